From an optimization exercise on the open Yosys and OpenROAD flow, aimed at small area, a short achievable clock period and few clock cycles; shortcuts taken in it are not production practice. Function was checked by simulation only, so behaviour that the tests miss may differ from the original. Runs are listed by start time; runs that overlapped did not see each other's results, and the first one shown may already differ from the original design. Some runs may be left out. An edit can pass the tests and still lose a function that they never use.

==> design/flow/design.v <==
module ence464_core (
    input             clk,
    input             rst,         
    input             cmd_valid,
    output            cmd_ready,
    input      [31:0] cmd,
    input      [31:0] ticks,       
    input             full_dh,     
    input             full_dy,     
    input             full_ah,     
    input             full_ay,     
    output reg        rsp_valid,
    output reg [2:0]  rsp_status,
    output reg [15:0] rsp_data,
    output reg [7:0]  rsp_events,
    output reg [3:0]  rsp_fatal,
    output reg [11:0] pub_disp_h,
    output reg [8:0]  pub_disp_y,
    output reg [6:0]  pub_act_h,
    output reg [6:0]  pub_act_y
);
    localparam [2:0] ST_OK = 3'd0, ST_BLOCKED = 3'd1, ST_ILL_CMD = 3'd2,
                     ST_ILL_OPND = 3'd3, ST_PROTOCOL = 3'd4, ST_HALTED = 3'd5,
                     ST_FATAL = 3'd6;
    localparam [1:0] HS_WFS = 2'd0, HS_SMP = 2'd1, HS_WFC = 2'd2, HS_CTL = 2'd3;
    localparam [3:0] OP_ILL = 4'd0, OP_BAD = 4'd1, OP_WR = 4'd2, OP_RD = 4'd3,
                     OP_MEAN = 4'd4, OP_EDGE = 4'd5, OP_REF = 4'd6, OP_YAW = 4'd7,
                     OP_SMP = 4'd8, OP_CTL = 4'd9, OP_TAKE_S = 4'd10,
                     OP_GIVE_C = 4'd11, OP_TAKE_C = 4'd12, OP_GIVE_S = 4'd13,
                     OP_SET_H = 4'd14, OP_SET_Y = 4'd15;
    localparam [1:0] K_NONE = 2'd0, K_SMP = 2'd1, K_CTL = 2'd2, K_REF = 2'd3;
    localparam [29:0] RELOAD_VALUE = 30'd1000000000;
    localparam [20:0] Q_UNIT = 21'd1953125;      
    wire [3:0] k_in = cmd[3:0];
    reg  [3:0] op_in;
    always @(*) begin
        op_in = OP_ILL;
        if ((cmd & 32'hFFFEF000) == 32'h10000000) op_in = OP_WR;
        if ((cmd & 32'hFFFEFFF0) == 32'h11000000)
            op_in = (cmd[16] ? (k_in >= 4'd10) : (k_in >= 4'd5)) ? OP_BAD : OP_RD;
        if ((cmd & 32'hFFFEFFFF) == 32'h12000000) op_in = OP_MEAN;
        if ((cmd & 32'hFFFFFFFC) == 32'h20000000) op_in = OP_EDGE;
        if (cmd == 32'h21000000) op_in = OP_REF;
        if (cmd == 32'h22000000) op_in = OP_YAW;
        if ((cmd & 32'hFFFFF000) == 32'h30000000) op_in = OP_SMP;
        if (cmd == 32'h40000000) op_in = OP_CTL;
        if (cmd == 32'h50000000) op_in = OP_TAKE_S;
        if (cmd == 32'h51000000) op_in = OP_GIVE_C;
        if (cmd == 32'h52000000) op_in = OP_TAKE_C;
        if (cmd == 32'h53000000) op_in = OP_GIVE_S;
        if ((cmd & 32'hFFFFFFF0) == 32'h60000000)
            op_in = (k_in > 4'd10) ? OP_BAD : OP_SET_H;
        if ((cmd & 32'hFFFFFFE0) == 32'h61000000)
            op_in = (cmd[4:0] > 5'd23) ? OP_BAD : OP_SET_Y;
    end
    reg        rdy;
    reg        rst_r;         
    reg        s1_v;
    reg [3:0]  s1_op;
    reg [11:0] s1_opd;
    reg        s1_sel;
    reg [29:0] s1_tk;
    reg        s1_tk_hi;      
    reg        s1_reload;     
    reg [3:0]  s1_full;       
    assign cmd_ready = rdy;
    always @(posedge clk) begin
        rst_r <= rst;
        if (rst) s1_v <= 1'b0;
        else if (rdy) s1_v <= cmd_valid;
        if (rdy) begin
            s1_op     <= op_in;
            s1_opd    <= cmd[11:0];
            s1_sel    <= cmd[16];
            s1_tk     <= ticks[29:0];
            s1_tk_hi  <= |ticks[31:30];
            s1_reload <= ticks < 32'd400000000;
            s1_full   <= {full_ay, full_ah, full_dy, full_dh};
        end
    end
    reg [11:0] rf0 [0:4];
    reg [4:0]  rf0_ok;        
    reg [2:0]  rf0_wr;
    reg [11:0] rf1 [0:9];
    reg [9:0]  rf1_ok;
    reg [3:0]  rf1_wr;
    reg [14:0] sum0;          
    reg [15:0] sum1;
    reg signed [8:0] qd_cnt;
    reg        qd_pa, qd_pb;
    reg        qd_ref_en;
    reg [11:0] smp_ground;
    reg        smp_cal_done;
    reg [11:0] ch_h;
    reg signed [8:0] ch_y;
    reg [3:0]  tgt_h;
    reg [4:0]  tgt_y;
    reg signed [47:0] pidh_i;    
    reg signed [47:0] pidy_i;    
    reg [29:0] last_ticks;
    reg [1:0]  hs;
    reg        fatal_s, fatal_c;
    reg [2:0]  eng_cnt;       
    reg [2:0]  dh_cnt;        
    reg [2:0]  smp_cnt;       
    wire [3:0]  op    = s1_op;
    wire        sel   = s1_sel;
    wire [11:0] val12 = s1_opd;
    wire [3:0]  k     = s1_opd[3:0];
    wire        go    = s1_v & rdy;
    wire is_rd  = op == OP_RD;
    wire is_smp = op == OP_SMP;
    wire [3:0]  k_eff   = is_rd ? k : 4'd0;
    wire [3:0]  rd0_pos = {1'b0, rf0_wr} + k_eff;
    wire [2:0]  rd0_idx = (rd0_pos >= 4'd5) ? rd0_pos - 4'd5 : rd0_pos[2:0];
    wire [4:0]  rd1_pos = {1'b0, rf1_wr} + {1'b0, k_eff};
    wire [3:0]  rd1_idx = (rd1_pos >= 5'd10) ? rd1_pos - 5'd10 : rd1_pos[3:0];
    wire [11:0] rd0_val = rf0_ok[rd0_idx] ? rf0[rd0_idx] : 12'd0;
    wire [11:0] rd1_val = rf1_ok[rd1_idx] ? rf1[rd1_idx] : 12'd0;
    wire        use1    = sel & ~is_smp;
    wire [11:0] old_val = use1 ? rd1_val : rd0_val;
    wire signed [12:0] delta = $signed({1'b0, val12}) - $signed({1'b0, old_val});
    wire [15:0] sum_cur = use1 ? sum1 : {1'b0, sum0};
    wire [15:0] sum_new = sum_cur + {{3{delta[12]}}, delta};
    wire [14:0] s0x      = is_smp ? sum_new[14:0] : sum0;
    wire [15:0] mean_num = use1 ? sum1 + 16'd5 : {s0x, 1'b0} + 16'd5;
    wire [11:0] mean     = mean_num / 16'd10;
    wire [3:0] dir_idx = {qd_pb, qd_pa, s1_opd[1], s1_opd[0]};
    reg signed [1:0] dir;
    always @(*) begin
        case (dir_idx)
            4'd1, 4'd7, 4'd8, 4'd14: dir = -2'sd1;
            4'd2, 4'd4, 4'd11, 4'd13: dir = 2'sd1;
            default: dir = 2'sd0;
        endcase
    end
    wire signed [9:0] cnt_sum  = qd_cnt + dir;
    wire signed [9:0] cnt_norm = (cnt_sum > 10'sd224)  ? cnt_sum - 10'sd448 :
                                 (cnt_sum < -10'sd223) ? cnt_sum + 10'sd448 : cnt_sum;
    wire        cnt_neg = qd_cnt[8];
    wire [7:0]  cnt_abs = cnt_neg ? -qd_cnt[7:0] : qd_cnt[7:0];
    wire [13:0] deg_p   = cnt_abs * 6'd45;
    wire [7:0]  deg_a   = deg_p / 14'd56;
    wire signed [8:0] yaw_deg = cnt_neg ? -$signed({1'b0, deg_a}) : $signed({1'b0, deg_a});
    wire        cal_now    = !smp_cal_done && tgt_h == 4'd0;
    wire [11:0] ground_eff = cal_now ? mean : smp_ground;
    wire [12:0] hag_d      = {1'b0, ground_eff} - {1'b0, mean};
    wire [11:0] hag        = hag_d[12] ? 12'd0 : hag_d[11:0];
    wire [30:0] el_d   = {1'b0, last_ticks} - {1'b0, s1_tk};
    wire        dt_bad = s1_tk_hi | el_d[30] | (el_d == 31'd0);
    wire [29:0] el_new = el_d[29:0];
    reg [10:0] tgt_h100;
    always @(*) tgt_h100 = tgt_h * 7'd100;
    wire signed [12:0] eh     = $signed({2'b0, tgt_h100}) - $signed({1'b0, ch_h});
    wire               parked = (tgt_h == 4'd0) && (ch_h <= 12'd10);
    wire               clr_h  = (eh > -13'sd20) && (eh < 13'sd20);
    wire signed [12:0] Eh     = eh + (parked ? 13'sd0 : 13'sd500);
    reg signed [10:0] y_target;
    always @(*) begin
        if (tgt_y == 5'd23) y_target = 11'sd179;
        else                y_target = -11'sd165 + $signed({6'b0, tgt_y}) * 11'sd15;
    end
    wire signed [10:0] ye1      = y_target - ch_y;
    wire signed [10:0] ye2      = ye1 - 11'sd360;
    wire signed [10:0] ye1_abs  = (ye1 < 0) ? -ye1 : ye1;
    wire signed [10:0] ye2_abs  = (ye2 < 0) ? -ye2 : ye2;
    wire signed [10:0] ey11     = (ye2_abs < ye1_abs) ? -ye2 : -ye1;
    wire signed [9:0]  ey       = ey11[9:0];
    wire               clr_y    = (ey > -10'sd2) && (ey < 10'sd2);
    wire signed [9:0]  Ey       = ey + (parked ? 10'sd0 : 10'sd40);
    reg [29:0] el;
    reg [31:0] el3;
    reg [15:0] mh;            
    reg [15:0] mEh;           
    reg [12:0] my;            
    reg [12:0] mEy;           
    reg [11:0] lh;            
    reg [8:0]  ly;            
    reg signed [32:0] dh;     
    reg signed [29:0] dy;     
    reg        eng_y;         
    reg        pub_h, pub_y;
    reg [27:0] v_w;           
    reg        v_pend, v_axis_y, v_neg, v_big, v_pub;
    function [3:0] booth8;
        input [3:0] b;
        begin
            case (b)
                4'b0000, 4'b1111: booth8 = 4'b0000;
                4'b0001, 4'b0010: booth8 = 4'b0001;
                4'b0011, 4'b0100: booth8 = 4'b0010;
                4'b0101, 4'b0110: booth8 = 4'b0011;
                4'b0111:          booth8 = 4'b0100;
                4'b1000:          booth8 = 4'b1100;
                4'b1001, 4'b1010: booth8 = 4'b1011;
                4'b1011, 4'b1100: booth8 = 4'b1010;
                default:          booth8 = 4'b1001;    
            endcase
        end
    endfunction
    function signed [32:0] bmul_el;
        input [3:0]  dg;
        input [29:0] e1;
        input [31:0] e3;
        reg   [32:0] m;
        begin
            case (dg[2:0])
                3'd1:    m = {3'b0, e1};
                3'd2:    m = {2'b0, e1, 1'b0};
                3'd3:    m = {1'b0, e3};
                3'd4:    m = {1'b0, e1, 2'b0};
                default: m = 33'd0;
            endcase
            bmul_el = dg[3] ? -$signed(m) : $signed(m);
        end
    endfunction
    function signed [22:0] bmul_c;
        input [3:0] dg;
        reg   [22:0] m;
        begin
            case (dg[2:0])
                3'd1:    m = 23'd390625;
                3'd2:    m = 23'd781250;
                3'd3:    m = 23'd1171875;
                3'd4:    m = 23'd1562500;
                default: m = 23'd0;
            endcase
            bmul_c = dg[3] ? -$signed(m) : $signed(m);
        end
    endfunction
    wire [3:0] dg_h  = booth8(mh[3:0]);
    wire [3:0] dg_Eh = booth8(mEh[15:12]);
    wire [3:0] dg_y  = booth8(my[3:0]);
    wire [3:0] dg_Ey = booth8(mEy[12:9]);
    wire signed [48:0] hs_sum = pidh_i + bmul_el(dg_h, el, el3);
    wire signed [48:0] ys_sum = pidy_i + bmul_el(dg_y, el, el3);
    wire signed [32:0] dh_nx  = (dh <<< 3) + bmul_c(dg_Eh);
    wire signed [29:0] dy_nx  = (dy <<< 3) + bmul_c(dg_Ey);
    wire signed [48:0] xh     = {hs_sum[36:0], lh};
    wire signed [48:0] xy     = {ys_sum[39:0], ly};
    wire signed [47:0] xh_sat = (xh[48] ^ xh[47]) ? {xh[48], {47{~xh[48]}}} : xh[47:0];
    wire signed [47:0] xy_sat = (xy[48] ^ xy[47]) ? {xy[48], {47{~xy[48]}}} : xy[47:0];
    wire signed [38:0] vh     = $signed(xh[48:11]) + dh_nx;
    wire signed [39:0] vy     = $signed(xy[48:10]) + dy_nx;
    wire               vh_neg = vh[38];
    wire               vh_big = vh >= 39'sd390625000;        
    wire               vy_neg = vy[39];
    wire               vy_big = vy >= 40'sd33593750;         
    wire [27:0]        vy5    = {vy[25:0], 2'b00} + {2'b00, vy[25:0]};
    reg [27:0] dv_r;
    reg [6:0]  dv_q;
    reg [28:0] dv_t;
    integer j;
    always @(*) begin
        dv_r = v_w;
        for (j = 6; j >= 0; j = j - 1) begin
            dv_t = {1'b0, dv_r} - ({8'd0, Q_UNIT} << j);
            dv_q[j] = ~dv_t[28];
            if (~dv_t[28]) dv_r = dv_t[27:0];
        end
    end
    wire [6:0] duty = v_neg ? 7'd0 : v_big ? (v_axis_y ? 7'd85 : 7'd99) : dv_q;
    reg        e_v;
    reg [2:0]  e_st;
    reg        e_hd;
    reg [1:0]  e_kind, e_sub;
    reg        e_r;
    reg        hold_w;
    reg [11:0] hold_d;
    reg        hold_sx;
    reg        eng_load;
    reg        d_v   [1:6];
    reg [2:0]  d_st  [1:6];
    reg        d_hd  [1:6];
    reg [1:0]  d_kind[1:6];
    reg [1:0]  d_sub [1:6];
    reg        d_r   [1:6];
    reg [11:0] d_hold;
    reg        d_hold_sx;
    function is_data;
        input [3:0] o;
        is_data = (o == OP_RD) | (o == OP_MEAN) | (o == OP_YAW);
    endfunction
    always @(*) begin
        e_v = go; e_st = ST_OK; e_hd = 1'b0; e_kind = K_NONE; e_sub = 2'd0; e_r = 1'b0;
        hold_w = 1'b0; hold_d = 12'd0; hold_sx = 1'b0; eng_load = 1'b0;
        case (op)
            OP_BAD: e_st = ST_ILL_OPND;
            OP_RD: begin
                e_hd = 1'b1; hold_w = 1'b1; hold_d = sel ? rd1_val : rd0_val;
            end
            OP_MEAN: begin
                e_hd = 1'b1; hold_w = 1'b1; hold_d = mean;
            end
            OP_YAW: begin
                e_hd = 1'b1; hold_w = 1'b1; hold_sx = 1'b1;
                hold_d = {{3{yaw_deg[8]}}, yaw_deg};
            end
            OP_REF: if (qd_ref_en) e_kind = K_REF;
            OP_SMP: begin
                if (fatal_s) e_st = ST_HALTED;
                else if (hs != HS_SMP) e_st = ST_PROTOCOL;
                else begin
                    e_kind = K_SMP;
                    if (s1_full[0])      begin e_st = ST_FATAL; e_sub = 2'd1; end
                    else if (s1_full[1]) begin e_st = ST_FATAL; e_sub = 2'd2; end
                end
            end
            OP_CTL: begin
                if (fatal_c) e_st = ST_HALTED;
                else if (hs != HS_CTL) e_st = ST_PROTOCOL;
                else begin
                    e_kind = K_CTL;
                    if (dt_bad) begin e_st = ST_FATAL; e_sub = 2'd1; end
                    else begin
                        eng_load = 1'b1;
                        e_r = s1_reload;
                        if (s1_full[2])      begin e_st = ST_FATAL; e_sub = 2'd2; end
                        else if (s1_full[3]) begin e_st = ST_FATAL; e_sub = 2'd3; end
                    end
                end
            end
            OP_TAKE_S: begin
                if (fatal_s) e_st = ST_HALTED;
                else if (hs != HS_WFS) e_st = ST_BLOCKED;
            end
            OP_GIVE_C: begin
                if (fatal_s) e_st = ST_HALTED;
                else if (hs != HS_SMP) e_st = ST_PROTOCOL;
            end
            OP_TAKE_C: begin
                if (fatal_c) e_st = ST_HALTED;
                else if (hs != HS_WFC) e_st = ST_BLOCKED;
            end
            OP_GIVE_S: begin
                if (fatal_c) e_st = ST_HALTED;
                else if (hs != HS_CTL) e_st = ST_PROTOCOL;
            end
            OP_ILL: e_st = ST_ILL_CMD;
            default: ;
        endcase
        if (!go) begin hold_w = 1'b0; eng_load = 1'b0; end
    end
    wire smp_pub = go & is_smp & ~fatal_s & (hs == HS_SMP) & ~s1_full[0];
    wire [2:0] eng_nx = eng_load ? 3'd5 : (eng_cnt != 3'd0) ? eng_cnt - 3'd1 : 3'd0;
    wire [2:0] hold_nx = hold_w  ? 3'd5 : (dh_cnt  != 3'd0) ? dh_cnt  - 3'd1 : 3'd0;
    wire [2:0] smp_nx = smp_pub  ? 3'd6 : (smp_cnt != 3'd0) ? smp_cnt - 3'd1 : 3'd0;
    wire       s1v_nx = rdy ? cmd_valid : s1_v;
    wire [3:0] s1op_nx = rdy ? op_in : s1_op;
    wire       stall_nx = s1v_nx & (((s1op_nx == OP_CTL) & (eng_nx != 3'd0)) |
                                    (is_data(s1op_nx) & (hold_nx != 3'd0)) |
                                    ((s1op_nx == OP_SMP) & (smp_nx != 3'd0)));
    integer i;
    always @(posedge clk) begin
        d_v[1] <= e_v & ~rst_r; d_st[1] <= e_st; d_hd[1] <= e_hd;
        d_kind[1] <= e_kind; d_sub[1] <= e_sub; d_r[1] <= e_r;
        for (i = 2; i <= 6; i = i + 1) begin
            d_v[i] <= d_v[i-1] & ~rst_r; d_st[i] <= d_st[i-1]; d_hd[i] <= d_hd[i-1];
            d_kind[i] <= d_kind[i-1]; d_sub[i] <= d_sub[i-1]; d_r[i] <= d_r[i-1];
        end
        rsp_valid  <= d_v[6] & ~rst & ~rst_r;
        rsp_status <= d_st[6];
        rsp_data   <= d_hd[6] ? {{4{d_hold_sx & d_hold[11]}}, d_hold} : 16'd0;
        case (d_kind[6])
            K_SMP: begin
                rsp_events <= (d_sub[6] == 2'd0) ? 8'h0D : (d_sub[6] == 2'd1) ? 8'h01 : 8'h05;
                rsp_fatal  <= {2'b00, d_sub[6]};
            end
            K_CTL: begin
                rsp_events <= {1'b0, d_r[6], (d_sub[6] == 2'd0),
                               (d_sub[6] == 2'd0) | (d_sub[6] == 2'd3), 4'b0010};
                rsp_fatal  <= (d_sub[6] == 2'd1) ? 4'd5 : (d_sub[6] == 2'd2) ? 4'd3 :
                              (d_sub[6] == 2'd3) ? 4'd4 : 4'd0;
            end
            K_REF: begin
                rsp_events <= 8'h80;
                rsp_fatal  <= 4'd0;
            end
            default: begin
                rsp_events <= 8'h00;
                rsp_fatal  <= 4'd0;
            end
        endcase
        if (hold_w) begin
            d_hold    <= hold_d;
            d_hold_sx <= hold_sx;
        end
        if (v_pend && v_pub) begin
            if (v_axis_y) pub_act_y <= duty;
            else          pub_act_h <= duty;
        end
        if (rst_r) begin
            rdy          <= 1'b1;
            eng_cnt      <= 3'd0;
            dh_cnt       <= 3'd0;
            smp_cnt      <= 3'd0;
            v_pend       <= 1'b0;
            rf0_ok       <= 5'd0;
            rf1_ok       <= 10'd0;
            rf0_wr       <= 3'd0;
            rf1_wr       <= 4'd0;
            sum0         <= 15'd0;
            sum1         <= 16'd0;
            qd_cnt       <= 9'sd0;
            qd_pa        <= 1'b0;
            qd_pb        <= 1'b0;
            qd_ref_en    <= 1'b1;
            smp_ground   <= 12'd0;
            smp_cal_done <= 1'b0;
            ch_h         <= 12'd0;
            ch_y         <= 9'sd0;
            tgt_h        <= 4'd0;
            tgt_y        <= 5'd0;
            pidh_i       <= 48'sd0;
            pidy_i       <= 48'sd0;
            last_ticks   <= RELOAD_VALUE;
            hs           <= HS_WFS;
            fatal_s      <= 1'b0;
            fatal_c      <= 1'b0;
        end else begin
            rdy     <= ~stall_nx;
            eng_cnt <= eng_nx;
            dh_cnt  <= hold_nx;
            smp_cnt <= smp_nx;
            v_pend <= 1'b0;
            if (eng_cnt != 3'd0) begin
                mh  <= {{3{mh[15]}}, mh[15:3]};
                mEh <= {mEh[12:0], 3'b000};
                dh  <= dh_nx;
                if (eng_cnt == 3'd1) begin
                    pidh_i   <= xh_sat;
                    v_pend   <= 1'b1;
                    v_axis_y <= 1'b0;
                    v_neg    <= vh_neg;
                    v_big    <= vh_big;
                    v_w      <= vh[28:1];
                    v_pub    <= pub_h;
                end else begin
                    pidh_i <= {{2{hs_sum[48]}}, hs_sum[48:3]};
                    lh     <= {hs_sum[2:0], lh[11:3]};
                end
                if (eng_y) begin
                    my  <= {{3{my[12]}}, my[12:3]};
                    mEy <= {mEy[9:0], 3'b000};
                    dy  <= dy_nx;
                    if (eng_cnt == 3'd2) begin
                        pidy_i   <= xy_sat;
                        v_pend   <= 1'b1;
                        v_axis_y <= 1'b1;
                        v_neg    <= vy_neg;
                        v_big    <= vy_big;
                        v_w      <= vy5;
                        v_pub    <= pub_y;
                        eng_y    <= 1'b0;
                    end else begin
                        pidy_i <= {{2{ys_sum[48]}}, ys_sum[48:3]};
                        ly     <= {ys_sum[2:0], ly[8:3]};
                    end
                end
            end
            if (go) begin
                case (op)
                OP_WR: begin
                    if (sel) begin
                        rf1[rf1_wr] <= val12;
                        rf1_ok[rf1_wr] <= 1'b1;
                        sum1 <= sum_new;
                        rf1_wr <= (rf1_wr == 4'd9) ? 4'd0 : rf1_wr + 4'd1;
                    end else begin
                        rf0[rf0_wr] <= val12;
                        rf0_ok[rf0_wr] <= 1'b1;
                        sum0 <= sum_new[14:0];
                        rf0_wr <= (rf0_wr == 3'd4) ? 3'd0 : rf0_wr + 3'd1;
                    end
                end
                OP_EDGE: begin
                    qd_cnt <= cnt_norm[8:0];
                    qd_pa  <= s1_opd[0];
                    qd_pb  <= s1_opd[1];
                end
                OP_REF: qd_ref_en <= 1'b0;
                OP_SMP: begin
                    if (!fatal_s && hs == HS_SMP) begin
                        rf0[rf0_wr] <= val12;
                        rf0_ok[rf0_wr] <= 1'b1;
                        sum0 <= sum_new[14:0];
                        rf0_wr <= (rf0_wr == 3'd4) ? 3'd0 : rf0_wr + 3'd1;
                        if (cal_now) begin
                            smp_ground   <= mean;
                            smp_cal_done <= 1'b1;
                        end
                        ch_h <= hag;
                        ch_y <= yaw_deg;
                        if (s1_full[0]) fatal_s <= 1'b1;
                        else begin
                            pub_disp_h <= hag;
                            if (s1_full[1]) fatal_s <= 1'b1;
                            else pub_disp_y <= yaw_deg;
                        end
                    end
                end
                OP_CTL: begin
                    if (!fatal_c && hs == HS_CTL) begin
                        if (dt_bad) fatal_c <= 1'b1;
                        else begin
                            last_ticks <= s1_reload ? RELOAD_VALUE : s1_tk;
                            if (s1_full[2] | s1_full[3]) fatal_c <= 1'b1;
                            el    <= el_new;
                            el3   <= {2'b0, el_new} + {1'b0, el_new, 1'b0};
                            mh    <= {{2{eh[12]}}, eh, 1'b0};
                            mEh   <= {{2{Eh[12]}}, Eh, 1'b0};
                            dh    <= 33'sd0;
                            pub_h <= ~s1_full[2];
                            if (clr_h) pidh_i <= 48'sd0;
                            eng_y <= ~s1_full[2];
                            pub_y <= ~s1_full[2] & ~s1_full[3];
                            my    <= {{2{ey[9]}}, ey, 1'b0};
                            mEy   <= {{2{Ey[9]}}, Ey, 1'b0};
                            dy    <= 30'sd0;
                            if (clr_y && !s1_full[2]) pidy_i <= 48'sd0;
                        end
                    end
                end
                OP_TAKE_S: if (!fatal_s && hs == HS_WFS) hs <= HS_SMP;
                OP_GIVE_C: if (!fatal_s && hs == HS_SMP) hs <= HS_WFC;
                OP_TAKE_C: if (!fatal_c && hs == HS_WFC) hs <= HS_CTL;
                OP_GIVE_S: if (!fatal_c && hs == HS_CTL) hs <= HS_WFS;
                OP_SET_H: tgt_h <= s1_opd[3:0];
                OP_SET_Y: tgt_y <= s1_opd[4:0];
                default: ;
                endcase
            end
        end
    end
endmodule
==> design/flow/run.sh <==
#!/bin/bash
# synth_recipe.tcl (not shown) runs the flow's synth.tcl, then flattens the netlist and writes it again
# the make line also repeats each setting of config.mk as NAME=value (left out here)
make -C /OpenROAD-flow-scripts/flow DESIGN_CONFIG=/design/flow/config.mk WORK_HOME=/design/flow/orfs CLKGATE_MAP_FILE= SYNTH_SCRIPT=/design/flow/synth_recipe.tcl finish
==> design/flow/config.mk <==
export PLATFORM = sky130hd
export DESIGN_NAME = ence464_core
export DESIGN_NICKNAME = ence464_core
export VERILOG_FILES = /design/flow/design.v
export SDC_FILE = /design/flow/constraint.sdc
export NUM_CORES = 4
export LEC_CHECK = 0
export CAP_MARGIN = 20
export CORE_MARGIN = 2
export CORE_UTILIZATION = 40
export SLEW_MARGIN = 20
==> design/flow/constraint.sdc <==
create_clock -name core_clock -period 80.0 [get_ports {clk}]
set_input_delay 16.0000 -clock core_clock [delete_from_list [all_inputs] [get_ports {clk}]]
set_output_delay 16.0000 -clock core_clock [all_outputs]
set_load 0.01 [all_outputs]
==> results of run 1 <==
[final timing paths]
| check | startpoint | end | slack [ps] | depth (start not counted) |
|---|---|---|---|---|
| min | d_st[5][2] | d_st[6][2] | 320 | 0 |
| max reg2reg | s1_op[3] | ch_h[1] | 60080 | 72 |
| max | s1_op[3] | ch_h[1] | 60080 | 72 |
| min reg2reg | d_st[5][2] | d_st[6][2] | 320 | 0 |
[per-layer routing]
metal	global-route usage, %	vias up	part of all wire [%]
met5	0	-	0.0069
met4	6.85	2	3.1
met3	2.57	264	5.0
met2	36.3	1457	47
met1	28.9	26800	45
li1	-	27200	-
[cells by family after synthesis]
logic type | synth area share [%]
compound gates | 21.3
xor+xnor | 7.82
fa+ha+maj | 11.7
buf+inv | 4.88
flops | 34.1
mux | 4.10
other cells | 0.00569
simple gates | 16.1
[layout make-up]
class                   instances  area, um^2
fillers                     15600       90100
multi-input cells            5797       40300
flip-flops and latches        868       22500
clock buffers                 142        2880
well taps                    2175        2720
inverters                     518        1950
clock inverters                51         619
repair buffers                220        2010
[through the flow]
stage | instance area [um^2] | setup WS [ps]
after floorplan | 65800 | 61210
after global routing | 73000 | 58790
after CTS | 73000 | 60030
after detailed placement | 69500 | 60220
after global placement | 69500 | 60100
final | 73000 | 60080
[sequential cells by signal, summed over array words and instances (netlist names), 18 cells and up]
| signal | cells |
|---|---|
| d_st | 18 |
| dh | 30 |
| dy | 27 |
| el | 30 |
| el3 | 31 |
| last_ticks | 30 |
| pidh_i | 48 |
| pidy_i | 48 |
| rf0 | 60 |
| rf1 | 120 |
| s1_tk | 30 |
| v_w | 28 |
[worst max-delay path: cells and delay by family (launching register included)]
kind,cells,cell delay (ps)
buffers and inverters,4,810
xor gates and xnor gates,5,1170
DFF,1,470
muxes,3,910
and+or+nand+nor,19,5730
adders and majority gates,7,1850
AOI/OAI and AO/OA,34,8780
[synthesized netlist by cell type (46+ instances only)]
cell type	instances	share of area [%]
clkbuf_1	244	1.4
mux2i_1	156	2.4
and3_1	68	0.65
nand2_1	757	4.3
o21bai_1	117	1.3
inv_1	514	2.9
a21oi_1	598	4.5
a211oi_1	68	0.78
a21o_1	121	1.4
o21ai_0	432	3.3
a31oi_1	91	0.86
nor2b_1	94	0.89
xnor2_1	403	5.4
nor2_1	601	3.4
and2_1	75	0.71
dfxtp_1	359	11
a221oi_1	133	1.8
a22oi_1	50	0.57
nor3_1	191	1.5
a22o_1	61	0.81
xor2_1	180	2.4
edfxtp_1	509	23
nand3_1	139	1.1
nand2b_1	88	0.84
ha_1	543	10
or3_1	58	0.55
o21a_1	46	0.52
==> summary.md, run 1 <==
| Metric | Value |
|---|---|
| Die Span X | 410 um |
| Post-Route Utilization | 44.7% |
| Number of global-route vias before repair | 52.5k |
| Yosys warnings | 7 |
| Routed Antenna Nets | 0 |
| Max Clock Freq | 50.2 MHz |
| Sequential area share after synthesis | 34.1% |
| Hold_ws | 320 ps |
| Dpl cells | 9578 |
| Fin Setup TNS | 0 ps |
| Share of layout cells above drive strength 1 | 6.17% |
| Syn_area_per_cell | 8.78 um^2 |
| Largest net degree at the start of global routing | 132 |
| Delay of the slowest cell on the worst path | 930 ps |
| Syn Nets | 8143 |
| Number of buffers created by CTS | 102 |
| Vert. Die Dim | 410 um |
| Initial antenna violation count | 1 |
| Via count | 55.7k |
| Cell count after synthesis | 7497 |
| Most frequent cells in the layout | nand2_1, a21oi_1, nor2_1, ha_1, inv_1 |
| Post-DP HPWL | 141 mm |
| Final Cycle Share | 24.9% |
| Arr. time, crit path | 20470 ps |
| CTS Root Cell | clkbuf_16 |
| First-pass GRT wire length | 294 mm |
| Commonest non-fill, non-tap cell in the layout | nand2_1 |
| Final #Nets | 8153 |
| DIE AREA | 168000 um^2 |
| Setup CP Type | reg -> reg |
| # H-tree levels | 3 |
| Via density | 5.70 |
| Max-Cap Viols | 0 |
| Required time worst endpoint | 80550 ps |
| DR pass1 iterations | 6 |
| CTS tree | built |
| Distinct cells, synth | 131 |
| Placer Congestion | 0.928 |
| Bufs on Longest Clock Path | 3 |
| Crit path max fanout | 27 |
| Crit end category | flop |
| FF+latch count, synth | 868 |
| Initial Util | 40.4% |
| RSZ-0062 raised after global routing | no |
| Post-synth ARST share | 0% |
| Worst path slowest cell | nor3b_1 |
| Fin. Hold Viols | 0 |
| Worst skew pair latency | 740 ps |
| DRC viols | 0 |
| Post-synth EDFFs | 509 |
| Core area | 163000 um^2 |
| Worst slew pin tran | 1130 ps |
| Buffers on Ports | 137 |
| Gr ovfl total | 0 |
| Cts hold-fix bufs | 0 |
| Layout area overhead | 10.9% |
| Status | timing/DRC/antenna clean |
| Total GRT Usage | 21.6% |
| # resized after CTS | 0 |
| CP startpoint kind | flop |
| TritonCTS sink count | 868 |
| Area of the mapped netlist | 65800 um^2 |
| Final min period | 19920 ps |
| Max Slew Vio Count | 0 |
| Final Skew | 54.2 ps |
| Worst min-delay path class | reg -> reg |
| Io pins | 139 |
| # diodes | 0 |
| Final Non-Filler Cells | 9771 |
| Routed WL per cell | 19.3 um |
| Final wirelength | 188 mm |
| Most used cell, CP | a21o_1 |
| Endpoints failing setup | 0 |
| Primary FF master, synth | edfxtp_1 |
| Worst-path clk slew | 70 ps |
| Post-CTS Setup Bufs | 0 |
| Drt initial violations | 4388 |
| Slew headroom | 24.2% |
| Placement Rows | 148 |
Testbench counts, summed over its fixed seeds: cycles 31,717.
Power of run 1 is not shown: the default activity estimate is doubtful for this run.
==> run 2: changes to the inputs <==
==> design/flow/design.v (replaced) <==
module ence464_core (
    input             clk,
    input             rst,         
    input             cmd_valid,
    output            cmd_ready,
    input      [31:0] cmd,
    input      [31:0] ticks,       
    input             full_dh,     
    input             full_dy,     
    input             full_ah,     
    input             full_ay,     
    output reg        rsp_valid,
    output reg [2:0]  rsp_status,
    output reg [15:0] rsp_data,
    output reg [7:0]  rsp_events,
    output reg [3:0]  rsp_fatal,
    output reg [11:0] pub_disp_h,
    output reg [8:0]  pub_disp_y,
    output reg [6:0]  pub_act_h,
    output reg [6:0]  pub_act_y
);
    localparam [2:0] ST_OK = 3'd0, ST_BLOCKED = 3'd1, ST_ILL_CMD = 3'd2,
                     ST_ILL_OPND = 3'd3, ST_PROTOCOL = 3'd4, ST_HALTED = 3'd5,
                     ST_FATAL = 3'd6;
    localparam [1:0] HS_WFS = 2'd0, HS_SMP = 2'd1, HS_WFC = 2'd2, HS_CTL = 2'd3;
    localparam [3:0] OP_ILL = 4'd0, OP_BAD = 4'd1, OP_WR = 4'd2, OP_RD = 4'd3,
                     OP_MEAN = 4'd4, OP_EDGE = 4'd5, OP_REF = 4'd6, OP_YAW = 4'd7,
                     OP_SMP = 4'd8, OP_CTL = 4'd9, OP_TAKE_S = 4'd10,
                     OP_GIVE_C = 4'd11, OP_TAKE_C = 4'd12, OP_GIVE_S = 4'd13,
                     OP_SET_H = 4'd14, OP_SET_Y = 4'd15;
    localparam [1:0] K_NONE = 2'd0, K_SMP = 2'd1, K_CTL = 2'd2, K_REF = 2'd3;
    localparam [29:0] RELOAD_VALUE = 30'd1000000000;
    localparam [20:0] Q_UNIT = 21'd1953125;      
    wire in_ctl  = cmd[31:24] == 8'h40;
    wire in_smp  = cmd[31:24] == 8'h30;
    wire in_data = (cmd[31:24] == 8'h11) | (cmd[31:24] == 8'h12) | (cmd[31:24] == 8'h22);
    reg        rdy;
    reg        rst_r;         
    reg        s1_v;
    reg [7:0]  s1_top;        
    reg        s1_z1;         
    reg        s1_z2;         
    reg [11:0] s1_opd;
    reg        s1_sel;
    reg [29:0] s1_tk;
    reg        s1_tk_hi;      
    reg [3:0]  s1_full;       
    reg        nrdy;
    assign cmd_ready = ~nrdy;
    always @(posedge clk) begin
        rst_r <= rst;
        if (rst) s1_v <= 1'b0;
        else if (rdy) s1_v <= cmd_valid;
        if (rdy) begin
            s1_top    <= cmd[31:24];
            s1_z1     <= ~|cmd[23:17];
            s1_z2     <= ~|cmd[15:12];
            s1_opd    <= cmd[11:0];
            s1_sel    <= cmd[16];
            s1_tk     <= ticks[29:0];
            s1_tk_hi  <= |ticks[31:30];
            s1_full   <= {full_ay, full_ah, full_dy, full_dh};
        end
    end
    reg [11:0] rf0 [0:4];
    reg [4:0]  rf0_ok;        
    reg [11:0] rf1 [0:9];
    reg [9:0]  rf1_ok;
    reg [14:0] sum0;          
    reg [15:0] sum1;
    reg signed [8:0] qd_cnt;
    reg        qd_pa, qd_pb;
    reg        qd_ref_en;
    reg [11:0] smp_ground;
    reg        smp_cal_done;
    reg [11:0] ch_h;
    reg signed [8:0] ch_y;
    reg [3:0]  tgt_h;
    reg [4:0]  tgt_y;
    reg signed [47:0] pidh_i;    
    reg signed [47:0] pidy_i;    
    reg [29:0] last_ticks;
    reg [1:0]  hs;
    reg        fatal_s, fatal_c;
    reg [2:0]  eng_cnt;       
    reg [2:0]  dh_cnt;        
    reg [2:0]  smp_cnt;       
    wire [3:0] k_s   = s1_opd[3:0];
    wire z_lo   = s1_z1 & s1_z2;                  
    wire z_lo16 = z_lo & ~s1_sel;                 
    wire m_wr    = (s1_top == 8'h10) & z_lo;
    wire m_rd    = (s1_top == 8'h11) & z_lo & ~|s1_opd[11:4];
    wire m_mean  = (s1_top == 8'h12) & z_lo & ~|s1_opd;
    wire m_edge  = (s1_top == 8'h20) & z_lo16 & ~|s1_opd[11:2];
    wire m_ref   = (s1_top == 8'h21) & z_lo16 & ~|s1_opd;
    wire m_yaw   = (s1_top == 8'h22) & z_lo16 & ~|s1_opd;
    wire m_smp   = (s1_top == 8'h30) & z_lo16;
    wire m_ctl   = (s1_top == 8'h40) & z_lo16 & ~|s1_opd;
    wire m_takes = (s1_top == 8'h50) & z_lo16 & ~|s1_opd;
    wire m_givec = (s1_top == 8'h51) & z_lo16 & ~|s1_opd;
    wire m_takec = (s1_top == 8'h52) & z_lo16 & ~|s1_opd;
    wire m_gives = (s1_top == 8'h53) & z_lo16 & ~|s1_opd;
    wire m_seth  = (s1_top == 8'h60) & z_lo16 & ~|s1_opd[11:4];
    wire m_sety  = (s1_top == 8'h61) & z_lo16 & ~|s1_opd[11:5];
    wire rd_bad  = s1_sel ? (k_s >= 4'd10) : (k_s >= 4'd5);
    wire m_bad   = (m_rd & rd_bad) | (m_seth & (k_s > 4'd10)) | (m_sety & (s1_opd[4:0] > 5'd23));
    wire m_rdok  = m_rd & ~rd_bad;
    wire m_sethok = m_seth & ~(k_s > 4'd10);
    wire m_setyok = m_sety & ~(s1_opd[4:0] > 5'd23);
    wire [3:0] op = ({4{m_bad}}    & OP_BAD)    | ({4{m_wr}}     & OP_WR)     |
                    ({4{m_rdok}}   & OP_RD)     | ({4{m_mean}}   & OP_MEAN)   |
                    ({4{m_edge}}   & OP_EDGE)   | ({4{m_ref}}    & OP_REF)    |
                    ({4{m_yaw}}    & OP_YAW)    | ({4{m_smp}}    & OP_SMP)    |
                    ({4{m_ctl}}    & OP_CTL)    | ({4{m_takes}}  & OP_TAKE_S) |
                    ({4{m_givec}}  & OP_GIVE_C) | ({4{m_takec}}  & OP_TAKE_C) |
                    ({4{m_gives}}  & OP_GIVE_S) | ({4{m_sethok}} & OP_SET_H)  |
                    ({4{m_setyok}} & OP_SET_Y);
    reg  ge_rl, ge_vh, ge_vy;
    reg  g0, e0, g1, e1, g2, e2;
    integer b;
    wire [28:0] vh_lo, vy_lo;
    localparam [28:0] C_RL = 29'd400000000, C_VH = 29'd390625000, C_VY = 29'd33593750;
    always @(*) begin
        g0 = 1'b0; e0 = 1'b1; g1 = 1'b0; e1 = 1'b1; g2 = 1'b0; e2 = 1'b1;
        for (b = 28; b >= 0; b = b - 1) begin
            g0 = g0 | (e0 & s1_tk[b] & ~C_RL[b]);
            e0 = e0 & ~(s1_tk[b] ^ C_RL[b]);
            g1 = g1 | (e1 & vh_lo[b] & ~C_VH[b]);
            e1 = e1 & ~(vh_lo[b] ^ C_VH[b]);
            g2 = g2 | (e2 & vy_lo[b] & ~C_VY[b]);
            e2 = e2 & ~(vy_lo[b] ^ C_VY[b]);
        end
        ge_rl = g0 | e0;
        ge_vh = g1 | e1;
        ge_vy = g2 | e2;
    end
    wire s1_reload = ~(s1_tk_hi | s1_tk[29] | ge_rl);
    wire        sel   = s1_sel;
    wire [11:0] val12 = s1_opd;
    wire [3:0]  k     = s1_opd[3:0];
    wire        go    = s1_v & rdy;
    wire is_smp = op == OP_SMP;
    wire smp_ex = go & is_smp & ~fatal_s & (hs == HS_SMP);    
    wire [11:0] rd0_val = rf0_ok[k[2:0]] ? rf0[k[2:0]] : 12'd0;
    wire [11:0] rd1_val = rf1_ok[k] ? rf1[k] : 12'd0;
    wire [11:0] old0    = rf0_ok[0] ? rf0[0] : 12'd0;
    wire [11:0] old1    = rf1_ok[0] ? rf1[0] : 12'd0;
    wire        use1    = sel & ~is_smp;
    wire [11:0] old_val = use1 ? old1 : old0;
    wire signed [12:0] delta = $signed({1'b0, val12}) - $signed({1'b0, old_val});
    wire [15:0] sum_cur = use1 ? sum1 : {1'b0, sum0};
    wire [15:0] sum_new = sum_cur + {{3{delta[12]}}, delta};
    reg         s3_smp, s3_mean, s3_sel, s3_cal;
    wire [15:0] mean_num = (s3_mean & s3_sel) ? sum1 + 16'd5 : {sum0, 1'b0} + 16'd5;
    wire [11:0] mean     = mean_num / 16'd10;
    wire [3:0] dir_idx = {qd_pb, qd_pa, s1_opd[1], s1_opd[0]};
    reg signed [1:0] dir;
    always @(*) begin
        case (dir_idx)
            4'd1, 4'd7, 4'd8, 4'd14: dir = -2'sd1;
            4'd2, 4'd4, 4'd11, 4'd13: dir = 2'sd1;
            default: dir = 2'sd0;
        endcase
    end
    wire signed [9:0] cnt_sum  = qd_cnt + dir;
    wire signed [9:0] cnt_norm = (cnt_sum > 10'sd224)  ? cnt_sum - 10'sd448 :
                                 (cnt_sum < -10'sd223) ? cnt_sum + 10'sd448 : cnt_sum;
    wire        cnt_neg = qd_cnt[8];
    wire [7:0]  cnt_abs = cnt_neg ? -qd_cnt[7:0] : qd_cnt[7:0];
    wire [13:0] deg_p   = cnt_abs * 6'd45;
    wire [7:0]  deg_a   = deg_p / 14'd56;
    wire signed [8:0] yaw_deg = cnt_neg ? -$signed({1'b0, deg_a}) : $signed({1'b0, deg_a});
    wire [11:0] ground_eff = s3_cal ? mean : smp_ground;
    wire [12:0] hag_d      = {1'b0, ground_eff} - {1'b0, mean};
    wire [11:0] hag        = hag_d[12] ? 12'd0 : hag_d[11:0];
    wire [30:0] el_d   = {1'b0, last_ticks} - {1'b0, s1_tk};
    wire        dt_bad = s1_tk_hi | el_d[30] | (el_d == 31'd0);
    wire [29:0] el_new = el_d[29:0];
    reg [10:0] tgt_h100;
    always @(*) tgt_h100 = tgt_h * 7'd100;
    wire signed [12:0] eh     = $signed({2'b0, tgt_h100}) - $signed({1'b0, ch_h});
    wire               parked = (tgt_h == 4'd0) && (ch_h <= 12'd10);
    wire               clr_h  = (eh > -13'sd20) && (eh < 13'sd20);
    wire signed [12:0] Eh     = eh + (parked ? 13'sd0 : 13'sd500);
    reg signed [10:0] y_target;
    always @(*) begin
        if (tgt_y == 5'd23) y_target = 11'sd179;
        else                y_target = -11'sd165 + $signed({6'b0, tgt_y}) * 11'sd15;
    end
    wire signed [10:0] ye1      = y_target - ch_y;
    wire signed [10:0] ey11     = (ye1 > 11'sd180) ? 11'sd360 - ye1 : -ye1;
    wire signed [9:0]  ey       = ey11[9:0];
    wire               clr_y    = (ey > -10'sd2) && (ey < 10'sd2);
    wire signed [9:0]  Ey       = ey + (parked ? 10'sd0 : 10'sd40);
    reg [29:0] el;
    reg [15:0] mh;            
    reg [15:0] mEh;           
    reg [12:0] my;            
    reg [12:0] mEy;           
    reg [10:0] lh;            
    reg [7:0]  ly;            
    reg signed [32:0] dh;     
    reg signed [29:0] dy;     
    reg        eng_y;         
    reg        pub_h, pub_y;
    reg        vs_h, vs_y;    
    reg [27:0] v_w;           
    reg        v_pend, v_axis_y, v_neg, v_big, v_pub;
    wire ld;                  
    wire [15:0] mh0 = {{2{eh[12]}}, eh, 1'b0};
    wire [12:0] my0 = {{2{ey[9]}}, ey, 1'b0};
    wire [15:0] mEh0 = {{2{Eh[12]}}, Eh, 1'b0};
    wire [12:0] mEy0 = {{2{Ey[9]}}, Ey, 1'b0};
    wire        s2_ctl = go & (op == OP_CTL);
    wire [31:0] el3 = {2'b0, el} + {1'b0, el, 1'b0};
    reg  [3:0]  bd_h, bd_y, bd_Eh, bd_Ey;
    reg  [32:0] mg_h, mg_y;
    reg  [22:0] mc_h, mc_y;
    wire [3:0]  src_Eh = s2_ctl ? mEh0[15:12] : mEh[15:12];
    wire [3:0]  src_Ey = s2_ctl ? mEy0[12:9] : mEy[12:9];
    wire [29:0] el_m   = s2_ctl ? el_new : el;
    always @(*) begin
        if (s2_ctl) begin
            case (mh0[2:0])
                3'b001, 3'b010: bd_h = 4'b0001;
                3'b011:         bd_h = 4'b0010;
                3'b100:         bd_h = 4'b1010;
                3'b101, 3'b110: bd_h = 4'b1001;
                default:        bd_h = 4'b0000;
            endcase
            case (my0[2:0])
                3'b001, 3'b010: bd_y = 4'b0001;
                3'b011:         bd_y = 4'b0010;
                3'b100:         bd_y = 4'b1010;
                3'b101, 3'b110: bd_y = 4'b1001;
                default:        bd_y = 4'b0000;
            endcase
        end else begin
            case (mh[3:0])
                4'b0001, 4'b0010: bd_h = 4'b0001;
                4'b0011, 4'b0100: bd_h = 4'b0010;
                4'b0101, 4'b0110: bd_h = 4'b0011;
                4'b0111:          bd_h = 4'b0100;
                4'b1000:          bd_h = 4'b1100;
                4'b1001, 4'b1010: bd_h = 4'b1011;
                4'b1011, 4'b1100: bd_h = 4'b1010;
                4'b1101, 4'b1110: bd_h = 4'b1001;
                default:          bd_h = 4'b0000;
            endcase
            case (my[3:0])
                4'b0001, 4'b0010: bd_y = 4'b0001;
                4'b0011, 4'b0100: bd_y = 4'b0010;
                4'b0101, 4'b0110: bd_y = 4'b0011;
                4'b0111:          bd_y = 4'b0100;
                4'b1000:          bd_y = 4'b1100;
                4'b1001, 4'b1010: bd_y = 4'b1011;
                4'b1011, 4'b1100: bd_y = 4'b1010;
                4'b1101, 4'b1110: bd_y = 4'b1001;
                default:          bd_y = 4'b0000;
            endcase
        end
        case (src_Eh)
            4'b0001, 4'b0010: bd_Eh = 4'b0001;
            4'b0011, 4'b0100: bd_Eh = 4'b0010;
            4'b0101, 4'b0110: bd_Eh = 4'b0011;
            4'b0111:          bd_Eh = 4'b0100;
            4'b1000:          bd_Eh = 4'b1100;
            4'b1001, 4'b1010: bd_Eh = 4'b1011;
            4'b1011, 4'b1100: bd_Eh = 4'b1010;
            4'b1101, 4'b1110: bd_Eh = 4'b1001;
            default:          bd_Eh = 4'b0000;
        endcase
        case (src_Ey)
            4'b0001, 4'b0010: bd_Ey = 4'b0001;
            4'b0011, 4'b0100: bd_Ey = 4'b0010;
            4'b0101, 4'b0110: bd_Ey = 4'b0011;
            4'b0111:          bd_Ey = 4'b0100;
            4'b1000:          bd_Ey = 4'b1100;
            4'b1001, 4'b1010: bd_Ey = 4'b1011;
            4'b1011, 4'b1100: bd_Ey = 4'b1010;
            4'b1101, 4'b1110: bd_Ey = 4'b1001;
            default:          bd_Ey = 4'b0000;
        endcase
        case (bd_h[2:0])
            3'd1:    mg_h = {3'b0, el_m};
            3'd2:    mg_h = {2'b0, el_m, 1'b0};
            3'd3:    mg_h = {1'b0, el3};
            3'd4:    mg_h = {1'b0, el_m, 2'b0};
            default: mg_h = 33'd0;
        endcase
        case (bd_y[2:0])
            3'd1:    mg_y = {3'b0, el_m};
            3'd2:    mg_y = {2'b0, el_m, 1'b0};
            3'd3:    mg_y = {1'b0, el3};
            3'd4:    mg_y = {1'b0, el_m, 2'b0};
            default: mg_y = 33'd0;
        endcase
        case (bd_Eh[2:0])
            3'd1:    mc_h = 23'd390625;
            3'd2:    mc_h = 23'd781250;
            3'd3:    mc_h = 23'd1171875;
            3'd4:    mc_h = 23'd1562500;
            default: mc_h = 23'd0;
        endcase
        case (bd_Ey[2:0])
            3'd1:    mc_y = 23'd390625;
            3'd2:    mc_y = 23'd781250;
            3'd3:    mc_y = 23'd1171875;
            3'd4:    mc_y = 23'd1562500;
            default: mc_y = 23'd0;
        endcase
    end
    wire [47:0] ah   = (s2_ctl & clr_h) ? 48'd0 : pidh_i;
    wire [47:0] ay   = (s2_ctl & clr_y) ? 48'd0 : pidy_i;
    wire [49:0] hs_x = {ah[47], ah, 1'b1} + {{16{bd_h[3]}}, mg_h ^ {33{bd_h[3]}}, bd_h[3]};
    wire [49:0] ys_x = {ay[47], ay, 1'b1} + {{16{bd_y[3]}}, mg_y ^ {33{bd_y[3]}}, bd_y[3]};
    wire signed [48:0] hs_sum = hs_x[49:1];
    wire signed [48:0] ys_sum = ys_x[49:1];
    wire signed [48:0] h0_sum = hs_sum;
    wire signed [48:0] y0_sum = ys_sum;
    wire signed [32:0] dh_nx  = (s2_ctl ? 33'sd0 : (dh <<< 3)) +
                                (bd_Eh[3] ? -$signed({1'b0, mc_h}) : $signed({1'b0, mc_h}));
    wire signed [29:0] dy_nx  = (s2_ctl ? 30'sd0 : (dy <<< 3)) +
                                (bd_Ey[3] ? -$signed({1'b0, mc_y}) : $signed({1'b0, mc_y}));
    wire signed [48:0] xh     = {hs_sum[37:0], lh};
    wire signed [48:0] xy     = {ys_sum[40:0], ly};
    wire signed [47:0] xh_sat = (xh[48] ^ xh[47]) ? {xh[48], {47{~xh[48]}}} : xh[47:0];
    wire signed [47:0] xy_sat = (xy[48] ^ xy[47]) ? {xy[48], {47{~xy[48]}}} : xy[47:0];
    wire signed [37:0] vh     = $signed(pidh_i[47:11]) + dh;
    wire signed [38:0] vy     = $signed(pidy_i[47:10]) + dy;
    wire               vh_neg = vh[37];
    assign             vh_lo  = vh[28:0];
    wire               vh_big = ~vh[37] & ((|vh[36:29]) | ge_vh);
    wire               vy_neg = vy[38];
    assign             vy_lo  = {3'b0, vy[25:0]};
    wire               vy_big = ~vy[38] & ((|vy[37:26]) | ge_vy);
    wire [27:0]        vy5    = {vy[25:0], 2'b00} + {2'b00, vy[25:0]};
    wire [28:0] dv_t6 = {1'b0, v_w} - {2'b0, Q_UNIT, 6'b0};
    wire [26:0] dv_r6 = dv_t6[28] ? v_w[26:0] : dv_t6[26:0];
    wire [27:0] dv_t5 = {1'b0, dv_r6} - {2'b0, Q_UNIT, 5'b0};
    wire [25:0] dv_r5 = dv_t5[27] ? dv_r6[25:0] : dv_t5[25:0];
    wire [26:0] dv_t4 = {1'b0, dv_r5} - {2'b0, Q_UNIT, 4'b0};
    wire [24:0] dv_r4 = dv_t4[26] ? dv_r5[24:0] : dv_t4[24:0];
    wire [25:0] dv_t3 = {1'b0, dv_r4} - {2'b0, Q_UNIT, 3'b0};
    wire [23:0] dv_r3 = dv_t3[25] ? dv_r4[23:0] : dv_t3[23:0];
    wire [24:0] dv_t2 = {1'b0, dv_r3} - {2'b0, Q_UNIT, 2'b0};
    wire [22:0] dv_r2 = dv_t2[24] ? dv_r3[22:0] : dv_t2[22:0];
    wire [23:0] dv_t1 = {1'b0, dv_r2} - {2'b0, Q_UNIT, 1'b0};
    wire [21:0] dv_r1 = dv_t1[23] ? dv_r2[21:0] : dv_t1[21:0];
    wire [22:0] dv_t0 = {1'b0, dv_r1} - {2'b0, Q_UNIT};
    wire [6:0]  dv_q  = ~{dv_t6[28], dv_t5[27], dv_t4[26], dv_t3[25],
                          dv_t2[24], dv_t1[23], dv_t0[22]};
    wire [6:0] duty = v_neg ? 7'd0 : v_big ? (v_axis_y ? 7'd85 : 7'd99) : dv_q;
    reg        e_v;
    reg [2:0]  e_st;
    reg        e_hd;
    reg [1:0]  e_kind, e_sub;
    reg        e_r;
    reg        hold_w;        
    reg [11:0] hold_d;
    reg        hold_sx;
    reg        eng_load;
    reg        d_v   [1:6];
    reg        d_hd  [1:6];
    reg [3:0]  d_c   [1:6];   
    reg        d_r   [1:6];
    reg [11:0] d_hold;
    reg        d_hold_sx;
    assign ld = eng_load;
    always @(*) begin
        e_v = go; e_st = ST_OK; e_hd = 1'b0; e_kind = K_NONE; e_sub = 2'd0; e_r = 1'b0;
        hold_w = 1'b0; hold_d = 12'd0; hold_sx = 1'b0; eng_load = 1'b0;
        case (op)
            OP_BAD: e_st = ST_ILL_OPND;
            OP_RD: begin
                e_hd = 1'b1; hold_w = 1'b1; hold_d = sel ? rd1_val : rd0_val;
            end
            OP_MEAN: begin
                e_hd = 1'b1; hold_w = 1'b1;     
            end
            OP_YAW: begin
                e_hd = 1'b1; hold_w = 1'b1; hold_sx = 1'b1;
                hold_d = {{3{yaw_deg[8]}}, yaw_deg};
            end
            OP_REF: if (qd_ref_en) e_kind = K_REF;
            OP_SMP: begin
                if (fatal_s) e_st = ST_HALTED;
                else if (hs != HS_SMP) e_st = ST_PROTOCOL;
                else begin
                    e_kind = K_SMP;
                    if (s1_full[0])      begin e_st = ST_FATAL; e_sub = 2'd1; end
                    else if (s1_full[1]) begin e_st = ST_FATAL; e_sub = 2'd2; end
                end
            end
            OP_CTL: begin
                if (fatal_c) e_st = ST_HALTED;
                else if (hs != HS_CTL) e_st = ST_PROTOCOL;
                else begin
                    e_kind = K_CTL;
                    if (dt_bad) begin e_st = ST_FATAL; e_sub = 2'd1; end
                    else begin
                        eng_load = 1'b1;
                        e_r = s1_reload;
                        if (s1_full[2])      begin e_st = ST_FATAL; e_sub = 2'd2; end
                        else if (s1_full[3]) begin e_st = ST_FATAL; e_sub = 2'd3; end
                    end
                end
            end
            OP_TAKE_S: begin
                if (fatal_s) e_st = ST_HALTED;
                else if (hs != HS_WFS) e_st = ST_BLOCKED;
            end
            OP_GIVE_C: begin
                if (fatal_s) e_st = ST_HALTED;
                else if (hs != HS_SMP) e_st = ST_PROTOCOL;
            end
            OP_TAKE_C: begin
                if (fatal_c) e_st = ST_HALTED;
                else if (hs != HS_WFC) e_st = ST_BLOCKED;
            end
            OP_GIVE_S: begin
                if (fatal_c) e_st = ST_HALTED;
                else if (hs != HS_CTL) e_st = ST_PROTOCOL;
            end
            OP_ILL: e_st = ST_ILL_CMD;
            default: ;
        endcase
        if (!go) begin hold_w = 1'b0; eng_load = 1'b0; end
    end
    wire [2:0] eng_nx  = eng_load ? 3'd4 : (eng_cnt != 3'd0) ? eng_cnt - 3'd1 : 3'd0;
    wire [2:0] hold_nx = hold_w   ? 3'd5 : (dh_cnt  != 3'd0) ? dh_cnt  - 3'd1 : 3'd0;
    wire [2:0] smp_nx  = smp_ex   ? 3'd5 : (smp_cnt != 3'd0) ? smp_cnt - 3'd1 : 3'd0;
    wire       busy_e = eng_nx != 3'd0;
    wire       busy_d = hold_nx != 3'd0;
    wire       busy_s = smp_nx != 3'd0;
    wire       stall_new  = cmd_valid & ((in_ctl & busy_e) | (in_data & busy_d) | (in_smp & busy_s));
    wire       stall_held = s1_v & (((op == OP_CTL) & busy_e) | (((op == OP_RD) | (op == OP_MEAN) | (op == OP_YAW)) & busy_d) |
                                    ((op == OP_SMP) & busy_s));
    wire       stall_nx = rdy ? stall_new : stall_held;
    integer i;
    always @(posedge clk) begin
        d_v[1] <= e_v & ~rst_r; d_hd[1] <= e_hd; d_r[1] <= e_r;
        d_c[1] <= (e_kind == K_REF) ? 4'd6 :
                  (e_kind == K_SMP) ? 4'd7 + {2'b0, e_sub} :
                  (e_kind == K_CTL) ? 4'd10 + {2'b0, e_sub} : {1'b0, e_st};
        for (i = 2; i <= 6; i = i + 1) begin
            d_v[i] <= d_v[i-1] & ~rst_r; d_hd[i] <= d_hd[i-1];
            d_c[i] <= d_c[i-1]; d_r[i] <= d_r[i-1];
        end
        rsp_valid  <= d_v[6] & ~rst & ~rst_r;
        rsp_data   <= d_hd[6] ? {{4{d_hold_sx & d_hold[11]}}, d_hold} : 16'd0;
        case (d_c[6])
            4'd6:    begin rsp_status <= ST_OK;    rsp_events <= 8'h80; rsp_fatal <= 4'd0; end
            4'd7:    begin rsp_status <= ST_OK;    rsp_events <= 8'h0D; rsp_fatal <= 4'd0; end
            4'd8:    begin rsp_status <= ST_FATAL; rsp_events <= 8'h01; rsp_fatal <= 4'd1; end
            4'd9:    begin rsp_status <= ST_FATAL; rsp_events <= 8'h05; rsp_fatal <= 4'd2; end
            4'd10:   begin rsp_status <= ST_OK;    rsp_events <= {1'b0, d_r[6], 6'h32}; rsp_fatal <= 4'd0; end
            4'd11:   begin rsp_status <= ST_FATAL; rsp_events <= 8'h02; rsp_fatal <= 4'd5; end
            4'd12:   begin rsp_status <= ST_FATAL; rsp_events <= {1'b0, d_r[6], 6'h02}; rsp_fatal <= 4'd3; end
            4'd13:   begin rsp_status <= ST_FATAL; rsp_events <= {1'b0, d_r[6], 6'h12}; rsp_fatal <= 4'd4; end
            default: begin rsp_status <= d_c[6][2:0]; rsp_events <= 8'h00; rsp_fatal <= 4'd0; end
        endcase
        if (d_c[6] == 4'd7 || d_c[6] == 4'd8 || d_c[6] == 4'd9) begin
            pub_disp_h <= ch_h;
            pub_disp_y <= ch_y;
        end
        if (hold_w && op != OP_MEAN) begin
            d_hold    <= hold_d;
            d_hold_sx <= hold_sx;
        end
        if (s3_mean) begin
            d_hold    <= mean;
            d_hold_sx <= 1'b0;
        end
        if (v_pend && v_pub) begin
            if (v_axis_y) pub_act_y <= duty;
            else          pub_act_h <= duty;
        end
        s3_smp  <= smp_ex;
        s3_mean <= go & (op == OP_MEAN);
        s3_sel  <= sel;
        s3_cal  <= !smp_cal_done && tgt_h == 4'd0;
        if (rst_r) begin
            rdy          <= 1'b1;
            nrdy         <= 1'b0;
            eng_cnt      <= 3'd0;
            dh_cnt       <= 3'd0;
            smp_cnt      <= 3'd0;
            v_pend       <= 1'b0;
            vs_h         <= 1'b0;
            vs_y         <= 1'b0;
            eng_y        <= 1'b0;
            s3_smp       <= 1'b0;
            s3_mean      <= 1'b0;
            rf0_ok       <= 5'd0;
            rf1_ok       <= 10'd0;
            sum0         <= 15'd0;
            sum1         <= 16'd0;
            qd_cnt       <= 9'sd0;
            qd_pa        <= 1'b0;
            qd_pb        <= 1'b0;
            qd_ref_en    <= 1'b1;
            smp_ground   <= 12'd0;
            smp_cal_done <= 1'b0;
            ch_h         <= 12'd0;
            ch_y         <= 9'sd0;
            tgt_h        <= 4'd0;
            tgt_y        <= 5'd0;
            pidh_i       <= 48'sd0;
            pidy_i       <= 48'sd0;
            last_ticks   <= RELOAD_VALUE;
            hs           <= HS_WFS;
            fatal_s      <= 1'b0;
            fatal_c      <= 1'b0;
        end else begin
            rdy     <= ~stall_nx;
            nrdy    <= stall_nx;
            eng_cnt <= eng_nx;
            dh_cnt  <= hold_nx;
            smp_cnt <= smp_nx;
            if (s3_smp) begin
                if (s3_cal) begin
                    smp_ground   <= mean;
                    smp_cal_done <= 1'b1;
                end
                ch_h <= hag;
            end
            vs_h   <= 1'b0;
            vs_y   <= 1'b0;
            v_pend <= 1'b0;
            if (ld) begin
                pub_h  <= ~s1_full[2];
                pub_y  <= ~s1_full[2] & ~s1_full[3];
                eng_y  <= ~s1_full[2];
                el     <= el_new;
                mh     <= {{2{mh0[15]}}, mh0[15:2]};
                mEh    <= {mEh0[12:0], 3'b000};
                dh     <= dh_nx;
                pidh_i <= {h0_sum[48], h0_sum[48:2]};
                lh     <= {h0_sum[1:0], lh[10:2]};
                if (!s1_full[2]) begin
                    my     <= {{2{my0[12]}}, my0[12:2]};
                    mEy    <= {mEy0[9:0], 3'b000};
                    dy     <= dy_nx;
                    pidy_i <= {y0_sum[48], y0_sum[48:2]};
                    ly     <= {y0_sum[1:0], ly[7:2]};
                end
            end else begin
                if (eng_cnt != 3'd0) begin
                    mh  <= {{3{mh[15]}}, mh[15:3]};
                    mEh <= {mEh[12:0], 3'b000};
                    dh  <= dh_nx;
                    if (eng_cnt == 3'd1) begin
                        pidh_i <= xh_sat;
                        vs_h   <= 1'b1;
                    end else begin
                        pidh_i <= {{2{hs_sum[48]}}, hs_sum[48:3]};
                        lh     <= {hs_sum[2:0], lh[10:3]};
                    end
                end
                if (eng_y) begin
                    my  <= {{3{my[12]}}, my[12:3]};
                    mEy <= {mEy[9:0], 3'b000};
                    dy  <= dy_nx;
                    if (eng_cnt == 3'd2) begin
                        pidy_i <= xy_sat;
                        vs_y   <= 1'b1;
                        eng_y  <= 1'b0;
                    end else begin
                        pidy_i <= {{2{ys_sum[48]}}, ys_sum[48:3]};
                        ly     <= {ys_sum[2:0], ly[7:3]};
                    end
                end
            end
            if (vs_h) begin
                v_pend   <= 1'b1;
                v_axis_y <= 1'b0;
                v_neg    <= vh_neg;
                v_big    <= vh_big;
                v_w      <= vh[28:1];
                v_pub    <= pub_h;
            end
            if (vs_y) begin
                v_pend   <= 1'b1;
                v_axis_y <= 1'b1;
                v_neg    <= vy_neg;
                v_big    <= vy_big;
                v_w      <= vy5;
                v_pub    <= pub_y;
            end
            if (go) begin
                case (op)
                OP_WR: begin
                    if (sel) begin
                        for (i = 0; i < 9; i = i + 1) rf1[i] <= rf1[i+1];
                        rf1[9] <= val12;
                        rf1_ok <= {1'b1, rf1_ok[9:1]};
                        sum1 <= sum_new;
                    end else begin
                        for (i = 0; i < 4; i = i + 1) rf0[i] <= rf0[i+1];
                        rf0[4] <= val12;
                        rf0_ok <= {1'b1, rf0_ok[4:1]};
                        sum0 <= sum_new[14:0];
                    end
                end
                OP_EDGE: begin
                    qd_cnt <= cnt_norm[8:0];
                    qd_pa  <= s1_opd[0];
                    qd_pb  <= s1_opd[1];
                end
                OP_REF: qd_ref_en <= 1'b0;
                OP_SMP: begin
                    if (!fatal_s && hs == HS_SMP) begin
                        for (i = 0; i < 4; i = i + 1) rf0[i] <= rf0[i+1];
                        rf0[4] <= val12;
                        rf0_ok <= {1'b1, rf0_ok[4:1]};
                        sum0 <= sum_new[14:0];
                        ch_y <= yaw_deg;
                        if (s1_full[0] | s1_full[1]) fatal_s <= 1'b1;
                    end
                end
                OP_CTL: begin
                    if (!fatal_c && hs == HS_CTL) begin
                        if (dt_bad) fatal_c <= 1'b1;
                        else begin
                            last_ticks <= s1_reload ? RELOAD_VALUE : s1_tk;
                            if (s1_full[2] | s1_full[3]) fatal_c <= 1'b1;
                        end
                    end
                end
                OP_TAKE_S: if (!fatal_s && hs == HS_WFS) hs <= HS_SMP;
                OP_GIVE_C: if (!fatal_s && hs == HS_SMP) hs <= HS_WFC;
                OP_TAKE_C: if (!fatal_c && hs == HS_WFC) hs <= HS_CTL;
                OP_GIVE_S: if (!fatal_c && hs == HS_CTL) hs <= HS_WFS;
                OP_SET_H: tgt_h <= s1_opd[3:0];
                OP_SET_Y: tgt_y <= s1_opd[4:0];
                default: ;
                endcase
            end
        end
    end
endmodule
==> summary.md, run 2 <==
| Metric | Value |
|---|---|
| Initial Util | 40.4% (about the same) |
| Slew headroom | 25.4% (was 24.2%) |
| Hold path cells | 0 (unchanged) |
| Die Span X | 398 um (was 410 um) |
| Syn_area_per_cell | 8.65 um^2 (was 8.78 um^2) |
| Worst R2R End | dy[29] (was ch_h[1]) |
| CP startpoint kind | flop (unchanged) |
| Final Cycle Share | 22.1% (was 24.9%) |
| Post-synth EDFFs | 477 (was 509) |
| Core area | 154000 um^2 (was 163000 um^2) |
| Max Clock Freq | 56.6 MHz (was 50.2 MHz) |
| Yosys top cell by area | edfxtp_1 (unchanged) |
| Max Slew Vio Count | 0 (unchanged) |
| Dpl cells | 9183 (was 9578) |
| Post-DP HPWL | 140 mm (was 141 mm) |
| Via count | 54.2k (was 55.7k) |
| FF+latch count, synth | 808 (was 868) |
| Delay of the slowest cell on the worst path | 560 ps (was 930 ps) |
| Reg2reg start | tgt_y[2] (was s1_op[3]) |
| R2r worst-path depth | 63 (was 72) |
| Hold Path End | d_r[4] (was d_st[6][2]) |
| Setup CP Type | reg -> out (was reg -> reg) |
| Post-route cell area | 69100 um^2 (was 73000 um^2) |
| Worst min-delay path class | reg -> reg (unchanged) |
| R2R Setup Slk | 65760 ps (was 60080 ps) |
| Initial antenna violation count | 5 (was 1) |
| Primary FF master, synth | edfxtp_1 (unchanged) |
| Post-CTS Setup Bufs | 0 (unchanged) |
| Cts hold-fix bufs | 0 (unchanged) |
| Fin. Hold Viols | 0 (unchanged) |
| # H-tree levels | 3 (unchanged) |
| Max-Cap Viols | 0 (unchanged) |
| Io pins | 139 (unchanged) |
| Placement Rows | 144 (was 148) |
| Required time worst endpoint | 64000 ps (was 80550 ps) |
| Final Non-Filler Cells | 9356 (was 9771) |
| Worst path slowest cell | clkdlybuf4s50_1 (was nor3b_1) |
| Number of global-route vias before repair | 51.0k (was 52.5k) |
| Synth top area cells | edfxtp_1, dfxtp_1, ha_1 (unchanged) |
| Area of the mapped netlist | 62200 um^2 (was 65800 um^2) |
| Min-delay src | d_r[3] (was d_st[5][2]) |
| DRC viols | 0 (unchanged) |
| Crit path max fanout | 4 (was 27) |
| Gr ovfl total | 0 (unchanged) |
| Cell count after synthesis | 7197 (was 7497) |
| Drt initial violations | 5096 (was 4388) |
| Post-placement cell area | 65800 um^2 (was 69500 um^2) |
| Total GRT Usage | 22.9% (was 21.6%) |
| Largest net degree at the start of global routing | 91 (was 132) |
| Arr. time, crit path | 1670 ps (was 20470 ps) |
| Routed WL per cell | 19.9 um (was 19.3 um) |
| # resized after CTS | 0 (unchanged) |
| Largest register FFs | 120 (unchanged) |
| Cell Chain, Critical Path | clkdlybuf4s50_1 |
| Post-synth ARST share | 0% (unchanged) |
| Final #Nets | 7824 (was 8153) |
| Buffers on Ports | 137 (unchanged) |
| Worst-path clk slew | 60 ps (was 70 ps) |
| Final wirelength | 186 mm (was 188 mm) |
| Fin Setup TNS | 0 ps (unchanged) |
| First-pass GRT wire length | 290 mm (was 294 mm) |
| Final min period | 17670 ps (was 19920 ps) |
| Hold_ws | 311 ps (was 320 ps) |
| Endpoints failing setup | 0 (unchanged) |
| Commonest non-fill, non-tap cell in the layout | nand2_1 (unchanged) |
| CP bufs+invs | 1 (was 4) |
| Most frequent cells in the layout | nand2_1, nor2_1, a21oi_1, ha_1, edfxtp_1 (was nand2_1, a21oi_1, nor2_1, ha_1, inv_1) |
| Top flop regs | rf1 (120), rf0 (60) (unchanged) |
| Syn Nets | 7788 (was 8143) |
| Final Skew | 73.0 ps (was 54.2 ps) |
| DIE AREA | 159000 um^2 (was 168000 um^2) |
| Via density | 5.79 (was 5.70) |
| Crit end category | output pin (was flop) |
| Most flops, register | rf1 (unchanged) |
| Worst slew pin tran | 1110 ps (was 1130 ps) |
| Share of layout cells above drive strength 1 | 5.79% (was 6.17%) |
| RSZ-0062 raised after global routing | no (unchanged) |
| CTS tree | built (unchanged) |
| Most frequent cell after synthesis | nand2_1 (unchanged) |
| Placer Congestion | 0.930 (was 0.928) |
| Worst skew pair latency | 750 ps (was 740 ps) |
| Vert. Die Dim | 398 um (was 410 um) |
| TritonCTS sink count | 808 (was 868) |
| Post-synth top area share | 23.0% (was 23.2%) |
| Bufs on Longest Clock Path | 3 (unchanged) |
| Routed Antenna Nets | 0 (unchanged) |
| Status | timing/DRC/antenna clean (unchanged) |
| Sequential area share after synthesis | 33.7% (was 34.1%) |
| CTS Root Cell | clkbuf_16 (unchanged) |
| CP top delay family | buffers and inverters (was compound AO/OA/AOI/OAI gates) |
| Distinct cells, synth | 125 (was 131) |
| Layout area overhead | 11.0% (was 10.9%) |
| Yosys warnings | 7 (unchanged) |
| Number of buffers created by CTS | 92 (was 102) |
| DR pass1 iterations | 8 (was 6) |
| Synth top cells by count | nand2_1, nor2_1, a21oi_1, ha_1, edfxtp_1 (was nand2_1, nor2_1, a21oi_1, ha_1, inv_1) |
## run 2: cell types whose count changed after synthesis, moves of 37 or more
cell | previous run | this run
nor2b_1 | 94 | 57
inv_1 | 514 | 427
ha_1 | 543 | 490
mux2i_1 | 156 | 93
a221oi_1 | 133 | 84
and2_1 | 75 | 228
nand2_1 | 757 | 692
a222oi_1 | 0 | 38
nor3_1 | 191 | 141
a31oi_1 | 91 | 52
nor2_1 | 601 | 654
## run 2: routing by layer
layer | vias up | routed length, um | GRT usage [%]
met3 | 234 | 12400 | 3.32
met1 | 25800 | 86400 | 32.4
met5 | - | 0 | 0
met4 | 0 | 4230 | 5.62
met2 | 1714 | 83400 | 36.5
li1 | 26400 | - | -
## run 2: worst max path at each step
stage | start | endpoint | slack [ps] | cells past startpoint
global route | rsp_data[12] | rsp_data[12] | 62270 | 1
global placement | cmd[28] | rdy | 62340 | 10
detailed placement | cmd[28] | rdy | 62370 | 10
CTS | rsp_data[12] | rsp_data[12] | 62280 | 1
finish | rsp_data[12] | rsp_data[14] | 62330 | 1
floorplan | cmd[25] | rdy | 63060 | 8
## run 2: stage by stage
stage	worst slack, ps	utilization [%]
after floorplan	63060	-
after global placement	62340	42.7
after detailed placement	62370	42.7
after CTS	62280	44.8
after global routing	62270	44.8
final	62330	44.8
## run 2: kinds of logic (layout without fill, tap and decap cells)
group	count (synthesis)	after routing	share of synthesized area (%)
flip-flops	808	808	33.7
multiplexers	138	138	2.39
AO/OA/AOI/OAI	2168	2168	23.3
other	1	4	0.00603
adder cells (fa/ha/maj)	555	555	11.4
XOR/XNOR	524	524	7.41
AND/OR/NAND/NOR	2285	2285	17.4
buffers and inverters	718	830	4.45
## run 2: cell type report
class	count	area [um^2]
sequential	808	21000
timing repair buffer	230	2080
clock buffer	129	2610
inverter	430	1610
tap	2044	2560
multi-input combinational	5671	38700
antenna	3	7.51
fill	15100	85100
clock inverter	41	612
Testbench counts for the RTL of run 2, summed over its fixed seeds: cycles 31,640.
Power of run 2 is not shown: the default activity estimate is doubtful for this run.
==> run 3: changes to the inputs <==
==> design/flow/flow/run.sh (new file) <==
#!/bin/bash
# The standard layout (standard.sh, all of its steps unchanged), except
# that the ports are buffered with sky130_fd_sc_hd__buf_2 rather than the
# buffer the placer picks by default (a delay cell). Every port still gets its
# own buffer. standard.sh's full output goes to standard.log here; ORFS's own
# per-step logs stay under orfs/logs.
set -e
export BUFFER_PORTS_ARGS="-buffer_cell sky130_fd_sc_hd__buf_2"
bash standard.sh > standard.log 2>&1
==> design/flow/standard.sh (new file) <==
#!/bin/bash
# synth_recipe.tcl (not shown) runs the flow's synth.tcl, then flattens the netlist and writes it again
# the make line also repeats each setting of config.mk as NAME=value (left out here)
make -C /OpenROAD-flow-scripts/flow DESIGN_CONFIG=/design/flow/config.mk WORK_HOME=/design/flow/orfs CLKGATE_MAP_FILE= SYNTH_SCRIPT=/design/flow/synth_recipe.tcl "${@:-finish}"
removed: design/flow/run.sh
==> summary.md, run 3 <==
| Metric | Value |
|---|---|
| Status | timing/DRC/antenna clean (unchanged) |
| Share of layout cells above drive strength 1 | 7.69% (was 5.79%) |
| Cell Chain, Critical Path | buf_2 (was clkdlybuf4s50_1) |
| M1 WL | 86.0 mm (was 86.4 mm) |
| CP startpoint kind | flop (unchanged) |
| Post-synth ARST share | 0% (unchanged) |
| CTS Root Cell | clkbuf_16 (unchanged) |
| Fin Setup TNS | 0 ps (unchanged) |
| Max Slew Vio Count | 0 (unchanged) |
| Layout area overhead | 9.76% (was 11.0%) |
| Largest net degree at the start of global routing | 104 (was 91) |
| Yosys warnings | 7 (unchanged) |
| Final wirelength | 186 mm (about the same) |
| Synth top area cells | edfxtp_1, dfxtp_1, ha_1 (unchanged) |
| Distinct cells, synth | 125 (unchanged) |
| Vert. Die Dim | 398 um (unchanged) |
| DRC viols | 0 (unchanged) |
| Reg2reg start | tgt_y[2] (unchanged) |
| # H-tree levels | 3 (unchanged) |
| Fin. Hold Viols | 0 (unchanged) |
| Bufs on Longest Clock Path | 3 (unchanged) |
| CP top delay family | flip-flops (was buffers and inverters) |
| Met3 wire len | 12.9 mm (was 12.4 mm) |
| Routed Antenna Nets | 0 (unchanged) |
| Post-CTS Setup Bufs | 0 (unchanged) |
| Gr ovfl total | 0 (unchanged) |
| DR pass1 iterations | 7 (was 8) |
| # diodes | 0 (was 3) |
| Slew headroom | 26.6% (was 25.4%) |
| Routed WL per cell | 19.9 um (about the same) |
| Syn Nets | 7788 (unchanged) |
| Number of buffers created by CTS | 94 (was 92) |
| Initial Util | 40.4% (unchanged) |
| Post-synthesis mux area share | 2.39% (unchanged) |
| # resized after CTS | 0 (unchanged) |
| Worst R2R End | dy[29] (unchanged) |
| TritonCTS sink count | 808 (unchanged) |
| Most frequent cell after synthesis | nand2_1 (unchanged) |
| Cell count after synthesis | 7197 (unchanged) |
| FF+latch count, synth | 808 (unchanged) |
| Final #Nets | 7826 (was 7824) |
| Post-DP HPWL | 140 mm (about the same) |
| Total GRT Usage | 22.7% (was 22.9%) |
| Hold Path End | d_c[5][3] (was d_r[4]) |
| Placement Rows | 144 (unchanged) |
| Via density | 5.83 (was 5.79) |
| Max-Cap Viols | 0 (unchanged) |
| Core area | 154000 um^2 (unchanged) |
| Via count | 54.6k (was 54.2k) |
| Sequential area share after synthesis | 33.7% (unchanged) |
| Worst skew pair latency | 740 ps (was 750 ps) |
| Crit path max fanout | 1 (was 4) |
| Largest register FFs | 120 (unchanged) |
| Final min period | 17260 ps (was 17670 ps) |
| Primary FF master, synth | edfxtp_1 (unchanged) |
| CP bufs+invs | 1 (unchanged) |
| Setup CP Type | reg -> out (unchanged) |
| R2R Setup Slk | 65820 ps (was 65760 ps) |
| Buffers on Ports | 137 (unchanged) |
| Most frequent cells in the layout | nand2_1, nor2_1, a21oi_1, ha_1, edfxtp_1 (unchanged) |
| Simple-Gate Fraction of Synth Area | 17.4% (unchanged) |
| FILL cells | 15.1k (about the same) |
| Post-synth EDFFs | 477 (unchanged) |
| Hold path cells | 0 (unchanged) |
| Endpoints failing setup | 0 (unchanged) |
| Required time worst endpoint | 64000 ps (about the same) |
| Commonest non-fill, non-tap cell in the layout | nand2_1 (unchanged) |
| XOR/XNOR Fraction of Synth Area | 7.41% (unchanged) |
| Yosys top cell by area | edfxtp_1 (unchanged) |
| Worst-path clk slew | 60 ps (about the same) |
| Multi-input logic area | 38700 um^2 (about the same) |
| Syn_area_per_cell | 8.65 um^2 (unchanged) |
| Area of the mapped netlist | 62200 um^2 (unchanged) |
| Worst slew pin tran | 1100 ps (was 1110 ps) |
| Drt initial violations | 5138 (was 5096) |
| Post-synthesis compound-gate area fraction | 23.3% (unchanged) |
| DIE AREA | 159000 um^2 (unchanged) |
| Adder-cell area share of the yosys netlist | 11.4% (unchanged) |
| Synth top cells by count | nand2_1, nor2_1, a21oi_1, ha_1, edfxtp_1 (unchanged) |
| Met2 wire len | 82.2 mm (was 83.4 mm) |
| R2r worst-path depth | 63 (unchanged) |
| Delay of the slowest cell on the worst path | 380 ps (was 560 ps) |
| Initial antenna violation count | 8 (was 5) |
| Cts hold-fix bufs | 0 (unchanged) |
| RSZ-0062 raised after global routing | no (unchanged) |
| Arr. time, crit path | 1260 ps (was 1670 ps) |
| Die Span X | 398 um (unchanged) |
| Crit end category | output pin (unchanged) |
| FF+latch area | 21000 um^2 (unchanged) |
| Most flops, register | rf1 (unchanged) |
| Min-delay src | d_c[4][3] (was d_r[3]) |
| Io pins | 139 (unchanged) |
| Number of global-route vias before repair | 50.9k (was 51.0k) |
| First-pass GRT wire length | 288 mm (was 290 mm) |
| Max Clock Freq | 57.9 MHz (was 56.6 MHz) |
| Top flop regs | rf1 (120), rf0 (60) (unchanged) |
| Final Cycle Share | 21.6% (was 22.1%) |
| Worst min-delay path class | reg -> reg (unchanged) |
| Largest family of logic cells by synthesized area | compound AO/OA/AOI/OAI gates (unchanged) |
| Placer Congestion | 0.933 (was 0.930) |
| Post-synth top area share | 23.0% (unchanged) |
| Final Skew | 63.9 ps (was 73.0 ps) |
| Worst path slowest cell | edfxtp_1 (was clkdlybuf4s50_1) |
| CTS tree | built (unchanged) |
| Highest metal used | met5 (was met4) |
-- run 3: cell counts after synthesis --
Identical to the previous run, type by type.
-- run 3: stage by stage --
| step | hold WS [ps] | std cells | setup WS (ps) | cell area, um^2 | util [%] |
|---|---|---|---|---|---|
| after floorplan | 310 | 7197 | 63060 | 62200 | - |
| after global placement | 310 | 9182 | 62810 | 65200 | 42.3 |
| after detailed placement | 312 | 9183 | 62760 | 65200 | 42.3 |
| after CTS | 317 | 9361 | 62690 | 68300 | 44.3 |
| after global routing | 327 | 9361 | 62680 | 68300 | 44.3 |
| final | 318 | 9361 | 62740 | 68300 | 44.3 |
-- run 3: metal layers --
metal	global-route usage [%]	vias to the layer above
li1	-	26400
met1	32.0	26100
met2	35.9	1820
met3	3.26	308
met4	6.67	2
met5	0	-
-- run 3: kinds of logic (layout without fill, tap and decap cells) --
logic type,count (synthesis),in the layout
AND/OR/NAND/NOR,2285,2285
other,1,1
multiplexers,138,138
buffers and inverters,718,838
flip-flops,808,808
XOR/XNOR,524,524
AO/OA/AOI/OAI,2168,2168
adder cells (fa/ha/maj),555,555
-- run 3: cell type report --
class	instances	share of cell area (%)
clock inverters	50	0.764
inverters	430	2.36
repair buffers	230	2.05
clock buffers	128	3.82
flip-flops and latches	808	30.7
multi-input cells	5671	56.6
well taps	2044	3.74
-- run 3: how the worst max path moves through the flow --
stage                             start             to  slack (ps)  cells past startpoint
after CTS                 pub_disp_h[6]  pub_disp_h[6]       62690                      1
after detailed placement        cmd[28]            rdy       62760                     10
final                     pub_disp_h[4]  pub_disp_h[4]       62740                      1
after global placement          cmd[28]            rdy       62810                     10
after global routing      pub_disp_h[4]  pub_disp_h[4]       62680                      1
after floorplan                 cmd[25]            rdy       63060                      8
Power of run 3 is not shown: the default activity estimate is doubtful for this run.
==> run 4: changes to the inputs <==
--- a/design/flow/design.v
+++ b/design/flow/design.v
@@ -199,8 +199,8 @@
     reg [12:0] mEy;           
     reg [10:0] lh;            
     reg [7:0]  ly;            
-    reg signed [32:0] dh;     
-    reg signed [29:0] dy;     
+    reg signed [31:0] dh;     
+    reg signed [28:0] dy;     
     reg        eng_y;         
     reg        pub_h, pub_y;
     reg        vs_h, vs_y;    
@@ -318,23 +318,22 @@
     wire signed [48:0] ys_sum = ys_x[49:1];
     wire signed [48:0] h0_sum = hs_sum;
     wire signed [48:0] y0_sum = ys_sum;
-    wire signed [32:0] dh_nx  = (s2_ctl ? 33'sd0 : (dh <<< 3)) +
+    wire signed [31:0] dh_nx  = (s2_ctl ? 32'sd0 : (dh <<< 3)) +
                                 (bd_Eh[3] ? -$signed({1'b0, mc_h}) : $signed({1'b0, mc_h}));
-    wire signed [29:0] dy_nx  = (s2_ctl ? 30'sd0 : (dy <<< 3)) +
+    wire signed [28:0] dy_nx  = (s2_ctl ? 29'sd0 : (dy <<< 3)) +
                                 (bd_Ey[3] ? -$signed({1'b0, mc_y}) : $signed({1'b0, mc_y}));
     wire signed [48:0] xh     = {hs_sum[37:0], lh};
     wire signed [48:0] xy     = {ys_sum[40:0], ly};
     wire signed [47:0] xh_sat = (xh[48] ^ xh[47]) ? {xh[48], {47{~xh[48]}}} : xh[47:0];
     wire signed [47:0] xy_sat = (xy[48] ^ xy[47]) ? {xy[48], {47{~xy[48]}}} : xy[47:0];
-    wire signed [37:0] vh     = $signed(pidh_i[47:11]) + dh;
-    wire signed [38:0] vy     = $signed(pidy_i[47:10]) + dy;
-    wire               vh_neg = vh[37];
-    assign             vh_lo  = vh[28:0];
-    wire               vh_big = ~vh[37] & ((|vh[36:29]) | ge_vh);
-    wire               vy_neg = vy[38];
-    assign             vy_lo  = {3'b0, vy[25:0]};
-    wire               vy_big = ~vy[38] & ((|vy[37:26]) | ge_vy);
-    wire [27:0]        vy5    = {vy[25:0], 2'b00} + {2'b00, vy[25:0]};
+    wire signed [38:0] vv     = (vs_y ? $signed(pidy_i[47:10]) : $signed(pidh_i[47:11])) +
+                                (vs_y ? $signed(dy) : $signed(dh));
+    wire               vv_neg = vv[38];
+    assign             vh_lo  = vv[28:0];
+    assign             vy_lo  = {3'b0, vv[25:0]};
+    wire               vh_big = ~vv[38] & ((|vv[37:29]) | ge_vh);
+    wire               vy_big = ~vv[38] & ((|vv[37:26]) | ge_vy);
+    wire [27:0]        vy5    = {vv[25:0], 2'b00} + {2'b00, vv[25:0]};
     wire [28:0] dv_t6 = {1'b0, v_w} - {2'b0, Q_UNIT, 6'b0};
     wire [26:0] dv_r6 = dv_t6[28] ? v_w[26:0] : dv_t6[26:0];
     wire [27:0] dv_t5 = {1'b0, dv_r6} - {2'b0, Q_UNIT, 5'b0};
@@ -575,15 +574,15 @@
             if (vs_h) begin
                 v_pend   <= 1'b1;
                 v_axis_y <= 1'b0;
-                v_neg    <= vh_neg;
+                v_neg    <= vv_neg;
                 v_big    <= vh_big;
-                v_w      <= vh[28:1];
+                v_w      <= vv[28:1];
                 v_pub    <= pub_h;
             end
             if (vs_y) begin
                 v_pend   <= 1'b1;
                 v_axis_y <= 1'b1;
-                v_neg    <= vy_neg;
+                v_neg    <= vv_neg;
                 v_big    <= vy_big;
                 v_w      <= vy5;
                 v_pub    <= pub_y;
--- a/design/flow/config.mk
+++ b/design/flow/config.mk
@@ -8,4 +8,5 @@
 export CAP_MARGIN = 20
 export CORE_MARGIN = 2
 export CORE_UTILIZATION = 40
+export CTS_BUF_LIST = sky130_fd_sc_hd__clkbuf_4 sky130_fd_sc_hd__clkbuf_8
 export SLEW_MARGIN = 20
==> summary.md, run 4 <==
| Metric | Value |
|---|---|
| FILL cells | 15.1k (about the same) |
| Max Slew Vio Count | 0 (unchanged) |
| Die Span X | 398 um (about the same) |
| Worst path slowest cell | dfxtp_1 (was edfxtp_1) |
| Placement Rows | 144 (unchanged) |
| TritonCTS sink count | 806 (was 808) |
| Distinct cells, synth | 130 (was 125) |
| Final wirelength | 187 mm (was 186 mm) |
| Synth top cells by count | nand2_1, nor2_1, a21oi_1, edfxtp_1, ha_1 (was nand2_1, nor2_1, a21oi_1, ha_1, edfxtp_1) |
| Max-Cap Viols | 0 (unchanged) |
| Most flops, register | rf1 (unchanged) |
| Slew headroom | 20.0% (was 26.6%) |
| Post-DP HPWL | 139 mm (was 140 mm) |
| DRC viols | 0 (unchanged) |
| Setup CP Type | reg -> out (unchanged) |
| Largest register FFs | 120 (unchanged) |
| CP top delay family | flip-flops (unchanged) |
| Worst skew pair latency | 920 ps (was 740 ps) |
| Fin. Hold Viols | 0 (unchanged) |
| # resized after CTS | 0 (unchanged) |
| Required time worst endpoint | 64000 ps (about the same) |
| Core area | 154000 um^2 (about the same) |
| Arr. time, crit path | 1500 ps (was 1260 ps) |
| Fin Setup TNS | 0 ps (unchanged) |
| Most frequent cell after synthesis | nand2_1 (unchanged) |
| Worst-path clk slew | 50 ps (was 60 ps) |
| Yosys warnings | 7 (unchanged) |
| Vert. Die Dim | 398 um (about the same) |
| CTS Root Cell | clkbuf_8 (was clkbuf_16) |
| Post-synth ARST share | 0% (unchanged) |
| Primary FF master, synth | edfxtp_1 (unchanged) |
| CP bufs+invs | 1 (unchanged) |
| CTS tree | built (unchanged) |
| Crit path max fanout | 1 (unchanged) |
| Final min period | 17500 ps (was 17260 ps) |
| Commonest non-fill, non-tap cell in the layout | nand2_1 (unchanged) |
| Layout area overhead | 9.77% (was 9.76%) |
| Max Clock Freq | 57.1 MHz (was 57.9 MHz) |
| Final Skew | 75.6 ps (was 63.9 ps) |
| Syn Nets | 7737 (was 7788) |
| Post-synth EDFFs | 475 (was 477) |
| FF+latch count, synth | 806 (was 808) |
| Cell count after synthesis | 7185 (was 7197) |
| Worst min-delay path class | reg -> reg (unchanged) |
| # H-tree levels | 4 (was 3) |
| Via density | 5.77 (was 5.83) |
| Routed Antenna Nets | 0 (unchanged) |
| DIE AREA | 158000 um^2 (was 159000 um^2) |
| Endpoints failing setup | 0 (unchanged) |
| Cell Chain, Critical Path | buf_2 (unchanged) |
| Area of the mapped netlist | 62000 um^2 (was 62200 um^2) |
| Status | timing/DRC/antenna clean (unchanged) |
| Top flop regs | rf1 (120), rf0 (60) (unchanged) |
| Final #Nets | 7800 (was 7826) |
| Final Non-Filler Cells | 9423 (was 9361) |
| Multi-input logic area | 38500 um^2 (was 38700 um^2) |
| First-pass GRT wire length | 290 mm (was 288 mm) |
| Final Cycle Share | 21.9% (was 21.6%) |
| Highest metal used | met4 (was met5) |
| Met3 wire len | 11.7 mm (was 12.9 mm) |
| Met2 wire len | 83.1 mm (was 82.2 mm) |
| Post-Route Utilization | 44.2% (was 44.3%) |
| Dpl cells | 9140 (was 9183) |
| RSZ-0062 raised after global routing | no (unchanged) |
| Placer Congestion | 1.01 (was 0.933) |
| Initial Util | 40.3% (was 40.4%) |
| Largest net degree at the start of global routing | 91 (was 104) |
| Most frequent cells in the layout | nand2_1, nor2_1, a21oi_1, edfxtp_1, ha_1 (was nand2_1, nor2_1, a21oi_1, ha_1, edfxtp_1) |
| Number of buffers created by CTS | 148 (was 94) |
| Post-CTS Setup Bufs | 0 (unchanged) |
| CP startpoint kind | flop (unchanged) |
| Initial antenna violation count | 5 (was 8) |
| Sequential area share after synthesis | 33.7% (about the same) |
| Drt initial violations | 5062 (was 5138) |
| M1 WL | 85.5 mm (was 86.0 mm) |
| Via count | 54.4k (was 54.6k) |
| FF+latch area | 20900 um^2 (was 21000 um^2) |
| Bufs on Longest Clock Path | 3 (unchanged) |
| Total GRT Usage | 22.9% (was 22.7%) |
| Worst slew pin tran | 1190 ps (was 1100 ps) |
| Crit end category | output pin (unchanged) |
| Syn_area_per_cell | 8.64 um^2 (was 8.65 um^2) |
| Gr ovfl total | 0 (unchanged) |
| Cts hold-fix bufs | 0 (unchanged) |
| DR pass1 iterations | 7 (unchanged) |
| Buffers on Ports | 137 (unchanged) |
| Synth top area cells | edfxtp_1, dfxtp_1, ha_1 (unchanged) |
| Routed WL per cell | 19.9 um (about the same) |
| Yosys top cell by area | edfxtp_1 (unchanged) |
| Post-synth top area share | 23.0% (about the same) |
| Number of global-route vias before repair | 51.5k (was 50.9k) |
| Io pins | 139 (unchanged) |
| Delay of the slowest cell on the worst path | 440 ps (was 380 ps) |
| Share of layout cells above drive strength 1 | 10.3% (was 7.69%) |
==> run 4: metrics by stage <==
stage	hold WS, ps	area, um^2	setup slack [ps]
3_5_place_dp	312	64700	62250
5_1_grt	329	68100	62410
3_3_place_gp	311	64700	62150
6_report	325	68100	62500
2_1_floorplan	310	62000	62470
4_1_cts	326	68100	62420
==> run 4: area by class of cell <==
class | instances | area share (%)
antenna | 6 | 0.0220
clock buffer | 215 | 3.86
clock inverter | 60 | 1.02
inverter | 417 | 2.30
multi-input combinational | 5664 | 56.5
sequential | 806 | 30.7
tap | 2044 | 3.75
timing repair buffer | 211 | 1.86
==> run 4: worst paths after layout <==
kind | from | end | slack [ps] | cells past startpoint
hold / removal | d_c[4][3] | d_c[5][3] | 330 | 0
setup / recovery | rsp_valid | rsp_valid | 62500 | 1
setup reg to reg | tgt_y[2] | dy[28] | 66370 | 64
hold reg to reg | d_c[4][3] | d_c[5][3] | 330 | 0
==> run 4: layer usage <==
layer,vias to the layer above,track usage [%]
li1,26300,-
met1,25900,31.4
met2,1823,36.1
met3,379,3.61
met4,0,8.92
met5,-,0
==> run 4: logic make-up after synthesis <==
| family | count (synthesis) | share of synthesized area [%] |
|---|---|---|
| flops | 806 | 33.7 |
| simple gates | 2315 | 17.7 |
| other cells | 1 | 0.00604 |
| xor+xnor | 530 | 7.53 |
| buf+inv | 715 | 4.47 |
| mux | 200 | 3.55 |
| compound gates | 2112 | 22.7 |
| fa+ha+maj | 506 | 10.5 |
Testbench counts for the RTL of run 4, summed over its fixed seeds: cycles 31,640.
Power of run 4 is not shown: the default activity estimate is doubtful for this run.
==> run 5: changes to the inputs <==
--- a/design/flow/config.mk
+++ b/design/flow/config.mk
@@ -8,5 +8,4 @@
 export CAP_MARGIN = 20
 export CORE_MARGIN = 2
 export CORE_UTILIZATION = 40
-export CTS_BUF_LIST = sky130_fd_sc_hd__clkbuf_4 sky130_fd_sc_hd__clkbuf_8
 export SLEW_MARGIN = 20
==> summary.md, run 5 <==
| Metric | Value |
|---|---|
| Status | timing/DRC/antenna clean (unchanged) |
| Synth top cells by count | nand2_1, nor2_1, a21oi_1, edfxtp_1, ha_1 (unchanged) |
| Max-Cap Viols | 0 (unchanged) |
| Multi-input logic area | 38500 um^2 (unchanged) |
| Io pins | 139 (unchanged) |
| FILL cells | 15.1k (about the same) |
| Slew headroom | 16.3% (was 20.0%) |
| Required time worst endpoint | 64000 ps (about the same) |
| Post-synth top area share | 23.0% (unchanged) |
| TritonCTS sink count | 806 (unchanged) |
| Crit path max fanout | 1 (unchanged) |
| Via density | 5.80 (was 5.77) |
| Final Cycle Share | 21.7% (was 21.9%) |
| Die Span X | 398 um (unchanged) |
| FF+latch area | 20900 um^2 (unchanged) |
| Layout area overhead | 9.58% (was 9.77%) |
| Gr ovfl total | 0 (unchanged) |
| RSZ-0062 raised after global routing | no (unchanged) |
| Number of global-route vias before repair | 50.9k (was 51.5k) |
| CP startpoint kind | flop (unchanged) |
| Post-synth ARST share | 0% (unchanged) |
| Delay of the slowest cell on the worst path | 440 ps (about the same) |
| Arr. time, crit path | 1360 ps (was 1500 ps) |
| Largest net degree at the start of global routing | 91 (unchanged) |
| Final #Nets | 7744 (was 7800) |
| Syn Nets | 7737 (unchanged) |
| # resized after CTS | 0 (unchanged) |
| Number of buffers created by CTS | 92 (was 148) |
| Max Clock Freq | 57.6 MHz (was 57.1 MHz) |
| CTS Root Cell | clkbuf_16 (was clkbuf_8) |
| FF+latch count, synth | 806 (unchanged) |
| Yosys top cell by area | edfxtp_1 (unchanged) |
| Routed WL per cell | 20.0 um (was 19.9 um) |
| Most frequent cell after synthesis | nand2_1 (unchanged) |
| DIE AREA | 158000 um^2 (unchanged) |
| Yosys warnings | 7 (unchanged) |
| Most frequent cells in the layout | nand2_1, nor2_1, a21oi_1, edfxtp_1, ha_1 (unchanged) |
| Final Skew | 88.2 ps (was 75.6 ps) |
| Post-CTS Setup Bufs | 0 (unchanged) |
| Final min period | 17360 ps (was 17500 ps) |
| Most flops, register | rf1 (unchanged) |
| Worst slew pin tran | 1240 ps (was 1190 ps) |
| Area of the mapped netlist | 62000 um^2 (unchanged) |
| Initial Util | 40.3% (unchanged) |
| First-pass GRT wire length | 289 mm (was 290 mm) |
| Synth top area cells | edfxtp_1, dfxtp_1, ha_1 (unchanged) |
| Bufs on Longest Clock Path | 3 (unchanged) |
| Endpoints failing setup | 0 (unchanged) |
| Core area | 154000 um^2 (unchanged) |
| Fin. Hold Viols | 0 (unchanged) |
| # H-tree levels | 3 (was 4) |
| Top flop regs | rf1 (120), rf0 (60) (unchanged) |
| Crit end category | output pin (unchanged) |
| CP top delay family | flip-flops (unchanged) |
| Commonest non-fill, non-tap cell in the layout | nand2_1 (unchanged) |
| Distinct cells, synth | 130 (unchanged) |
| Max Slew Vio Count | 0 (unchanged) |
| Routed Antenna Nets | 0 (unchanged) |
| Vert. Die Dim | 398 um (unchanged) |
| Cell count after synthesis | 7185 (unchanged) |
| Worst-path clk slew | 60 ps (was 50 ps) |
| Primary FF master, synth | edfxtp_1 (unchanged) |
| Cell Chain, Critical Path | buf_2 (unchanged) |
| Setup CP Type | reg -> out (unchanged) |
| CP bufs+invs | 1 (unchanged) |
| Worst path slowest cell | dfxtp_1 (unchanged) |
| Worst min-delay path class | reg -> reg (unchanged) |
| Placement Rows | 144 (unchanged) |
| Final wirelength | 186 mm (was 187 mm) |
| Buffers on Ports | 137 (unchanged) |
| Largest register FFs | 120 (unchanged) |
| Drt initial violations | 5225 (was 5062) |
| Placer Congestion | 1.01 (unchanged) |
| Fin Setup TNS | 0 ps (unchanged) |
| Cts hold-fix bufs | 0 (unchanged) |
| DRC viols | 0 (unchanged) |
| Syn_area_per_cell | 8.64 um^2 (unchanged) |
| CTS tree | built (unchanged) |
| Sequential area share after synthesis | 33.7% (unchanged) |
| Post-placement cell area | 64700 um^2 (unchanged) |
| Post-synth EDFFs | 475 (unchanged) |
| Initial antenna violation count | 4 (was 5) |
| DR pass1 iterations | 8 (was 7) |
| Total GRT Usage | 22.7% (was 22.9%) |
| Via count | 54.1k (was 54.4k) |
| Worst skew pair latency | 760 ps (was 920 ps) |
| Share of layout cells above drive strength 1 | 8.73% (was 10.3%) |
| Post-DP HPWL | 139 mm (unchanged) |
| Post-route cell area | 68000 um^2 (was 68100 um^2) |
run 5: cell counts after synthesis:
Identical to the previous run, type by type.
run 5: worst paths after layout:
kind                  start         to  slack, ps  cells past startpoint
setup reg to reg   tgt_y[2]     dy[28]      66370                     64
setup / recovery  rsp_valid  rsp_valid      62640                      1
hold / removal    d_c[2][1]  d_c[3][1]        330                      0
hold reg to reg   d_c[2][1]  d_c[3][1]        330                      0
run 5: through the flow:
stage | setup WS (ps) | util, % | hold slack (ps) | instances
2_1_floorplan | 62470 | - | 310 | 7185
3_3_place_gp | 62150 | 42.0 | 311 | 9139
3_5_place_dp | 62250 | 42.0 | 312 | 9140
4_1_cts | 62590 | 44.1 | 328 | 9313
5_1_grt | 62590 | 44.1 | 330 | 9316
6_report | 62640 | 44.1 | 325 | 9318
run 5: cell type report:
type,count,share of cell area [%]
diodes,3,0.0110
repair buffers,211,1.85
clock buffers,132,3.86
multi-input cells,5664,56.6
flip-flops and latches,806,30.7
well taps,2044,3.76
clock inverters,41,0.881
inverters,417,2.30
run 5: cell families (layout without fill, tap and decap cells):
kind of cell	after synthesis	in the layout	share of synthesized area, %
and+or+nand+nor	2315	2315	17.7
AOI/OAI and AO/OA	2112	2112	22.7
DFF	806	806	33.7
buffers and inverters	715	801	4.47
xor gates and xnor gates	530	530	7.53
adders and majority gates	506	506	10.5
muxes	200	200	3.55
other	1	4	0.00604
run 5: routing by layer:
| metal | wire length (um) | GRT usage [%] | part of all wire (%) |
|---|---|---|---|
| met5 | 13 | 0 | 0.0070 |
| met1 | 85100 | 31.5 | 46 |
| met4 | 6940 | 8.11 | 3.7 |
| met3 | 11100 | 2.99 | 5.9 |
| met2 | 82900 | 36.1 | 45 |
Power of run 5 is not shown: the default activity estimate is doubtful for this run.
==> run 6: changes to the inputs <==
--- a/design/flow/config.mk
+++ b/design/flow/config.mk
@@ -5,7 +5,9 @@
 export SDC_FILE = /design/flow/constraint.sdc
 export NUM_CORES = 4
 export LEC_CHECK = 0
-export CAP_MARGIN = 20
+export CAP_MARGIN = 10
 export CORE_MARGIN = 2
 export CORE_UTILIZATION = 40
-export SLEW_MARGIN = 20
+export CTS_CLUSTER_DIAMETER = 100
+export CTS_CLUSTER_SIZE = 30
+export SLEW_MARGIN = 10
==> summary.md, run 6 <==
| Metric | Value |
|---|---|
| Slew headroom | 16.2% (was 16.3%) |
| Total GRT Usage | 22.5% (was 22.7%) |
| Buffers on Ports | 137 (unchanged) |
| FF+latch count, synth | 806 (unchanged) |
| Worst path slowest cell | dfxtp_1 (unchanged) |
| Post-route cell area | 66200 um^2 (was 68000 um^2) |
| Vert. Die Dim | 398 um (unchanged) |
| Post-synth top area share | 23.0% (unchanged) |
| Primary FF master, synth | edfxtp_1 (unchanged) |
| Distinct cells, synth | 130 (unchanged) |
| Required time worst endpoint | 64000 ps (about the same) |
| Most frequent cells in the layout | nand2_1, nor2_1, a21oi_1, edfxtp_1, ha_1 (unchanged) |
| Yosys warnings | 7 (unchanged) |
| CTS tree | built (unchanged) |
| Multi-input logic area | 38500 um^2 (about the same) |
| Max Slew Vio Count | 0 (unchanged) |
| Post-synth ARST share | 0% (unchanged) |
| Status | timing/DRC/antenna clean (unchanged) |
| Core area | 154000 um^2 (unchanged) |
| Area of the mapped netlist | 62000 um^2 (unchanged) |
| Top flop regs | rf1 (120), rf0 (60) (unchanged) |
| Post-placement cell area | 64700 um^2 (about the same) |
| CP startpoint kind | flop (unchanged) |
| # H-tree levels | 2 (was 3) |
| Worst min-delay path class | reg -> reg (unchanged) |
| Post-synth EDFFs | 475 (unchanged) |
| Initial antenna violation count | 3 (was 4) |
| Syn Nets | 7737 (unchanged) |
| Routed Antenna Nets | 0 (unchanged) |
| Endpoints failing setup | 0 (unchanged) |
| Fin Setup TNS | 0 ps (unchanged) |
| DR pass1 iterations | 6 (was 8) |
| CP bufs+invs | 1 (unchanged) |
| Sequential area share after synthesis | 33.7% (unchanged) |
| Cell Chain, Critical Path | buf_2 (unchanged) |
| Initial Util | 40.3% (unchanged) |
| Final Skew | 103 ps (was 88.2 ps) |
| Yosys top cell by area | edfxtp_1 (unchanged) |
| Worst slack, placed | 62220 ps (was 62250 ps) |
| Worst slew pin tran | 1240 ps (about the same) |
| Final wirelength | 184 mm (was 186 mm) |
| Worst-path clk slew | 100 ps (was 60 ps) |
| TritonCTS sink count | 806 (unchanged) |
| Gr ovfl total | 0 (unchanged) |
| Number of global-route vias before repair | 50.5k (was 50.9k) |
| First-pass GRT wire length | 286 mm (was 289 mm) |
| Final #Nets | 7692 (was 7744) |
| Most frequent cell after synthesis | nand2_1 (unchanged) |
| RSZ-0062 raised after global routing | no (unchanged) |
| Max-Cap Viols | 0 (unchanged) |
| Commonest non-fill, non-tap cell in the layout | nand2_1 (unchanged) |
| Synth top cells by count | nand2_1, nor2_1, a21oi_1, edfxtp_1, ha_1 (unchanged) |
| Delay of the slowest cell on the worst path | 430 ps (was 440 ps) |
| Max Clock Freq | 57.8 MHz (was 57.6 MHz) |
| Most flops, register | rf1 (unchanged) |
| Routed WL per cell | 20.0 um (about the same) |
| Largest register FFs | 120 (unchanged) |
| Syn_area_per_cell | 8.64 um^2 (unchanged) |
| Number of buffers created by CTS | 42 (was 92) |
| Placer Congestion | 1.01 (unchanged) |
| Post-DP HPWL | 139 mm (about the same) |
| Final min period | 17300 ps (was 17360 ps) |
| Post-CTS Setup Bufs | 0 (unchanged) |
| # resized after CTS | 0 (unchanged) |
| FF+latch area | 20900 um^2 (unchanged) |
| Cell count after synthesis | 7185 (unchanged) |
| Post-Route Utilization | 43.0% (was 44.1%) |
| CTS Root Cell | clkbuf_16 (unchanged) |
| Fin. Hold Viols | 0 (unchanged) |
| FILL cells | 15.3k (was 15.1k) |
| Via density | 5.82 (was 5.80) |
| Post-route setup slack | 62700 ps (was 62640 ps) |
| Worst skew pair latency | 730 ps (was 760 ps) |
| R2r worst-path depth | 64 (unchanged) |
| DRC viols | 0 (unchanged) |
| CP top delay family | flip-flops (unchanged) |
| Hold path cells | 0 (unchanged) |
| Share of layout cells above drive strength 1 | 7.76% (was 8.73%) |
| Via count | 53.6k (was 54.1k) |
| Placement Rows | 144 (unchanged) |
| R2R Setup Slk | 66260 ps (was 66370 ps) |
| Io pins | 139 (unchanged) |
| Arr. time, crit path | 1300 ps (was 1360 ps) |
| Die Span X | 398 um (unchanged) |
| Cell depth of the worst setup path | 1 (unchanged) |
| Crit path max fanout | 1 (unchanged) |
| Largest net degree at the start of global routing | 91 (unchanged) |
| Bufs on Longest Clock Path | 3 (unchanged) |
| Crit end category | output pin (unchanged) |
| Layout area overhead | 6.69% (was 9.58%) |
| DIE AREA | 158000 um^2 (unchanged) |
| Cts hold-fix bufs | 0 (unchanged) |
| Final Cycle Share | 21.6% (was 21.7%) |
| Drt initial violations | 5145 (was 5225) |
| Synth top area cells | edfxtp_1, dfxtp_1, ha_1 (unchanged) |
| Setup CP Type | reg -> out (unchanged) |
[run 6: changes by cell type in the layout (fill, tap and decap cells not counted), sizes merged]
cell      delta
bufinv       -8
buf          -2
diode        -1
clkinv      -15
clkbuf      -77
inv          +8
clkinvlp     -3
[run 6: layout make-up]
type	count	area share [%]
inverter	417	2.36
multi-input combinational	5664	58.1
antenna	2	0.00756
tap	2044	3.86
clock buffer	55	1.68
timing repair buffer	209	1.86
sequential	806	31.6
clock inverter	23	0.525
[run 6: cell families (layout without fill, tap and decap cells)]
family	after synthesis	after routing	share of synthesized area [%]
compound gates	2112	2112	22.7
flops	806	806	33.7
simple gates	2315	2315	17.7
mux	200	200	3.55
other cells	1	3	0.00604
fa+ha+maj	506	506	10.5
xor+xnor	530	530	7.53
buf+inv	715	704	4.47
[run 6: worst paths after layout]
path | start | to
min | d_c[3][3] | d_c[4][3]
max | rsp_valid | rsp_valid
max reg2reg | tgt_y[2] | dy[28]
min reg2reg | d_c[3][3] | d_c[4][3]
[run 6: per-stage QoR]
stage	std cells	hold WS (ps)
after floorplan	7185	310
after global placement	9139	311
after detailed placement	9140	314
after CTS	9218	339
after global routing	9219	342
final	9220	333
[run 6: layer usage]
layer	global-route usage, %	wire length [um]
met1	31.2	84300
met2	35.7	81600
met3	2.79	11300
met4	8.20	6770
met5	0	0
Power of run 6 is not shown: the default activity estimate is doubtful for this run.
==> run 7: changes to the inputs <==
--- a/design/flow/config.mk
+++ b/design/flow/config.mk
@@ -8,6 +8,6 @@
 export CAP_MARGIN = 10
 export CORE_MARGIN = 2
 export CORE_UTILIZATION = 40
-export CTS_CLUSTER_DIAMETER = 100
-export CTS_CLUSTER_SIZE = 30
+export CTS_CLUSTER_DIAMETER = 60
+export CTS_CLUSTER_SIZE = 24
 export SLEW_MARGIN = 10
==> summary.md, run 7 <==
| Metric | Value |
|---|---|
| Status | timing/DRC/antenna clean (unchanged) |
| Cell count after synthesis | 7185 (unchanged) |
| Syn Nets | 7737 (unchanged) |
| CP bufs+invs | 1 (unchanged) |
| Synth top area cells | edfxtp_1, dfxtp_1, ha_1 (unchanged) |
| Hold_ws | 330 ps (was 333 ps) |
| Initial antenna violation count | 9 (was 3) |
| Number of global-route vias before repair | 51.0k (was 50.5k) |
| Die Span X | 398 um (unchanged) |
| Io pins | 139 (unchanged) |
| Slew headroom | 17.1% (was 16.2%) |
| DRC viols | 0 (unchanged) |
| DIE AREA | 158000 um^2 (unchanged) |
| Worst R2R End | dy[28] (unchanged) |
| Post-CTS Setup Bufs | 0 (unchanged) |
| Initial Util | 40.3% (unchanged) |
| FF+latch count, synth | 806 (unchanged) |
| CP startpoint kind | flop (unchanged) |
| Sequential area share after synthesis | 33.7% (unchanged) |
| Yosys warnings | 7 (unchanged) |
| Worst min-delay path class | reg -> reg (unchanged) |
| Bufs on Longest Clock Path | 3 (unchanged) |
| Core area | 154000 um^2 (unchanged) |
| Endpoints failing setup | 0 (unchanged) |
| Worst path slowest cell | dfxtp_1 (unchanged) |
| Cell Chain, Critical Path | buf_2 (unchanged) |
| Most frequent cells in the layout | nand2_1, nor2_1, a21oi_1, edfxtp_1, ha_1 (unchanged) |
| Met3 Use GR | 3.51% (was 2.79%) |
| Post-synth ARST share | 0% (unchanged) |
| Worst skew pair latency | 730 ps (about the same) |
| Post-synth EDFFs | 475 (unchanged) |
| Post-Route Utilization | 43.9% (was 43.0%) |
| Largest register FFs | 120 (unchanged) |
| Max Slew Vio Count | 0 (unchanged) |
| Yosys top cell by area | edfxtp_1 (unchanged) |
| Crit end category | output pin (unchanged) |
| Routed WL per cell | 19.9 um (was 20.0 um) |
| Final min period | 17340 ps (was 17300 ps) |
| First-pass GRT wire length | 288 mm (was 286 mm) |
| Arr. time, crit path | 1340 ps (was 1300 ps) |
| Syn_area_per_cell | 8.64 um^2 (unchanged) |
| Reg2reg start | tgt_y[2] (unchanged) |
| RSZ-0062 raised after global routing | no (unchanged) |
| Worst Setup SP | rsp_valid (unchanged) |
| Min-delay src | d_r[5] (was d_c[3][3]) |
| Gr ovfl total | 0 (unchanged) |
| Final Cycle Share | 21.7% (was 21.6%) |
| Post-synth top area share | 23.0% (unchanged) |
| Number of buffers created by CTS | 78 (was 42) |
| R2r worst-path depth | 64 (unchanged) |
| Worst slew pin tran | 1230 ps (was 1240 ps) |
| Post-DP HPWL | 139 mm (unchanged) |
| Hold Path End | d_r[6] (was d_c[4][3]) |
| CTS Root Cell | clkbuf_16 (unchanged) |
| Placer Congestion | 1.01 (unchanged) |
| Drt initial violations | 4995 (was 5145) |
| CTS tree | built (unchanged) |
| CP top delay family | flip-flops (unchanged) |
| Share of layout cells above drive strength 1 | 8.70% (was 7.76%) |
| Max-Cap Viols | 0 (unchanged) |
| DR pass1 iterations | 10 (was 6) |
| Top flop regs | rf1 (120), rf0 (60) (unchanged) |
| Max Clock Freq | 57.7 MHz (was 57.8 MHz) |
| Via count | 54.0k (was 53.6k) |
| Total GRT Usage | 22.7% (was 22.5%) |
| Final wirelength | 185 mm (was 184 mm) |
| TritonCTS sink count | 806 (unchanged) |
| # H-tree levels | 3 (was 2) |
| Met2 Use GR | 35.9% (was 35.7%) |
| Primary FF master, synth | edfxtp_1 (unchanged) |
| Fin Setup TNS | 0 ps (unchanged) |
| Routed Antenna Nets | 0 (unchanged) |
| Final Skew | 62.3 ps (was 103 ps) |
| Delay of the slowest cell on the worst path | 430 ps (about the same) |
| Hold path cells | 0 (unchanged) |
| Crit path max fanout | 1 (unchanged) |
| Worst-path clk slew | 80 ps (was 100 ps) |
| Required time worst endpoint | 64000 ps (about the same) |
| Vert. Die Dim | 398 um (unchanged) |
| Synth top cells by count | nand2_1, nor2_1, a21oi_1, edfxtp_1, ha_1 (unchanged) |
| Buffers on Ports | 137 (unchanged) |
| Most frequent cell after synthesis | nand2_1 (unchanged) |
| # resized after CTS | 0 (unchanged) |
| Met1 Use GR | 30.9% (was 31.2%) |
| FILL cells | 15.1k (was 15.3k) |
| Distinct cells, synth | 130 (unchanged) |
| Commonest non-fill, non-tap cell in the layout | nand2_1 (unchanged) |
| Layout area overhead | 8.88% (was 6.69%) |
| Fin. Hold Viols | 0 (unchanged) |
| Area of the mapped netlist | 62000 um^2 (unchanged) |
| Placement Rows | 144 (unchanged) |
| Most flops, register | rf1 (unchanged) |
| GRT busiest layer | met2 (unchanged) |
| R2R Setup Slk | 66330 ps (was 66260 ps) |
| Setup CP Type | reg -> out (unchanged) |
| Via density | 5.81 (was 5.82) |
| Final #Nets | 7728 (was 7692) |
| Largest net degree at the start of global routing | 91 (unchanged) |
| Cts hold-fix bufs | 0 (unchanged) |
-- run 7: cell counts after synthesis --
Identical to the previous run, type by type.
-- run 7: area by class of cell --
class / count / area [um^2] / area share, %
antenna: 3 / 7.51 / 0.0111
multi-input combinational: 5664 / 38500 / 57.0
clock inverter: 60 / 795 / 1.18
tap: 2044 / 2560 / 3.79
sequential: 806 / 20900 / 30.9
clock buffer: 86 / 2020 / 2.99
timing repair buffer: 209 / 1230 / 1.83
inverter: 417 / 1570 / 2.32
-- run 7: worst max-delay path by stage --
stage | to | depth (start not counted)
finish | rsp_valid | 1
global route | rsp_valid | 1
CTS | rsp_valid | 1
floorplan | rdy | 7
global placement | rdy | 8
detailed placement | rdy | 8
-- run 7: logic make-up after synthesis --
logic type               share of synthesized area [%]
XOR/XNOR                                          7.53
flip-flops                                        33.7
multiplexers                                      3.55
buffers and inverters                             4.47
AND/OR/NAND/NOR                                   17.7
other                                          0.00604
adder cells (fa/ha/maj)                           10.5
AO/OA/AOI/OAI                                     22.7
-- run 7: stage by stage --
stage,setup WS (ps),std cells,instance area (um^2)
after global placement,62150,9139,64700
after detailed placement,62220,9140,64700
after global routing,62580,9288,67600
after CTS,62580,9286,67600
final,62660,9289,67600
after floorplan,62470,7185,62000
-- run 7: layer usage --
layer / wire, um / share of wire, %
met2: 82100 / 44
met1: 83900 / 45
met3: 11400 / 6.2
met5: 74 / 0.040
met4: 7320 / 4.0
Power of run 7 is not shown: the default activity estimate is doubtful for this run.
==> run 8: changes to the inputs <==
--- a/design/flow/config.mk
+++ b/design/flow/config.mk
@@ -8,6 +8,6 @@
 export CAP_MARGIN = 10
 export CORE_MARGIN = 2
 export CORE_UTILIZATION = 40
-export CTS_CLUSTER_DIAMETER = 60
-export CTS_CLUSTER_SIZE = 24
+export CTS_CLUSTER_DIAMETER = 50
+export CTS_CLUSTER_SIZE = 30
 export SLEW_MARGIN = 10
==> summary.md, run 8 <==
| Metric | Value |
|---|---|
| Post-synth EDFFs | 475 (unchanged) |
| DIE AREA | 158000 um^2 (unchanged) |
| Synth top cells by count | nand2_1, nor2_1, a21oi_1, edfxtp_1, ha_1 (unchanged) |
| Status | timing/DRC/antenna clean (unchanged) |
| Worst path slowest cell | dfxtp_1 (unchanged) |
| Largest net degree at the start of global routing | 91 (unchanged) |
| Yosys warnings | 7 (unchanged) |
| FILL cells | 15.0k (was 15.1k) |
| DR pass1 iterations | 7 (was 10) |
| Post-placement cell area | 64700 um^2 (unchanged) |
| Top flop regs | rf1 (120), rf0 (60) (unchanged) |
| Final min period | 17350 ps (was 17340 ps) |
| Number of buffers created by CTS | 103 (was 78) |
| Met2 Use GR | 36.0% (was 35.9%) |
| Distinct cells, synth | 130 (unchanged) |
| Buffers on Ports | 137 (unchanged) |
| Fin. Hold Viols | 0 (unchanged) |
| Drt initial violations | 5156 (was 4995) |
| Vert. Die Dim | 398 um (unchanged) |
| Delay of the slowest cell on the worst path | 430 ps (about the same) |
| Commonest non-fill, non-tap cell in the layout | nand2_1 (unchanged) |
| Io pins | 139 (unchanged) |
| Synth top area cells | edfxtp_1, dfxtp_1, ha_1 (unchanged) |
| CTS Root Cell | clkbuf_16 (unchanged) |
| Gr ovfl total | 0 (unchanged) |
| Placement Rows | 144 (unchanged) |
| # H-tree levels | 3 (unchanged) |
| Bufs on Longest Clock Path | 3 (unchanged) |
| Required time worst endpoint | 64000 ps (about the same) |
| Yosys top cell by area | edfxtp_1 (unchanged) |
| Via density | 5.80 (was 5.81) |
| Area of the mapped netlist | 62000 um^2 (unchanged) |
| Endpoints failing setup | 0 (unchanged) |
| Multi-input logic area | 38500 um^2 (unchanged) |
| Post-DP HPWL | 139 mm (unchanged) |
| Final Skew | 69.4 ps (was 62.3 ps) |
| FF+latch area | 20900 um^2 (unchanged) |
| CP top delay family | flip-flops (unchanged) |
| Core area | 154000 um^2 (unchanged) |
| Met3 Use GR | 3.75% (was 3.51%) |
| Worst min-delay path class | reg -> reg (unchanged) |
| Setup CP Type | reg -> out (unchanged) |
| Placer Congestion | 1.01 (unchanged) |
| Routed WL per cell | 19.9 um (about the same) |
| Syn Nets | 7737 (unchanged) |
| Syn_area_per_cell | 8.64 um^2 (unchanged) |
| Share of layout cells above drive strength 1 | 9.18% (was 8.70%) |
| Fin Setup TNS | 0 ps (unchanged) |
| Final wirelength | 186 mm (was 185 mm) |
| Total GRT Usage | 22.8% (was 22.7%) |
| Cell count after synthesis | 7185 (unchanged) |
| Worst-path clk slew | 60 ps (was 80 ps) |
| DRC viols | 0 (unchanged) |
| # resized after CTS | 0 (unchanged) |
| Initial antenna violation count | 6 (was 9) |
| Number of global-route vias before repair | 51.4k (was 51.0k) |
| Post-synth top area share | 23.0% (unchanged) |
| CP startpoint kind | flop (unchanged) |
| Most flops, register | rf1 (unchanged) |
| Cell Chain, Critical Path | buf_2 (unchanged) |
| Worst skew pair latency | 770 ps (was 730 ps) |
| Crit path max fanout | 1 (unchanged) |
| TritonCTS sink count | 806 (unchanged) |
| Max-Cap Viols | 0 (unchanged) |
| Max Slew Vio Count | 0 (unchanged) |
| Crit end category | output pin (unchanged) |
| CP bufs+invs | 1 (unchanged) |
| Most frequent cells in the layout | nand2_1, nor2_1, a21oi_1, edfxtp_1, ha_1 (unchanged) |
| RSZ-0062 raised after global routing | no (unchanged) |
| Initial Util | 40.3% (unchanged) |
| First-pass GRT wire length | 290 mm (was 288 mm) |
| GRT busiest layer | met2 (unchanged) |
| Die Span X | 398 um (unchanged) |
| FF+latch count, synth | 806 (unchanged) |
| Post-CTS Setup Bufs | 0 (unchanged) |
| CTS tree | built (unchanged) |
| Slew headroom | 14.6% (was 17.1%) |
| Final #Nets | 7753 (was 7728) |
| Post-route cell area | 68400 um^2 (was 67600 um^2) |
| Primary FF master, synth | edfxtp_1 (unchanged) |
| Max Clock Freq | 57.6 MHz (was 57.7 MHz) |
| Met1 Use GR | 31.0% (was 30.9%) |
| Cts hold-fix bufs | 0 (unchanged) |
| Sequential area share after synthesis | 33.7% (unchanged) |
| Arr. time, crit path | 1350 ps (was 1340 ps) |
| Most frequent cell after synthesis | nand2_1 (unchanged) |
| Via count | 54.1k (was 54.0k) |
| Largest register FFs | 120 (unchanged) |
| Final Cycle Share | 21.7% (about the same) |
| Routed Antenna Nets | 0 (unchanged) |
| Worst slew pin tran | 1270 ps (was 1230 ps) |
| Post-synth ARST share | 0% (unchanged) |
| Layout area overhead | 10.3% (was 8.88%) |
==> run 8: changes by cell type in the layout (fill, tap and decap cells not counted), moves of 4 or more <==
cell	before	now
clkinv_1	3	7
inv_16	6	0
clkbuf_1	5	10
clkbuf_8	2	7
clkinv_8	14	10
bufinv_16	0	7
clkinv_4	2	8
inv_8	7	3
clkbuf_16	79	104
==> run 8: layer usage <==
layer  wire length, um  vias to the layer above
met4              7500                        4
met5                38                        -
met3             12700                      374
met1             83300                    25700
met2             82300                     1834
li1                  -                    26200
==> run 8: through the flow <==
step | hold WS [ps] | setup WS [ps] | utilization [%] | std cells
final | 328 | 62650 | 44.4 | 9335
after global routing | 332 | 62580 | 44.4 | 9335
after CTS | 331 | 62570 | 44.4 | 9334
after global placement | 311 | 62150 | 42.0 | 9139
after floorplan | 310 | 62470 | - | 7185
after detailed placement | 314 | 62220 | 42.0 | 9140
==> run 8: final timing paths <==
| check | slack, ps | to | cells after the start | from |
|---|---|---|---|---|
| worst max-delay path | 62650 | rsp_valid | 1 | rsp_valid |
| worst min-delay path | 330 | d_r[6] | 0 | d_r[5] |
| worst max register to register | 66310 | dy[28] | 64 | tgt_y[2] |
| worst min register to register | 330 | d_r[6] | 0 | d_r[5] |
==> run 8: kinds of logic (layout without fill, tap and decap cells) <==
kind of cell	Yosys count	count (layout)	share of synthesized area, %
other	1	2	0.00604
AOI/OAI and AO/OA	2112	2112	22.7
muxes	200	200	3.55
adders and majority gates	506	506	10.5
buffers and inverters	715	820	4.47
DFF	806	806	33.7
xor gates and xnor gates	530	530	7.53
and+or+nand+nor	2315	2315	17.7
==> run 8: area by class of cell <==
type                            instances  area share, %
Antenna cell                            1        0.00366
Sequential cell                       806           30.5
Multi-Input combinational cell       5664           56.2
Inverter                              417           2.29
Clock buffer                          121           4.00
Tap cell                             2044           3.74
Timing Repair Buffer                  209           1.80
Clock inverter                         73           1.43
Power of run 8 is not shown: the default activity estimate is doubtful for this run.
==> run 9: changes to the inputs <==
--- a/design/flow/config.mk
+++ b/design/flow/config.mk
@@ -8,6 +8,6 @@
 export CAP_MARGIN = 10
 export CORE_MARGIN = 2
 export CORE_UTILIZATION = 40
-export CTS_CLUSTER_DIAMETER = 50
+export CTS_CLUSTER_DIAMETER = 80
 export CTS_CLUSTER_SIZE = 30
 export SLEW_MARGIN = 10
==> summary.md, run 9 <==
| Metric | Value |
|---|---|
| Status | timing/DRC/antenna clean (unchanged) |
| Post-synth top area share | 23.0% (unchanged) |
| Endpoints failing setup | 0 (unchanged) |
| Synth top cells by count | nand2_1, nor2_1, a21oi_1, edfxtp_1, ha_1 (unchanged) |
| Io pins | 139 (unchanged) |
| Distinct cells, synth | 130 (unchanged) |
| Fin. Hold Viols | 0 (unchanged) |
| DR pass1 iterations | 8 (was 7) |
| DIE AREA | 158000 um^2 (unchanged) |
| Largest net degree at the start of global routing | 91 (unchanged) |
| DRC viols | 0 (unchanged) |
| Syn Nets | 7737 (unchanged) |
| Most frequent cells in the layout | nand2_1, nor2_1, a21oi_1, edfxtp_1, ha_1 (unchanged) |
| Share of layout cells above drive strength 1 | 8.07% (was 9.18%) |
| Total GRT Usage | 22.5% (was 22.8%) |
| Multi-input logic area | 38500 um^2 (unchanged) |
| Die Span X | 398 um (unchanged) |
| Post-DP HPWL | 139 mm (unchanged) |
| Cts hold-fix bufs | 0 (unchanged) |
| Yosys top cell by area | edfxtp_1 (unchanged) |
| Placer Congestion | 1.01 (unchanged) |
| Via density | 5.81 (was 5.80) |
| Cell count after synthesis | 7185 (unchanged) |
| Fin Setup TNS | 0 ps (unchanged) |
| Core area | 154000 um^2 (unchanged) |
| Arr. time, crit path | 1320 ps (was 1350 ps) |
| Drt initial violations | 4979 (was 5156) |
| Final Cycle Share | 21.7% (about the same) |
| CP bufs+invs | 1 (unchanged) |
| Delay of the slowest cell on the worst path | 440 ps (was 430 ps) |
| Placement Rows | 144 (unchanged) |
| Worst min-delay path class | reg -> reg (unchanged) |
| TritonCTS sink count | 806 (unchanged) |
| Final Skew | 70.0 ps (was 69.4 ps) |
| Synth top area cells | edfxtp_1, dfxtp_1, ha_1 (unchanged) |
| Cell Chain, Critical Path | buf_2 (unchanged) |
| Worst slew pin tran | 1220 ps (was 1270 ps) |
| Initial Util | 40.3% (unchanged) |
| Post-CTS Setup Bufs | 0 (unchanged) |
| Post-synth ARST share | 0% (unchanged) |
| Yosys warnings | 7 (unchanged) |
| CTS tree | built (unchanged) |
| Layout area overhead | 7.47% (was 10.3%) |
| Routed WL per cell | 19.9 um (about the same) |
| Initial antenna violation count | 4 (was 6) |
| Syn_area_per_cell | 8.64 um^2 (unchanged) |
| FILL cells | 15.2k (was 15.0k) |
| First-pass GRT wire length | 287 mm (was 290 mm) |
| Final #Nets | 7700 (was 7753) |
| Largest register FFs | 120 (unchanged) |
| Most frequent cell after synthesis | nand2_1 (unchanged) |
| CTS Root Cell | clkbuf_16 (unchanged) |
| R2r worst-path depth | 64 (unchanged) |
| Vert. Die Dim | 398 um (unchanged) |
| Via count | 53.7k (was 54.1k) |
| Final wirelength | 184 mm (was 186 mm) |
| Crit path max fanout | 1 (unchanged) |
| Max Slew Vio Count | 0 (unchanged) |
| Buffers on Ports | 137 (unchanged) |
| Crit end category | output pin (unchanged) |
| Worst skew pair latency | 720 ps (was 770 ps) |
| FF+latch count, synth | 806 (unchanged) |
| Cell depth of the worst setup path | 1 (unchanged) |
| Number of buffers created by CTS | 50 (was 103) |
| Top flop regs | rf1 (120), rf0 (60) (unchanged) |
| Required time worst endpoint | 64000 ps (about the same) |
| Number of global-route vias before repair | 50.7k (was 51.4k) |
| CP top delay family | flip-flops (unchanged) |
| Bufs on Longest Clock Path | 3 (unchanged) |
| FF+latch area | 20900 um^2 (unchanged) |
| Area of the mapped netlist | 62000 um^2 (unchanged) |
| Routed Antenna Nets | 0 (unchanged) |
| Post-synth EDFFs | 475 (unchanged) |
| Slew headroom | 17.7% (was 14.6%) |
| Max Clock Freq | 57.7 MHz (was 57.6 MHz) |
| Hold path cells | 0 (unchanged) |
| Sequential area share after synthesis | 33.7% (unchanged) |
| # H-tree levels | 2 (was 3) |
| Gr ovfl total | 0 (unchanged) |
| RSZ-0062 raised after global routing | no (unchanged) |
| Primary FF master, synth | edfxtp_1 (unchanged) |
| # resized after CTS | 0 (unchanged) |
| CP startpoint kind | flop (unchanged) |
| Most flops, register | rf1 (unchanged) |
| Setup CP Type | reg -> out (unchanged) |
| Final min period | 17320 ps (was 17350 ps) |
| Worst path slowest cell | dfxtp_1 (unchanged) |
| Max-Cap Viols | 0 (unchanged) |
| Worst-path clk slew | 100 ps (was 60 ps) |
| Commonest non-fill, non-tap cell in the layout | nand2_1 (unchanged) |
-- run 9: changes by cell type in the layout (fill, tap and decap cells not counted), moves of 5 or more --
cell,delta
clkbuf_1,-6
clkbuf_16,-52
clkbuf_8,-6
clkinv_1,-5
clkinv_2,-11
clkinv_4,-8
clkinv_8,-5
inv_6,-14
inv_8,+6
-- run 9: per-stage QoR --
step	util (%)	worst slack [ps]	hold WS (ps)	std cells	cell area, um^2
2_1_floorplan	-	62470	310	7185	62000
5_1_grt	43.3	62610	341	9235	66700
4_1_cts	43.3	62600	338	9234	66700
3_5_place_dp	42.0	62220	314	9140	64700
6_report	43.3	62680	335	9236	66700
3_3_place_gp	42.0	62150	311	9139	64700
-- run 9: routing by layer --
metal  up-vias  share of wire, %  GRT usage (%)
met4         2               3.8           8.50
met3       296               6.5           3.06
met5         -            0.0098              0
met2      1706                44           35.7
li1      26100                 -              -
met1     25600                45           31.0
-- run 9: path summary, 6_finish.rpt --
kind              startpoint  slack [ps]   endpoint
hold / removal     d_c[3][0]         340  d_c[4][0]
hold reg to reg    d_c[3][0]         340  d_c[4][0]
setup / recovery   rsp_valid       62680  rsp_valid
setup reg to reg    tgt_y[2]       66250     dy[28]
-- run 9: cells by family (layout without fill, tap and decap cells) --
group | count (synthesis) | in the layout | synth area share (%)
xor gates and xnor gates | 530 | 530 | 7.53
buffers and inverters | 715 | 720 | 4.47
DFF | 806 | 806 | 33.7
and+or+nand+nor | 2315 | 2315 | 17.7
other | 1 | 3 | 0.00604
muxes | 200 | 200 | 3.55
AOI/OAI and AO/OA | 2112 | 2112 | 22.7
adders and majority gates | 506 | 506 | 10.5
-- run 9: worst register-to-register path: cells and delay by family, from the launching register on --
kind | cells | cell delay (ps)
buf+inv | 2 | 260
compound gates | 34 | 5990
fa+ha+maj | 8 | 2710
xor+xnor | 5 | 910
flops | 1 | 560
mux | 1 | 300
simple gates | 14 | 2740
-- run 9: final cells by class --
type                    instances  share of cell area, %
multi-input cells            5664                   57.7
flip-flops and latches        806                   31.3
well taps                    2044                   3.84
inverters                     417                   2.35
clock buffers                  59                   2.01
repair buffers                209                   1.85
clock inverters                35                  0.903
diodes                          2                0.00751
Power of run 9 is not shown: the default activity estimate is doubtful for this run.
==> run 10: changes to the inputs <==
--- a/design/flow/config.mk
+++ b/design/flow/config.mk
@@ -8,6 +8,6 @@
 export CAP_MARGIN = 10
 export CORE_MARGIN = 2
 export CORE_UTILIZATION = 40
-export CTS_CLUSTER_DIAMETER = 80
-export CTS_CLUSTER_SIZE = 30
+export CTS_CLUSTER_DIAMETER = 100
+export CTS_CLUSTER_SIZE = 26
 export SLEW_MARGIN = 10
==> summary.md, run 10 <==
| Metric | Value |
|---|---|
| Status | timing/DRC/antenna clean (unchanged) |
| Arr. time, crit path | 1320 ps (about the same) |
| Worst min-delay path class | reg -> reg (unchanged) |
| Via density | 5.81 (about the same) |
| RSZ-0062 raised after global routing | no (unchanged) |
| CTS Root Cell | clkbuf_16 (unchanged) |
| Syn_area_per_cell | 8.64 um^2 (unchanged) |
| Die Span X | 398 um (unchanged) |
| Gr ovfl total | 0 (unchanged) |
| Max Slew Vio Count | 0 (unchanged) |
| Final wirelength | 184 mm (about the same) |
| Largest register FFs | 120 (unchanged) |
| Cell Chain, Critical Path | buf_2 (unchanged) |
| Primary FF master, synth | edfxtp_1 (unchanged) |
| Buffers on Ports | 137 (unchanged) |
| Post-synth ARST share | 0% (unchanged) |
| Largest net degree at the start of global routing | 91 (unchanged) |
| Sequential area share after synthesis | 33.7% (unchanged) |
| Worst slew pin tran | 1250 ps (was 1220 ps) |
| Placer Congestion | 1.01 (unchanged) |
| Crit path max fanout | 1 (unchanged) |
| Initial Util | 40.3% (unchanged) |
| Delay of the slowest cell on the worst path | 440 ps (about the same) |
| Drt initial violations | 5048 (was 4979) |
| TritonCTS sink count | 806 (unchanged) |
| DRC viols | 0 (unchanged) |
| Worst-path clk slew | 100 ps (about the same) |
| Via count | 53.6k (was 53.7k) |
| Vert. Die Dim | 398 um (unchanged) |
| Cts hold-fix bufs | 0 (unchanged) |
| Final Cycle Share | 21.6% (was 21.7%) |
| DIE AREA | 158000 um^2 (unchanged) |
| Post-CTS Setup Bufs | 0 (unchanged) |
| CTS tree | built (unchanged) |
| Slew headroom | 15.7% (was 17.7%) |
| First-pass GRT wire length | 286 mm (was 287 mm) |
| Final Skew | 93.8 ps (was 70.0 ps) |
| Hold_ws | 335 ps (about the same) |
| Hold path cells | 0 (unchanged) |
| Area of the mapped netlist | 62000 um^2 (unchanged) |
| FF+latch count, synth | 806 (unchanged) |
| Final min period | 17320 ps (about the same) |
| Top flop regs | rf1 (120), rf0 (60) (unchanged) |
| CP bufs+invs | 1 (unchanged) |
| Max Clock Freq | 57.7 MHz (about the same) |
| Yosys top cell by area | edfxtp_1 (unchanged) |
| R2R Setup Slk | 66260 ps (was 66250 ps) |
| Placement Rows | 144 (unchanged) |
| DR pass1 iterations | 6 (was 8) |
| Endpoints failing setup | 0 (unchanged) |
| Initial antenna violation count | 3 (was 4) |
| Layout area overhead | 6.79% (was 7.47%) |
| Number of buffers created by CTS | 44 (was 50) |
| R2r worst-path depth | 60 (was 64) |
| # resized after CTS | 0 (unchanged) |
| Reg2reg start | tgt_y[2] (unchanged) |
| Crit end category | output pin (unchanged) |
| CP startpoint kind | flop (unchanged) |
| CP top delay family | flip-flops (unchanged) |
| Worst skew pair latency | 720 ps (about the same) |
| Syn Nets | 7737 (unchanged) |
| Synth top area cells | edfxtp_1, dfxtp_1, ha_1 (unchanged) |
| Final #Nets | 7694 (was 7700) |
| Fin Setup TNS | 0 ps (unchanged) |
| Yosys warnings | 7 (unchanged) |
| Most flops, register | rf1 (unchanged) |
| Routed WL per cell | 19.9 um (about the same) |
| Routed Antenna Nets | 0 (unchanged) |
| Post-DP HPWL | 139 mm (unchanged) |
| Io pins | 139 (unchanged) |
| Share of layout cells above drive strength 1 | 7.77% (was 8.07%) |
| # H-tree levels | 2 (unchanged) |
| Core area | 154000 um^2 (unchanged) |
| FILL cells | 15.2k (about the same) |
| Hold Path End | d_c[5][3] (was d_c[4][0]) |
| Bufs on Longest Clock Path | 3 (unchanged) |
| Post-synth EDFFs | 475 (unchanged) |
| Commonest non-fill, non-tap cell in the layout | nand2_1 (unchanged) |
| Most frequent cells in the layout | nand2_1, nor2_1, a21oi_1, edfxtp_1, ha_1 (unchanged) |
| Fin. Hold Viols | 0 (unchanged) |
| Setup CP Type | reg -> out (unchanged) |
| Min-delay src | d_c[4][3] (was d_c[3][0]) |
| Number of global-route vias before repair | 50.6k (was 50.7k) |
| Required time worst endpoint | 64000 ps (about the same) |
| Total GRT Usage | 22.5% (about the same) |
| Cell count after synthesis | 7185 (unchanged) |
| Synth top cells by count | nand2_1, nor2_1, a21oi_1, edfxtp_1, ha_1 (unchanged) |
| Worst R2R End | dy[28] (unchanged) |
| Distinct cells, synth | 130 (unchanged) |
| Max-Cap Viols | 0 (unchanged) |
| Most frequent cell after synthesis | nand2_1 (unchanged) |
| Post-synth top area share | 23.0% (unchanged) |
| Worst path slowest cell | dfxtp_1 (unchanged) |
-- run 10: cell types whose count changed in the layout (fill, tap and decap cells not counted), moves of 2 or more --
cell / previous run / this run
inv_8: 9 / 3
clkbuf_16: 52 / 44
inv_16: 4 / 2
clkinv_2: 0 / 3
clkbuf_1: 4 / 14
inv_12: 6 / 1
clkinv_16: 4 / 2
-- run 10: worst max path at each step --
stage | start | endpoint | slack (ps) | cells past startpoint
CTS | rsp_valid | rsp_valid | 62600 | 1
finish | rsp_valid | rsp_valid | 62680 | 1
global placement | cmd[24] | rdy | 62150 | 8
global route | rsp_valid | rsp_valid | 62610 | 1
detailed placement | cmd[24] | rdy | 62220 | 8
floorplan | cmd[24] | rdy | 62470 | 7
-- run 10: cell families (layout without fill, tap and decap cells) --
logic type | count (synthesis) | after routing | synth area share [%]
and+or+nand+nor | 2315 | 2315 | 17.7
AOI/OAI and AO/OA | 2112 | 2112 | 22.7
DFF | 806 | 806 | 33.7
buffers and inverters | 715 | 708 | 4.47
xor gates and xnor gates | 530 | 530 | 7.53
adders and majority gates | 506 | 506 | 10.5
muxes | 200 | 200 | 3.55
other | 1 | 2 | 0.00604
-- run 10: layout make-up --
type                            count  area, um^2  area share [%]
Sequential cell                   806       20900            31.5
Inverter                          417        1570            2.36
Multi-Input combinational cell   5664       38500            58.1
Clock buffer                       60        1170            1.77
Timing Repair Buffer              209        1230            1.86
Clock inverter                     22         354           0.534
Antenna cell                        1        2.50         0.00378
Tap cell                         2044        2560            3.86
-- run 10: metrics by stage --
stage | utilization, % | setup WS, ps | cells | area, um^2
floorplan | - | 62470 | 7185 | 62000
global placement | 42.0 | 62150 | 9139 | 64700
detailed placement | 42.0 | 62220 | 9140 | 64700
CTS | 43.0 | 62600 | 9222 | 66300
global route | 43.0 | 62610 | 9222 | 66300
finish | 43.0 | 62680 | 9223 | 66300
-- run 10: layer usage --
| layer | GRT usage [%] | up-vias | share of wire (%) |
|---|---|---|---|
| met5 | 0 | - | 0.0071 |
| met4 | 8.04 | 2 | 3.6 |
| met3 | 2.84 | 294 | 6.4 |
| met2 | 35.8 | 1711 | 44 |
| met1 | 31.1 | 25500 | 45 |
| li1 | - | 26100 | - |
Power of run 10 is not shown: the default activity estimate is doubtful for this run.

[port drivers added, routing unchanged]
No port has a modelled driver above. Below, the same layouts with a new extraction and two added sets of constraints.
Step 1 sets driving cells, clkbuf_16 on the clock port and buf_2 on the other inputs (assumed; they add their load-dependent delay and slew).
Step 2 moves the port delays by t, midway between the first and last clock arrival at a register: inputs arrive t later, outputs are due t later. That takes back most of the time a late clock gives input paths.
Three values: ideal ports, drivers, drivers and shift; two values: the first two.
run	shift t [ns]	slack for setup (ns)	worst register clock-pin slew, ns
run 1	0.788	60.078 / 60.078 / 60.078	0.07 / 0.07
run 2	0.794	62.334 / 62.253 / 62.370	0.07 / 0.07
run 3	0.789	62.740 / 62.657 / 62.772	0.07 / 0.07
run 4	0.960	62.502 / 62.424 / 62.270	0.08 / 0.08
run 5	0.798	62.641 / 62.559 / 62.260	0.07 / 0.07
run 6	0.760	62.698 / 62.616 / 62.276	0.12 / 0.12
run 7	0.790	62.659 / 62.575 / 62.248	0.10 / 0.10
run 8	0.822	62.648 / 62.566 / 62.246	0.08 / 0.08
run 9	0.770	62.677 / 62.595 / 62.271	0.12 / 0.12
run 10	0.754	62.682 / 62.598 / 62.270	0.11 / 0.11
After both steps setup and hold are still met in every run listed. For run 6, which loses most, drivers alone change the setup slack by -0.082 ns; drivers and shift together by -0.422 ns.
